Source: an optimization exercise on an open RTL-to-GDS flow (aim: small area and a short achievable clock period). Production flows keep margins and buffers that such runs may drop. In this exercise RTL edits were held to simulation tests only and were not proved equivalent to the original. Order is by start time. A run may have started before the one above it ended, and the first run may already hold edits. The series may have gaps, and a smaller design here may also do less where the tests do not look. Power and IR drop assume default switching activity.

==> design.v <==
module exec_alu #(
    parameter XLEN = 32
) (
    input  wire [2:0]      op,
    input  wire [XLEN-1:0] a,
    input  wire [XLEN-1:0] b,
    output reg  [XLEN-1:0] value,
    output reg             fault
);
    localparam [2:0] OP_ADD  = 3'd0;
    localparam [2:0] OP_SUB  = 3'd1;
    localparam [2:0] OP_MULU = 3'd2;
    localparam [2:0] OP_DIVU = 3'd3;
    localparam [2:0] OP_REMU = 3'd4;
    wire b_zero = (b == {XLEN{1'b0}});
    always @(*) begin
        value = {XLEN{1'b0}};
        fault = 1'b0;
        case (op)
            OP_ADD:  value = a + b;
            OP_SUB:  value = a - b;
            OP_MULU: value = a * b;
            OP_DIVU: begin
                if (b_zero) fault = 1'b1;
                else        value = a / b;
            end
            OP_REMU: begin
                if (b_zero) fault = 1'b1;
                else        value = a % b;
            end
            default: ;
        endcase
    end
endmodule
module execute_alu_forward_unit #(
    parameter XLEN  = 32,
    parameter PCW   = 32,
    parameter LANES = 2
) (
    input  wire                  clk,
    input  wire                  rst,
    input  wire [LANES-1:0]      iss_valid,
    input  wire [LANES*3-1:0]    iss_op,
    input  wire [LANES*XLEN-1:0] iss_a,
    input  wire [LANES*XLEN-1:0] iss_b,
    input  wire [LANES*6-1:0]    iss_dest,
    input  wire [LANES*PCW-1:0]  iss_pc,
    output wire [LANES-1:0]      res_valid,
    output wire [LANES*PCW-1:0]  res_pc,
    output wire [LANES*6-1:0]    res_dest,
    output wire [LANES*XLEN-1:0] res_value,
    output wire [LANES-1:0]      res_fault,
    output wire [LANES-1:0]      res_wakeup
);
    reg [LANES-1:0]      lat_valid;
    reg [LANES*3-1:0]    lat_op;
    reg [LANES*XLEN-1:0] lat_a;
    reg [LANES*XLEN-1:0] lat_b;
    reg [LANES*6-1:0]    lat_dest;
    reg [LANES*PCW-1:0]  lat_pc;
    always @(posedge clk) begin
        if (rst) begin
            lat_valid <= {LANES{1'b0}};
        end else begin
            lat_valid <= iss_valid;
        end
        lat_op   <= iss_op;
        lat_a    <= iss_a;
        lat_b    <= iss_b;
        lat_dest <= iss_dest;
        lat_pc   <= iss_pc;
    end
    genvar i;
    generate
        for (i = 0; i < LANES; i = i + 1) begin : lane
            wire [XLEN-1:0] value;
            wire            fault;
            exec_alu #(.XLEN(XLEN)) alu (
                .op   (lat_op[i*3 +: 3]),
                .a    (lat_a[i*XLEN +: XLEN]),
                .b    (lat_b[i*XLEN +: XLEN]),
                .value(value),
                .fault(fault)
            );
            assign res_valid[i]              = lat_valid[i];
            assign res_pc[i*PCW +: PCW]      = lat_pc[i*PCW +: PCW];
            assign res_dest[i*6 +: 6]        = lat_dest[i*6 +: 6];
            assign res_value[i*XLEN +: XLEN] = value;
            assign res_fault[i]              = lat_valid[i] & fault;
            assign res_wakeup[i]             = lat_valid[i] & ~fault;
        end
    endgenerate
endmodule
==> run.sh <==
#!/bin/bash
# synth_recipe.tcl (not shown) runs the flow's synth.tcl, then flattens the netlist and writes it again
# the make line also repeats each setting of config.mk as NAME=value (left out here)
make -C /OpenROAD-flow-scripts/flow DESIGN_CONFIG=/design/flow/config.mk WORK_HOME=/design/flow/orfs CLKGATE_MAP_FILE= SYNTH_SCRIPT=/design/flow/synth_recipe.tcl finish
==> config.mk <==
export PLATFORM = sky130hd
export DESIGN_NAME = execute_alu_forward_unit
export DESIGN_NICKNAME = execute_alu_forward_unit
export VERILOG_FILES = /design/flow/design.v
export SDC_FILE = /design/flow/constraint.sdc
export NUM_CORES = 4
export LEC_CHECK = 0
export CAP_MARGIN = 20
export CORE_MARGIN = 2
export CORE_UTILIZATION = 40
export SLEW_MARGIN = 20
==> constraint.sdc <==
create_clock -name core_clock -period 110.0 [get_ports {clk}]
set_input_delay 22.0000 -clock core_clock [delete_from_list [all_inputs] [get_ports {clk}]]
set_output_delay 22.0000 -clock core_clock [all_outputs]
set_load 0.01 [all_outputs]
==> results.yml, run 1 <==
run_status:
  run_status: "finished clean"
setup_path:
  cp-end-kind: "output port"
  cp_max_fo: 35
  crit_type: "reg2out"
  critPathMaxStageDelay_ns: 0.96
  crit_path_top_delay_cell: "a221oi_1"
  crit_path_end: "res_value[56]"
  cp-start-kind: "flop"
  crit_start: "lat_b[55]"
  crit_top_cell: "ha_1"
  arrival_ns: 83.46
  crit_required_ns: 88.00
synthesis:
  synthArstFlopShare: 0
  syn_nets: 15800
  synth-seq-cells: 212
  syn_inst: 13400
  seq_area_frac_synth: 0.0430
  syn_area_um2: 98800
  synth-edff-count: 0
  ys_warn_count: 2
  ys_types: 120
  synth_ff_type: "dfxtp_1"
  avgSynthCellArea_um2: 7.39
power:
  vdd_drop_max_v: 0.000237
  pwr_density_cell_nw_per_um2: 32.6
  totalPowerFinal_mw: 3.76
  p_leak_nw: 55.6
final_layout:
  fin_nets: 16900
  area_delta_synth_final_pct: 16.7
  layout-drive-gt1-share: 0.120
  instances_no_fill: 17700
  final_area_um2: 115000
global_routing:
  grt_use_total: 0.359
  met3_usage: 0.0676
  grt.met1_usage: 0.460
  antenna_found_initial: 27
  grt_max_degree: 40
  grt-ovfl-total: 0
  grt_pass1_vias: 102000
  grt_pass1_wl_um: 677000
  use_met2: 0.557
  top_usage_layer: "met2"
place:
  place_congestion: 1.08
  portBuffers: 359
  hpwl_um: 370000
  placed_cells: 17600
  dpl_cell_area_um2: 114000
timing:
  timing.fmax_ghz: 0.00948
  min_period_over_period: 0.959
  slew_violations: 0
  tightest_slew_ns: 1.18
  setup_viol: 0
  finalCriticalPeriod_ns: 105.46
  hold_viol_final: 0
  relSlewSlack: 0.211
clock_tree:
  clk_pin_slew_ns: 0.09
  clock_sinks: 212
  cts_tree: "done"
  htreeDepth: 1
  clockRootBuffer: "clkbuf_16"
  clockBufferDepth: 3
  cts_made_buffers: 30
  ctsHoldBuffers: 0
die:
  die_x_um: 501
  start_util: 0.402
  num_rows: 182
  io_pins: 360
  core-area_um2: 246000
  die_y_um: 501
  die-area_um2: 251000
detailed_routing:
  via_count: 106000
  wl_per_cell_um: 26.2
  vias_per_cell: 6.01
  antenna_left: 0
  drtIter0Drc: 10600
  dr.pass1.iters: 8
  postRouteWirelength_um: 464000
  remaining_drc_errors: 0
hold_path:
  hp-class: "in2reg"
flow_run:
  maxCapViolCount: 0
-- synth_stat cells (38+ instances only) --
| cell | instances | share of area |
|---|---|---|
| nor4_1 | 72 | 0.0046 |
| mux2_2 | 95 | 0.011 |
| a31oi_1 | 151 | 0.0096 |
| o21a_1 | 262 | 0.020 |
| a21oi_1 | 859 | 0.044 |
| o31ai_1 | 94 | 0.0071 |
| nor3_1 | 338 | 0.017 |
| inv_1 | 1347 | 0.051 |
| o221ai_1 | 39 | 0.0035 |
| and3_1 | 90 | 0.0057 |
| nor2b_1 | 133 | 0.0084 |
| or3_1 | 143 | 0.0091 |
| o31a_1 | 41 | 0.0036 |
| o22ai_1 | 50 | 0.0032 |
| dfxtp_1 | 212 | 0.043 |
| buf_1 | 79 | 0.0030 |
| xor2_1 | 356 | 0.032 |
| a21boi_0 | 43 | 0.0033 |
| ha_1 | 1374 | 0.17 |
| nand4_1 | 108 | 0.0068 |
| mux2i_1 | 85 | 0.0086 |
| nor2_1 | 1183 | 0.045 |
| a21o_1 | 349 | 0.027 |
| and2_1 | 213 | 0.013 |
| fa_1 | 820 | 0.17 |
| or2_2 | 102 | 0.0065 |
| a221o_1 | 38 | 0.0039 |
| nand2_1 | 1733 | 0.066 |
| o21ai_0 | 529 | 0.027 |
| o21bai_1 | 92 | 0.0070 |
| o211ai_1 | 109 | 0.0083 |
| xnor2_1 | 615 | 0.055 |
| a221oi_1 | 42 | 0.0037 |
| clkbuf_1 | 416 | 0.016 |
| nand2b_1 | 104 | 0.0066 |
| nand3_1 | 286 | 0.014 |
| a211oi_1 | 109 | 0.0083 |
-- cells by family after synthesis --
kind of cell	count (synthesis)	share of synthesized area
xor+xnor	971	0.0861
compound gates	3286	0.222
flops	212	0.0430
fa+ha+maj	2194	0.340
mux	181	0.0197
buf+inv	1876	0.0720
simple gates	4656	0.217
-- stage by stage --
stage	utilization	hold WS [ns]	setup slack (ns)	setup TNS (ns)
2_1_floorplan	-	22.03	13.83	0
3_3_place_gp	0.463	22.44	2.25	0
3_5_place_dp	0.463	22.45	1.66	0
4_1_cts	0.467	21.64	0.570	0
5_1_grt	0.469	21.68	-0.0489	-0.138
6_report	0.469	21.68	4.54	0
-- placed cells by master (no fill, tap or decap), types with 210 or more instances in the layout --
master and count:
a21o_1 348, a21oi_1 850, and2_1 210, buf_4 1205
clkdlybuf4s50_1 359, fa_1 820, ha_1 1374, inv_1 1325
nand2_1 1730, nand3_1 286, nor2_1 1167, nor3_1 331
o21a_1 262, o21ai_0 514, xnor2_1 615, xor2_1 356
-- sequential cells by signal, indices dropped and copies added, names as in the netlist --
| register | flops |
|---|---|
| lat_b | 64 |
| lat_valid | 2 |
| lat_pc | 64 |
| lat_a | 64 |
| lat_op | 6 |
| lat_dest | 12 |
-- where the power goes --
group,internal [mW],switching (mW),leakage [nW]
combinational,1.30,2.27,53.3
sequential,0.0810,0.00453,1.79
clock,0.0588,0.0511,0.498
total,1.44,2.32,55.6
-- layout make-up --
cell class / instances / area [µm²]
Fill cell: 25000 / 130000
Multi-Input combinational cell: 11300 / 88100
Timing Repair Buffer: 1573 / 12800
Inverter: 1350 / 5070
Sequential cell: 212 / 4250
Tap cell: 3220 / 4030
Clock buffer: 34 / 776
Clock inverter: 18 / 246
Antenna cell: 5 / 12.5
-- layer usage --
metal  part of all wire  wire length (µm)  up-vias
met2               0.42            196000     5390
met1               0.40            185000    50900
met4              0.079             36500       30
li1                   -                 -    48700
met3              0.098             45400     1378
met5            0.00055               255        -
-- repair_timing --
item	4_1_cts	5_1_grt
endpoints found under the hold margin	0	0
gates resized for setup	0	119
setup buffers	0	3
endpoints found under the setup margin	0	64
-- worst min-delay path by stage --
stage / startpoint / to / slack [ns] / cells after the start
floorplan: iss_a[0] / lat_a[0] / 22.03 / 0
global placement: iss_a[37] / lat_a[37] / 22.44 / 1
detailed placement: iss_a[39] / lat_a[39] / 22.45 / 1
CTS: iss_dest[0] / lat_dest[0] / 21.64 / 1
global route: iss_op[5] / lat_op[5] / 21.68 / 1
finish: iss_dest[0] / lat_dest[0] / 21.68 / 1
-- critical path: cells and delay by family, from the launching register on --
kind                       cells  cell delay (ns)
adders and majority gates     31            10.13
AOI/OAI and AO/OA            157            42.81
buffers and inverters         19             4.48
muxes                          6             2.29
and+or+nand+nor               89            22.28
DFF                            1             0.53
==> run 2, diff against run 1 <==
==> design.v (replaced) <==
module exec_alu_front #(
    parameter K = 16
) (
    input  wire [31:0]  a,
    input  wire [31:0]  b,
    output wire [31:0]  x,       
    output wire [K-1:0] q        
);
    wire [32:0] nz;
    assign nz[32] = 1'b0;
    genvar w;
    generate
        for (w = 31; w >= 0; w = w - 1) begin : nzg
            assign nz[w] = nz[w+1] | b[w];
        end
    endgenerate
    wire [31:0] r [0:K];
    assign r[0] = 32'd0;
    genvar k;
    generate
        for (k = 1; k <= K; k = k + 1) begin : row
            wire [k-1:0] t;
            if (k == 1) begin : t1
                assign t = a[32-k];
            end else begin : tn
                assign t = {r[k-1][k-2:0], a[32-k]};
            end
            wire [k:0] d = {1'b0, t} - {1'b0, b[k-1:0]};
            wire       qb = ~d[k] & ~nz[k];
            assign q[K-k] = qb;
            assign r[k] = {{(32-k){1'b0}}, (qb ? d[k-1:0] : t)};
        end
    endgenerate
    assign x = {r[K][K-1:0], a[31-K:0]};
endmodule
module exec_alu #(
    parameter K = 16
) (
    input  wire [2:0]   op,
    input  wire [31:0]  x,       
    input  wire [31:0]  b,
    input  wire [K-1:0] qh,      
    output reg  [31:0]  value,
    output wire         fault
);
    localparam [2:0] OP_ADD  = 3'd0;
    localparam [2:0] OP_SUB  = 3'd1;
    localparam [2:0] OP_MULU = 3'd2;
    localparam [2:0] OP_DIVU = 3'd3;
    localparam [2:0] OP_REMU = 3'd4;
    wire b_zero = ~|b;
    wire [32:0] nz;
    assign nz[32] = 1'b0;
    genvar w;
    generate
        for (w = 31; w >= 0; w = w - 1) begin : nzg
            assign nz[w] = nz[w+1] | b[w];
        end
    endgenerate
    wire [31:0] r [K:32];
    assign r[K] = {{(32-K){1'b0}}, x[31:32-K]};
    wire [31-K:0] ql;
    genvar k;
    generate
        for (k = K + 1; k <= 32; k = k + 1) begin : row
            wire [k-1:0] t = {r[k-1][k-2:0], x[32-k]};
            wire [k:0]   d = {1'b0, t} - {1'b0, b[k-1:0]};
            wire         qb;
            if (k == 32) begin : last
                assign qb = ~d[k];
            end else begin : mid
                assign qb = ~d[k] & ~nz[k];
            end
            assign ql[32-k] = qb;
            if (k == 32) begin : r32
                assign r[k] = qb ? d[k-1:0] : t;
            end else begin : rn
                assign r[k] = {{(32-k){1'b0}}, (qb ? d[k-1:0] : t)};
            end
        end
    endgenerate
    wire        sub = op[0];
    wire [31:0] sum = x + (b ^ {32{sub}}) + {31'd0, sub};
    wire [31:0] prod = x * b;
    assign fault = b_zero & (op[2] | (op[1] & op[0]));
    always @(*) begin
        if (op[2])
            value = b_zero ? 32'd0 : r[32];
        else if (op[1] & op[0])
            value = b_zero ? 32'd0 : {qh, ql};
        else if (op[1])
            value = prod;
        else
            value = sum;
    end
endmodule
module execute_alu_forward_unit #(
    parameter XLEN  = 32,
    parameter PCW   = 32,
    parameter LANES = 2,
    parameter K     = 19
) (
    input  wire                  clk,
    input  wire                  rst,
    input  wire [LANES-1:0]      iss_valid,
    input  wire [LANES*3-1:0]    iss_op,
    input  wire [LANES*XLEN-1:0] iss_a,
    input  wire [LANES*XLEN-1:0] iss_b,
    input  wire [LANES*6-1:0]    iss_dest,
    input  wire [LANES*PCW-1:0]  iss_pc,
    output wire [LANES-1:0]      res_valid,
    output wire [LANES*PCW-1:0]  res_pc,
    output wire [LANES*6-1:0]    res_dest,
    output wire [LANES*XLEN-1:0] res_value,
    output wire [LANES-1:0]      res_fault,
    output wire [LANES-1:0]      res_wakeup
);
    reg [LANES-1:0]      lat_valid;
    reg [LANES*3-1:0]    lat_op;
    reg [LANES*XLEN-1:0] lat_x;
    reg [LANES*XLEN-1:0] lat_b;
    reg [LANES*K-1:0]    lat_q;
    reg [LANES*6-1:0]    lat_dest;
    reg [LANES*PCW-1:0]  lat_pc;
    wire [LANES*XLEN-1:0] nx;
    wire [LANES*K-1:0]    nq;
    genvar i;
    generate
        for (i = 0; i < LANES; i = i + 1) begin : front
            wire [XLEN-1:0] dx;
            wire [2:0]      op = iss_op[i*3 +: 3];
            exec_alu_front #(.K(K)) fr (
                .a(iss_a[i*XLEN +: XLEN]),
                .b(iss_b[i*XLEN +: XLEN]),
                .x(dx),
                .q(nq[i*K +: K])
            );
            assign nx[i*XLEN +: XLEN] = (op[2] | (op[1] & op[0])) ? dx : iss_a[i*XLEN +: XLEN];
        end
    endgenerate
    always @(posedge clk) begin
        if (rst) begin
            lat_valid <= {LANES{1'b0}};
        end else begin
            lat_valid <= iss_valid;
        end
        lat_op   <= iss_op;
        lat_x    <= nx;
        lat_b    <= iss_b;
        lat_q    <= nq;
        lat_dest <= iss_dest;
        lat_pc   <= iss_pc;
    end
    generate
        for (i = 0; i < LANES; i = i + 1) begin : lane
            wire [XLEN-1:0] value;
            wire            fault;
            exec_alu #(.K(K)) alu (
                .op   (lat_op[i*3 +: 3]),
                .x    (lat_x[i*XLEN +: XLEN]),
                .b    (lat_b[i*XLEN +: XLEN]),
                .qh   (lat_q[i*K +: K]),
                .value(value),
                .fault(fault)
            );
            assign res_valid[i]              = lat_valid[i];
            assign res_pc[i*PCW +: PCW]      = lat_pc[i*PCW +: PCW];
            assign res_dest[i*6 +: 6]        = lat_dest[i*6 +: 6];
            assign res_value[i*XLEN +: XLEN] = value;
            assign res_fault[i]              = lat_valid[i] & fault;
            assign res_wakeup[i]             = lat_valid[i] & ~fault;
        end
    endgenerate
endmodule
==> run 2 against run 1 <==
Critical path type is now in2reg. Maximum frequency rose by 54%. Combinational power rose by 12%. Clock-buffer cell count rose by 20. Die area rose by 6.2%. Total power rose by 12%. Sequential share of layout area rose by 0.68 points.
==> results.yml, run 2 <==
run_status:
  run_status: "finished clean"
global_routing:
  antenna_found_initial: 12
  grt_use_total: 0.298
  grt_max_degree: 55
  grt_pass1_vias: 99700
  grt_pass1_wl_um: 612000
  grt-ovfl-total: 0
timing:
  relSlewSlack: 0.210
  min_period_over_period: 0.624
  hold_viol_final: 0
  finalCriticalPeriod_ns: 68.59
  setup_viol: 0
  fin_setup_tns_ns: 0
  slew_violations: 0
  tightest_slew_ns: 1.17
  grt_setup_unrepaired: "false"
  timing.fmax_ghz: 0.0146
die:
  die-area_um2: 266000
  num_rows: 188
  io_pins: 360
  die_x_um: 516
  start_util: 0.401
  core-area_um2: 262000
  die_y_um: 516
detailed_routing:
  postRouteWirelength_um: 406000
  dr.pass1.iters: 9
  drtIter0Drc: 10400
  wl_per_cell_um: 22.7
  antenna_left: 0
  remaining_drc_errors: 0
  via_count: 105000
  vias_per_cell: 5.89
synthesis:
  synthArstFlopShare: 0
  yosys-top-cells-area: "fa_1, ha_1, nand2_1"
  syn_area_um2: 105000
  synth_top_area_share: 0.168
  synth-edff-count: 0
  avgSynthCellArea_um2: 7.44
  ys_types: 100
  synth_top_area_cell: "fa_1"
  synth_common_cells: "nand2_1, inv_1, ha_1"
  synth_ff_type: "dfxtp_1"
  seq_area_frac_synth: 0.0477
  ys_warn_count: 3
  synth-seq-cells: 250
  syn_nets: 16600
  syn_inst: 14100
  synth.most_common_cell: "nand2_1"
clock_tree:
  cts_setup_buffers: 0
  cts_tree: "done"
  cts_resized: 0
  ctsHoldBuffers: 0
  htreeDepth: 2
  clk_pin_slew_ns: 0.06
  clockBufferDepth: 3
  clock_sinks: 250
  cts_made_buffers: 40
  clockRootBuffer: "clkbuf_16"
hold_path:
  hp-class: "in2reg"
  min_from: "iss_pc[13]"
setup_path:
  cp-start-kind: "input pin"
  crit_path_top_delay_cell: "nor4_2"
  arrival_ns: 69.10
  crit_required_ns: 110.51
  crit_top_cell: "o21ai_0"
  cp-end-kind: "flop"
  crit_type: "in2reg"
  crit_start: "iss_b[61]"
  critPathMaxStageDelay_ns: 0.94
  cp_max_fo: 24
flow_run:
  maxCapViolCount: 0
place:
  hpwl_um: 317000
  portBuffers: 359
  place_congestion: 0.984
  placed_cells: 17800
final_layout:
  layout-drive-gt1-share: 0.0489
  mostFrequentLayoutCells: "nand2_1, inv_1, ha_1"
  largestRegisters: "lat_b x64, lat_pc x64, lat_x x64"
  area_delta_synth_final_pct: 9.52
  instances_no_fill: 17900
  fin_nets: 16800
  final_common_cell: "nand2_1"
power:
  vdd_drop_max_v: 0.000144
  p_leak_nw: 54.4
  pwr_density_cell_nw_per_um2: 36.6
==> run 2: logic make-up after synthesis <==
kind of cell,Yosys count,synth area share
fa+ha+maj,2284,0.335
xor+xnor,1032,0.0861
mux,232,0.0240
simple gates,4410,0.192
flops,250,0.0477
buf+inv,2061,0.0740
compound gates,3838,0.241
==> run 2: layer usage <==
metal	share of wire	vias up	wire length, µm	track usage
met1	0.44	50400	177000	0.417
met4	0.046	6	18600	0.117
met2	0.42	4832	170000	0.450
met5	0.000094	-	38	0
li1	-	49400	-	-
met3	0.10	776	40600	0.0536
==> run 2: power breakdown <==
part           switching (mW)  internal, mW  total, mW
registers             0.00406        0.0953     0.0994
logic                    2.41          1.56       3.97
clock network          0.0595        0.0823      0.142
==> run 2: final cells by class <==
class / count / area [µm²]
well taps: 3515 / 4400
clock buffers: 54 / 1180
fillers: 27100 / 147000
flip-flops and latches: 250 / 5010
clock inverters: 17 / 208
diodes: 26 / 65.1
inverters: 1621 / 6080
repair buffers: 633 / 5650
multi-input cells: 11800 / 92300
==> run 2: metrics by stage <==
step / area, µm² / util / hold slack, ns / setup WS, ns / total power, mW
2_1_floorplan: 105000 / - / 22.03 / 49.86 / 2.66
3_3_place_gp: 113000 / 0.434 / 22.45 / 41.66 / 3.94
3_5_place_dp: 113000 / 0.434 / 22.44 / 41.67 / 3.94
4_1_cts: 115000 / 0.439 / 21.69 / 42.21 / 4.12
5_1_grt: 115000 / 0.439 / 21.71 / 37.35 / 4.56
6_report: 115000 / 0.439 / 21.73 / 41.41 / 4.21
==> run 2: path summary, 6_finish.rpt <==
kind	end	slack (ns)	cells after the start
min	lat_pc[13]	21.73	1
max	lat_x[57]	41.41	177
==> run 2: critical path, delay by kind of cell <==
| kind | cells | cell delay, ns |
|---|---|---|
| muxes | 4 | 1.68 |
| adders and majority gates | 18 | 6.42 |
| and+or+nand+nor | 43 | 10.37 |
| AOI/OAI and AO/OA | 93 | 23.18 |
| buffers and inverters | 19 | 5.37 |
==> run 3, diff against run 2 <==
==> design.v (replaced) <==
module exec_alu_row #(
    parameter W = 1
) (
    input  wire [W-1:0] x,
    input  wire [W-1:0] y,
    input  wire         cin,
    input  wire         div,     
    input  wire         hz,      
    input  wire         force_sel,  
    output wire         qbit,
    output wire [W-1:0] out
);
    wire [W:0] s = {1'b0, x} + {1'b0, y} + {{W{1'b0}}, cin};
    assign qbit = s[W] & hz;
    wire sel = div ? qbit : force_sel;
    assign out = sel ? s[W-1:0] : x;
endmodule
module exec_alu_front #(
    parameter K = 19
) (
    input  wire [2:0]   op,
    input  wire [31:0]  a,
    input  wire [31:0]  b,
    output wire [31:0]  x,       
    output wire [31:0]  y,       
    output wire [K-1:0] q        
);
    wire is_div = op[2] | (op[1] & op[0]);
    wire is_mul = ~op[2] & op[1] & ~op[0];
    wire inv    = is_div | (~op[1] & op[0]);
    assign y = is_mul ? a : (b ^ {32{inv}});
    wire [31:0] nb = is_mul ? 32'd0 : a;    
    wire [32:0] hz;
    assign hz[32] = 1'b1;
    genvar w;
    generate
        for (w = 31; w >= 0; w = w - 1) begin : hzg
            assign hz[w] = hz[w+1] & ~b[w];
        end
    endgenerate
    wire [31:0] o [0:K];
    assign o[0] = 32'd0;
    generate
        for (w = 1; w <= K; w = w + 1) begin : row
            wire [w-1:0] xr;
            if (w == 1) begin : x1
                assign xr = nb[32-w];
            end else begin : xn
                assign xr = {o[w-1][w-2:0], nb[32-w]};
            end
            wire [w-1:0] orow;
            exec_alu_row #(.W(w)) r (
                .x(xr), .y(y[w-1:0]), .cin(inv), .div(is_div), .hz(hz[w]),
                .force_sel(is_mul & b[32-w]), .qbit(q[K-w]), .out(orow)
            );
            assign o[w] = {{(32-w){1'b0}}, orow};
        end
    endgenerate
    assign x = {o[K][K-1:0], (is_mul ? b[31-K:0] : a[31-K:0])};
endmodule
module exec_alu #(
    parameter K = 19
) (
    input  wire [2:0]   op,
    input  wire [31:0]  x,
    input  wire [31:0]  y,
    input  wire [K-1:0] qh,
    output wire [31:0]  value,
    output wire         fault
);
    wire is_div = op[2] | (op[1] & op[0]);
    wire is_mul = ~op[2] & op[1] & ~op[0];
    wire inv    = is_div | (~op[1] & op[0]);
    wire [32:0] hz;
    assign hz[32] = 1'b1;
    genvar w;
    generate
        for (w = 31; w >= 0; w = w - 1) begin : hzg
            assign hz[w] = hz[w+1] & y[w];
        end
    endgenerate
    wire b_zero = hz[0];
    wire [31:0] low = x[31-K:0];                
    wire [31:0] o [K:32];
    assign o[K] = {{(32-K){1'b0}}, x[31:32-K]};
    wire [31-K:0] ql;
    generate
        for (w = K + 1; w <= 32; w = w + 1) begin : row
            wire [w-1:0] xr = {o[w-1][w-2:0], low[32-w] & ~is_mul};
            wire [w-1:0] orow;
            exec_alu_row #(.W(w)) r (
                .x(xr), .y(y[w-1:0]), .cin(inv), .div(is_div), .hz(hz[w]),
                .force_sel(is_mul ? low[32-w] : (w == 32)), .qbit(ql[32-w]), .out(orow)
            );
            assign o[w] = {{(32-w){1'b0}}, orow};
        end
    endgenerate
    assign fault = is_div & b_zero;
    assign value = fault ? 32'd0 :
                   (is_div & ~op[2]) ? {qh, ql} : o[32];
endmodule
module execute_alu_forward_unit #(
    parameter XLEN  = 32,
    parameter PCW   = 32,
    parameter LANES = 2,
    parameter K     = 18
) (
    input  wire                  clk,
    input  wire                  rst,
    input  wire [LANES-1:0]      iss_valid,
    input  wire [LANES*3-1:0]    iss_op,
    input  wire [LANES*XLEN-1:0] iss_a,
    input  wire [LANES*XLEN-1:0] iss_b,
    input  wire [LANES*6-1:0]    iss_dest,
    input  wire [LANES*PCW-1:0]  iss_pc,
    output wire [LANES-1:0]      res_valid,
    output wire [LANES*PCW-1:0]  res_pc,
    output wire [LANES*6-1:0]    res_dest,
    output wire [LANES*XLEN-1:0] res_value,
    output wire [LANES-1:0]      res_fault,
    output wire [LANES-1:0]      res_wakeup
);
    reg [LANES-1:0]      lat_valid;
    reg [LANES*3-1:0]    lat_op;
    reg [LANES*XLEN-1:0] lat_x;
    reg [LANES*XLEN-1:0] lat_y;
    reg [LANES*K-1:0]    lat_q;
    reg [LANES*6-1:0]    lat_dest;
    reg [LANES*PCW-1:0]  lat_pc;
    wire [LANES*XLEN-1:0] nx;
    wire [LANES*XLEN-1:0] ny;
    wire [LANES*K-1:0]    nq;
    genvar i;
    generate
        for (i = 0; i < LANES; i = i + 1) begin : front
            exec_alu_front #(.K(K)) fr (
                .op(iss_op[i*3 +: 3]),
                .a (iss_a[i*XLEN +: XLEN]),
                .b (iss_b[i*XLEN +: XLEN]),
                .x (nx[i*XLEN +: XLEN]),
                .y (ny[i*XLEN +: XLEN]),
                .q (nq[i*K +: K])
            );
        end
    endgenerate
    always @(posedge clk) begin
        if (rst) begin
            lat_valid <= {LANES{1'b0}};
        end else begin
            lat_valid <= iss_valid;
        end
        lat_op   <= iss_op;
        lat_x    <= nx;
        lat_y    <= ny;
        lat_q    <= nq;
        lat_dest <= iss_dest;
        lat_pc   <= iss_pc;
    end
    generate
        for (i = 0; i < LANES; i = i + 1) begin : lane
            wire [XLEN-1:0] value;
            wire            fault;
            exec_alu #(.K(K)) alu (
                .op   (lat_op[i*3 +: 3]),
                .x    (lat_x[i*XLEN +: XLEN]),
                .y    (lat_y[i*XLEN +: XLEN]),
                .qh   (lat_q[i*K +: K]),
                .value(value),
                .fault(fault)
            );
            assign res_valid[i]              = lat_valid[i];
            assign res_pc[i*PCW +: PCW]      = lat_pc[i*PCW +: PCW];
            assign res_dest[i*6 +: 6]        = lat_dest[i*6 +: 6];
            assign res_value[i*XLEN +: XLEN] = value;
            assign res_fault[i]              = lat_valid[i] & fault;
            assign res_wakeup[i]             = lat_valid[i] & ~fault;
        end
    endgenerate
endmodule
--- a/config.mk
+++ b/config.mk
@@ -5,6 +5,7 @@
 export SDC_FILE = /design/flow/constraint.sdc
 export NUM_CORES = 4
 export LEC_CHECK = 0
+export ABC_AREA = 1
 export CAP_MARGIN = 20
 export CORE_MARGIN = 2
 export CORE_UTILIZATION = 40
==> run 3 against run 2 <==
Cell area shrank 36%. Combinational power fell by 62%. Critical path depth up 135. Cell count decreased by 28%. Non-clock buffer count is 149 lower. Die area decreased by 36%. Sequential power rose by 9%. Core utilization is 0.23 points higher. Global-route usage fell by 2.5 points. Via count down 35%. Largest cell class unchanged.
==> results.yml, run 3 <==
synthesis:
  synth.most_common_cell: "nand2_1"
  syn_area_um2: 66800
  syn_nets: 11700
  syn_inst: 10300
  synth-edff-count: 0
  ys_types: 80
  ys_warn_count: 3
  synth_top_area_cell: "ha_1"
  synth_common_cells: "nand2_1, inv_1, a21oi_1"
  avgSynthCellArea_um2: 6.47
  seq_area_frac_synth: 0.0743
  synth_top_area_share: 0.185
  synth-seq-cells: 248
  synth_ff_type: "dfxtp_1"
  yosys-top-cells-area: "ha_1, nand2_1, a21oi_1"
  synthArstFlopShare: 0
clock_tree:
  clockBufferDepth: 3
  cts_tree: "done"
  clockRootBuffer: "clkbuf_16"
  clk_pin_slew_ns: 0.06
  cts_made_buffers: 28
  cts_setup_buffers: 0
  htreeDepth: 1
  clock_sinks: 248
  cts_resized: 0
  ctsHoldBuffers: 0
final_layout:
  multi_input_area_um2: 55400
  largestRegisters: "lat_pc x64, lat_x x64, lat_y x64"
  final_common_cell: "nand2_1"
  layout-drive-gt1-share: 0.105
  area_delta_synth_final_pct: 10.1
  mostFrequentLayoutCells: "nand2_1, inv_1, a21oi_1"
  fin_nets: 11900
  fill_cells: 17500
  instances_no_fill: 12800
  final-seq-area_um2: 4960
setup_path:
  cp_top_family: "compound AO/OA/AOI/OAI gates"
  arrival_ns: 54.05
  cp-start-kind: "flop"
  cp-end-kind: "output port"
  crit_type: "reg2out"
  crit_top_cell: "nand2_1"
  critPathBufInv: 32
  crit_path_top_delay_cell: "a21oi_1"
  critPathMaxStageDelay_ns: 1.02
  cp_max_fo: 47
  crit_required_ns: 88.00
detailed_routing:
  postRouteWirelength_um: 240000
  dr.pass1.iters: 8
  remaining_drc_errors: 0
  via_count: 68900
  wl_per_cell_um: 18.7
  drtIter0Drc: 4997
  vias_per_cell: 5.37
  antenna_left: 0
die:
  io_pins: 360
  num_rows: 150
  start_util: 0.401
  core-area_um2: 167000
  die_x_um: 413
  die-area_um2: 170000
  die_y_um: 413
hold_path:
  hp-class: "in2reg"
  holdPathStages: 1
  min_from: "iss_pc[17]"
  min_to: "lat_pc[17]"
timing:
  timing.fmax_ghz: 0.0131
  tightest_slew_ns: 1.16
  hold_viol_final: 0
  slew_violations: 0
  finalCriticalPeriod_ns: 76.05
  setup_viol: 0
  min_period_over_period: 0.691
  relSlewSlack: 0.219
  fin_setup_tns_ns: 0
  grt_setup_unrepaired: "false"
place:
  portBuffers: 359
  placed_cells: 12800
  place_congestion: 0.946
  hpwl_um: 192000
power:
  p_leak_nw: 38.1
  pwr_density_cell_nw_per_um2: 23.4
  vdd_drop_max_v: 0.0000153
global_routing:
  grt_pass1_wl_um: 371000
  grt_max_degree: 57
  antenna_found_initial: 8
  grt_pass1_vias: 65200
  grt_use_total: 0.272
  grt-ovfl-total: 0
run_status:
  run_status: "finished clean"
flow_run:
  maxCapViolCount: 0
## run 3: area by class of cell
cell class	count	share of cell area
clock buffers	36	0.0105
well taps	2204	0.0375
multi-input cells	8540	0.753
diodes	7	0.000238
flip-flops and latches	248	0.0675
inverters	1304	0.0669
clock inverters	15	0.00308
repair buffers	484	0.0616
## run 3: metrics by stage
| stage | worst slack [ns] | cell area (µm²) | hold WS [ns] | power, mW | util |
|---|---|---|---|---|---|
| global placement | 34.85 | 72600 | 22.45 | 1.58 | 0.435 |
| finish | 33.95 | 73600 | 21.81 | 1.72 | 0.442 |
| detailed placement | 34.82 | 72600 | 22.45 | 1.59 | 0.436 |
| floorplan | 50.74 | 66800 | 22.03 | 1.22 | - |
| global route | 28.69 | 73600 | 21.78 | 1.90 | 0.442 |
| CTS | 34.02 | 73600 | 21.77 | 1.71 | 0.442 |
## run 3: kinds of logic after synthesis
logic type | after synthesis | share of synthesized area
buffers and inverters | 1540 | 0.0978
AND/OR/NAND/NOR | 4203 | 0.279
AO/OA/AOI/OAI | 2443 | 0.224
XOR/XNOR | 778 | 0.102
adder cells (fa/ha/maj) | 1116 | 0.223
flip-flops | 248 | 0.0743
## run 3: worst max-delay path by stage
stage / end / start / cells past startpoint / slack [ns]
6_report: res_value[32] / lat_op[3] / 312 / 33.95
5_1_grt: res_value[32] / lat_op[3] / 314 / 28.69
4_1_cts: res_value[32] / lat_op[3] / 312 / 34.02
3_5_place_dp: res_value[32] / lat_op[3] / 312 / 34.82
3_3_place_gp: res_value[32] / lat_op[4] / 313 / 34.85
2_1_floorplan: res_value[33] / lat_op[3] / 322 / 50.74
## run 3: power breakdown
group          internal (mW)  switching, mW
registers             0.0984        0.00954
clock network         0.0595         0.0438
logic                  0.594          0.916
total                  0.752          0.969
## run 3: layer usage
layer,vias to the layer above,GRT usage,share of wire
met2,1919,0.434,0.44
li1,35000,-,-
met3,399,0.0257,0.057
met4,2,0.0920,0.038
met1,31600,0.383,0.47
met5,-,0,0.000054
==> run 4, diff against run 3 <==
--- a/config.mk
+++ b/config.mk
@@ -8,5 +8,5 @@
 export ABC_AREA = 1
 export CAP_MARGIN = 20
 export CORE_MARGIN = 2
-export CORE_UTILIZATION = 40
+export CORE_UTILIZATION = 65
 export SLEW_MARGIN = 20
==> run 4 against run 3 <==
Area after synthesis unchanged. Cell count decreased by 6.6%. Sequential cell count unchanged. Combinational power about the same. Sequential share of layout area increased by 0.11 points. Cell area decreased by 1.6%. Largest power group unchanged. Synthesized cell count unchanged. Non-clock buffer count decreased by 6. Largest cell class unchanged. Critical endpoint is now res_value[34]. Total power decreased by 0.39%.
==> results.yml, run 4 <==
clock_tree:
  htreeDepth: 1
  cts_tree: "done"
  clockBufferDepth: 3
  clock_sinks: 248
  clk_pin_slew_ns: 0.07
  cts_resized: 0
  ctsHoldBuffers: 0
  clockRootBuffer: "clkbuf_16"
  cts_setup_buffers: 0
  cts_made_buffers: 26
place:
  placed_cells: 11900
  dpl_cell_area_um2: 71500
  portBuffers: 359
  dp_slack_ns: 36.34
  hpwl_um: 181000
  place_congestion: 1.03
synthesis:
  synthAdderAreaFrac: 0.223
  synth.most_common_cell: "nand2_1"
  synth-edff-count: 0
  ys_warn_count: 3
  synth_xor_area_frac: 0.102
  syn_inst: 10300
  synth_comb_area_leader: "simple AND/OR/NAND/NOR gates"
  avgSynthCellArea_um2: 6.47
  syn_area_um2: 66800
  ys_types: 80
  yosys-top-cells-area: "ha_1, nand2_1, a21oi_1"
  synthMuxAreaShare: 0
  synth-seq-cells: 248
  synth_top_area_share: 0.185
  seq_area_frac_synth: 0.0743
  synth_top_area_cell: "ha_1"
  synth_common_cells: "nand2_1, inv_1, a21oi_1"
  synth_ff_type: "dfxtp_1"
  synthArstFlopShare: 0
  yosys.area_share.simple: 0.279
  synth-compound-area-share: 0.224
  syn_nets: 11700
final_layout:
  layout-drive-gt1-share: 0.104
  mostFrequentLayoutCells: "nand2_1, inv_1, a21oi_1"
  final_area_um2: 72400
  area_delta_synth_final_pct: 8.37
  instances_no_fill: 12000
  final_util: 0.711
  final_common_cell: "nand2_1"
  largestRegisters: "lat_pc x64, lat_x x64, lat_y x64"
  fin_nets: 11900
power:
  totalPowerFinal_mw: 1.71
  p_leak_nw: 38.0
  pwr_density_cell_nw_per_um2: 23.7
  vdd_drop_max_v: 0.0000179
timing:
  fin_setup_tns_ns: 0
  slew_violations: 0
  worst_hold_slack_ns: 21.83
  setup_viol: 0
  finalCriticalPeriod_ns: 75.31
  tightest_slew_ns: 1.12
  timing.fmax_ghz: 0.0133
  grt_setup_unrepaired: "false"
  setup_slack_ns: 34.69
  relSlewSlack: 0.248
  min_period_over_period: 0.685
  hold_viol_final: 0
setup_path:
  cp-start-kind: "flop"
  arrival_ns: 53.31
  crit_type: "reg2out"
  crit_path_top_delay_cell: "a21oi_1"
  cp_top_family: "compound AO/OA/AOI/OAI gates"
  crit_required_ns: 88.00
  critPathBufInv: 35
  cp-end-kind: "output port"
  cp_max_fo: 47
  critPathMaxStageDelay_ns: 0.83
  crit_top_cell: "nand2_1"
die:
  die_y_um: 325
  start_util: 0.656
  die_x_um: 325
  die-area_um2: 105000
  io_pins: 360
  num_rows: 117
  core-area_um2: 102000
hold_path:
  hp-class: "in2reg"
detailed_routing:
  wl_per_cell_um: 19.1
  remaining_drc_errors: 0
  dr.pass1.iters: 6
  vias_per_cell: 5.99
  via_count: 71800
  postRouteWirelength_um: 229000
  antenna_left: 0
  drtIter0Drc: 6919
global_routing:
  grt_pass1_vias: 67700
  grt_pass1_wl_um: 357000
  grt_use_total: 0.415
  grt-ovfl-total: 0
  grt_max_degree: 60
  antenna_found_initial: 10
flow_run:
  maxCapViolCount: 0
run_status:
  run_status: "finished clean"
[run 4: power by group]
| group | total, mW | leakage [nW] | switching (mW) | internal [mW] |
|---|---|---|---|---|
| registers | 0.107 | 2.08 | 0.00917 | 0.0983 |
| logic | 1.51 | 35.5 | 0.913 | 0.595 |
| clock network | 0.0989 | 0.446 | 0.0443 | 0.0546 |
| total | 1.71 | 38.0 | 0.966 | 0.747 |
[run 4: logic make-up after synthesis]
family,after synthesis
and+or+nand+nor,4203
AOI/OAI and AO/OA,2443
buffers and inverters,1540
adders and majority gates,1116
xor gates and xnor gates,778
DFF,248
[run 4: layer usage]
layer	global-route usage	wire length, µm	up-vias
li1	-	-	34900
met1	0.541	94000	32700
met2	0.655	97700	3442
met3	0.0793	24500	709
met4	0.202	12800	6
met5	0.00815	148	-
[run 4: layout make-up]
type	instances	area, µm²
Multi-Input combinational cell	8540	55400
Fill cell	9005	29500
Sequential cell	248	4960
Inverter	1304	4920
Timing Repair Buffer	478	4490
Tap cell	1368	1710
Clock buffer	32	723
Clock inverter	15	199
Antenna cell	8	20.0
[run 4: final timing paths]
check       endpoint  slack, ns  cells after the start       start
min       lat_pc[42]      21.83                      1  iss_pc[42]
max    res_value[34]      34.69                    316   lat_op[4]
==> run 5, diff against run 4 <==
--- a/design.v
+++ b/design.v
@@ -23,11 +23,13 @@
     input  wire [31:0]  b,
     output wire [31:0]  x,       
     output wire [31:0]  y,       
-    output wire [K-1:0] q        
+    output wire [K-1:0] q,       
+    output wire [3:0]   fl       
 );
     wire is_div = op[2] | (op[1] & op[0]);
     wire is_mul = ~op[2] & op[1] & ~op[0];
     wire inv    = is_div | (~op[1] & op[0]);
+    assign fl = {~op[2] & op[1] & op[0], inv, is_mul, is_div};
     assign y = is_mul ? a : (b ^ {32{inv}});
     wire [31:0] nb = is_mul ? 32'd0 : a;    
     wire [32:0] hz;
@@ -61,16 +63,17 @@
 module exec_alu #(
     parameter K = 19
 ) (
-    input  wire [2:0]   op,
+    input  wire [3:0]   fl,      
     input  wire [31:0]  x,
     input  wire [31:0]  y,
     input  wire [K-1:0] qh,
     output wire [31:0]  value,
     output wire         fault
 );
-    wire is_div = op[2] | (op[1] & op[0]);
-    wire is_mul = ~op[2] & op[1] & ~op[0];
-    wire inv    = is_div | (~op[1] & op[0]);
+    wire is_div = fl[0];
+    wire is_mul = fl[1];
+    wire inv    = fl[2];
+    wire is_quo = fl[3];
     wire [32:0] hz;
     assign hz[32] = 1'b1;
     genvar w;
@@ -96,8 +99,7 @@
         end
     endgenerate
     assign fault = is_div & b_zero;
-    assign value = fault ? 32'd0 :
-                   (is_div & ~op[2]) ? {qh, ql} : o[32];
+    assign value = fault ? 32'd0 : is_quo ? {qh, ql} : o[32];
 endmodule
 module execute_alu_forward_unit #(
     parameter XLEN  = 32,
@@ -121,7 +123,7 @@
     output wire [LANES-1:0]      res_wakeup
 );
     reg [LANES-1:0]      lat_valid;
-    reg [LANES*3-1:0]    lat_op;
+    reg [LANES*4-1:0]    lat_fl;
     reg [LANES*XLEN-1:0] lat_x;
     reg [LANES*XLEN-1:0] lat_y;
     reg [LANES*K-1:0]    lat_q;
@@ -130,6 +132,7 @@
     wire [LANES*XLEN-1:0] nx;
     wire [LANES*XLEN-1:0] ny;
     wire [LANES*K-1:0]    nq;
+    wire [LANES*4-1:0]    nfl;
     genvar i;
     generate
         for (i = 0; i < LANES; i = i + 1) begin : front
@@ -139,7 +142,8 @@
                 .b (iss_b[i*XLEN +: XLEN]),
                 .x (nx[i*XLEN +: XLEN]),
                 .y (ny[i*XLEN +: XLEN]),
-                .q (nq[i*K +: K])
+                .q (nq[i*K +: K]),
+                .fl(nfl[i*4 +: 4])
             );
         end
     endgenerate
@@ -149,7 +153,7 @@
         end else begin
             lat_valid <= iss_valid;
         end
-        lat_op   <= iss_op;
+        lat_fl   <= nfl;
         lat_x    <= nx;
         lat_y    <= ny;
         lat_q    <= nq;
@@ -161,7 +165,7 @@
             wire [XLEN-1:0] value;
             wire            fault;
             exec_alu #(.K(K)) alu (
-                .op   (lat_op[i*3 +: 3]),
+                .fl   (lat_fl[i*4 +: 4]),
                 .x    (lat_x[i*XLEN +: XLEN]),
                 .y    (lat_y[i*XLEN +: XLEN]),
                 .qh   (lat_q[i*K +: K]),
==> flow/run.sh (new file) <==
#!/bin/bash
set -eo pipefail
bash standard.sh SETUP_SLACK_MARGIN=40 TNS_END_PERCENT=0 finish > make_finish.log 2>&1
==> standard.sh (new file) <==
#!/bin/bash
# synth_recipe.tcl (not shown) runs the flow's synth.tcl, then flattens the netlist and writes it again
# the make line also repeats each setting of config.mk as NAME=value (left out here)
make -C /OpenROAD-flow-scripts/flow DESIGN_CONFIG=/design/flow/config.mk WORK_HOME=/design/flow/orfs CLKGATE_MAP_FILE= SYNTH_SCRIPT=/design/flow/synth_recipe.tcl "${@:-finish}"
--- a/config.mk
+++ b/config.mk
@@ -8,5 +8,5 @@
 export ABC_AREA = 1
 export CAP_MARGIN = 20
 export CORE_MARGIN = 2
-export CORE_UTILIZATION = 65
+export CORE_UTILIZATION = 60
 export SLEW_MARGIN = 20
removed: run.sh
==> run 5 against run 4 <==
Synthesized cell count grew 2.3%. Worst hold slack gained 0.023 ns. Cell count grew 3.6%. Global-route usage shrank 3.5 points. Sequential cell count grew 2. Critical path type unchanged. First-iteration DRC count shrank 7.0%. Setup slack gained 9.3 ns. Combinational power grew 23%. Wire length shrank 0.90%.
==> results.yml, run 5 <==
synthesis:
  synth_comb_area_leader: "simple AND/OR/NAND/NOR gates"
  synth.most_common_cell: "nand2_1"
  synth-edff-count: 0
  synth_top_area_cell: "ha_1"
  synthAdderAreaFrac: 0.223
  synth_common_cells: "nand2_1, inv_1, a21oi_1"
  synthMuxAreaShare: 0
  synth_ff_type: "dfxtp_1"
  syn_inst: 10600
  syn_area_um2: 67000
  synth-seq-cells: 250
  yosys.area_share.simple: 0.284
  ys_types: 78
  synth_xor_area_frac: 0.108
  synth-compound-area-share: 0.215
  seq_area_frac_synth: 0.0747
  synth_top_area_share: 0.185
  synthArstFlopShare: 0
  syn_nets: 11900
  yosys-top-cells-area: "ha_1, nand2_1, a21oi_1"
  avgSynthCellArea_um2: 6.34
  ys_warn_count: 3
detailed_routing:
  dr.pass1.iters: 8
  wl_per_cell_um: 18.3
  postRouteWirelength_um: 227000
  remaining_drc_errors: 0
  drtIter0Drc: 6438
  antenna_left: 0
  via_count: 72200
  vias_per_cell: 5.81
timing:
  fin_setup_tns_ns: 0
  setup_slack_ns: 43.96
  tightest_slew_ns: 0.911
  slew_violations: 0
  grt_setup_unrepaired: "true"
  timing.fmax_ghz: 0.0151
  finalCriticalPeriod_ns: 66.04
  setup_viol: 0
  min_period_over_period: 0.600
  relSlewSlack: 0.387
  hold_viol_final: 0
power:
  p_leak_nw: 39.1
  vdd_drop_max_v: 0.0000207
  comb_power_share: 0.906
  clkPwrFrac: 0.042
  swShare: 0.570
  pwr-share-seq: 0.053
  p_int_mw: 0.883
  netSwitchingPower_mw: 1.17
  pwr_density_cell_nw_per_um2: 27.8
setup_path:
  crit_top_cell: "nand2_1"
  cp_max_fo: 44
  crit_required_ns: 88.00
  crit_type: "reg2out"
  arrival_ns: 44.04
  cp-start-kind: "flop"
  cp-end-kind: "output port"
  critPathMaxStageDelay_ns: 0.66
  crit_path_top_delay_cell: "o21ai_0"
global_routing:
  antenna_found_initial: 10
  grt_use_total: 0.380
  grt-ovfl-total: 0
  grt_pass1_wl_um: 349000
  grt_max_degree: 74
  grt_pass1_vias: 65900
final_layout:
  multi_input_area_um2: 55800
  fill_cells: 10300
  largestRegisters: "lat_pc x64, lat_x x64, lat_y x64"
  instances_no_fill: 12400
  final_common_cell: "nand2_1"
  final-seq-area_um2: 5010
  mostFrequentLayoutCells: "nand2_1, inv_1, a21oi_1"
  area_delta_synth_final_pct: 10.2
  fin_nets: 12200
  layout-drive-gt1-share: 0.0942
clock_tree:
  cts_tree: "done"
  cts_made_buffers: 25
  clock_sinks: 250
  clockRootBuffer: "clkbuf_16"
  htreeDepth: 1
  clockBufferDepth: 3
  clk_pin_slew_ns: 0.07
die:
  die_y_um: 338
  num_rows: 122
  start_util: 0.605
  io_pins: 360
  core-area_um2: 111000
  die_x_um: 338
  die-area_um2: 114000
place:
  placed_cells: 12300
  dp_slack_ns: 39.70
  hpwl_um: 177000
  portBuffers: 359
  place_congestion: 1.01
hold_path:
  min_from: "iss_pc[25]"
  holdPathStages: 1
  min_to: "lat_pc[25]"
  hp-class: "in2reg"
flow_run:
  maxCapViolCount: 0
run_status:
  run_status: "finished clean"
[run 5: worst max path at each step]
stage | startpoint | slack [ns] | cells past startpoint | end
2_1_floorplan | iss_op[3] | 50.96 | 288 | lat_x[49]
3_3_place_gp | lat_fl[5] | 41.35 | 287 | res_value[35]
3_5_place_dp | lat_fl[5] | 39.70 | 288 | res_value[35]
4_1_cts | lat_y[60] | 40.12 | 297 | res_value[35]
5_1_grt | iss_op[0] | 39.78 | 298 | lat_x[16]
6_report | lat_y[28] | 43.96 | 280 | res_value[2]
[run 5: cell families (layout without fill, tap and decap cells)]
kind of cell               after synthesis  in the layout
DFF                                    250            250
buffers and inverters                 1588           1948
xor gates and xnor gates               822            822
other                                    0              8
AOI/OAI and AO/OA                     2413           2421
adders and majority gates             1116           1116
and+or+nand+nor                       4376           4376
[run 5: metrics by stage]
| step | hold slack, ns | cell area (µm²) | power (mW) | utilization |
|---|---|---|---|---|
| detailed placement | 22.45 | 72100 | 1.91 | 0.651 |
| CTS | 21.83 | 72900 | 2.01 | 0.659 |
| global route | 21.85 | 73800 | 2.27 | 0.667 |
| finish | 21.85 | 73800 | 2.06 | 0.667 |
| floorplan | 22.03 | 67000 | 1.47 | - |
| global placement | 22.45 | 72100 | 1.89 | 0.651 |
[run 5: repair_timing]
item / CTS / global route
hold buffers: 0 / 0
setup buffers: 0 / 54
gates resized for setup: 5 / 103
pin swaps: 2 / 11
gates cloned: 2 / 19
setup endpoints to repair: 32 / 102
[run 5: per-layer routing]
layer / vias up / wire [µm] / track usage
met5: - / 39 / 0
met4: 4 / 9540 / 0.149
met3: 566 / 22400 / 0.0520
met2: 3068 / 95500 / 0.584
met1: 32800 / 99600 / 0.534
li1: 35800 / - / -
[run 5: area by class of cell]
type,instances,share of cell area
Multi-Input combinational cell,8735,0.756
Inverter,1356,0.0711
Sequential cell,250,0.0678
Timing Repair Buffer,536,0.0674
Tap cell,1488,0.0252
Clock buffer,32,0.00937
Clock inverter,11,0.00127
Timing Repair inverter,13,0.00105
Antenna cell,8,0.000271
[run 5: critical path: cells and delay by family (launching register included)]
kind	cells	cell delay [ns]
flip-flops	1	0.61
AO/OA/AOI/OAI	119	19.32
XOR/XNOR	1	0.18
buffers and inverters	39	7.99
adder cells (fa/ha/maj)	13	4.32
AND/OR/NAND/NOR	108	10.87
[run 5: power groups by stage]
stage / clock network [mW] / logic (mW) / registers [mW]
2_1_floorplan: 0 / 1.36 / 0.115
3_3_place_gp: 0 / 1.78 / 0.110
3_5_place_dp: 0 / 1.80 / 0.110
4_1_cts: 0.0874 / 1.81 / 0.108
5_1_grt: 0.0902 / 2.07 / 0.109
6_report: 0.0856 / 1.86 / 0.108
==> run 6, diff against run 5 <==
==> flow/run.sh (replaced) <==
#!/bin/bash
set -eo pipefail
bash standard.sh SETUP_SLACK_MARGIN=46 TNS_END_PERCENT=0 finish > make_finish.log 2>&1
--- a/config.mk
+++ b/config.mk
@@ -8,5 +8,5 @@
 export ABC_AREA = 1
 export CAP_MARGIN = 20
 export CORE_MARGIN = 2
-export CORE_UTILIZATION = 60
+export CORE_UTILIZATION = 45
 export SLEW_MARGIN = 20
==> run 6 against run 5 <==
Total power up 8.4%. Sequential share of layout area shrank 0.74 points. Core utilization decreased by 10 points. Sequential cell count unchanged. Clock power rose by 9.6%. Area after synthesis unchanged.
==> results.yml, run 6 <==
detailed_routing:
  wl_per_cell_um: 18.6
  drtIter0Drc: 5901
  via_count: 73600
  vias_per_cell: 5.50
  postRouteWirelength_um: 249000
  remaining_drc_errors: 0
  antenna_left: 0
  dr.pass1.iters: 7
timing:
  slew_violations: 0
  hold_viol_final: 0
  setup_slack_ns: 47.83
  finalCriticalPeriod_ns: 62.17
  fin_setup_tns_ns: 0
  min_period_over_period: 0.565
  timing.fmax_ghz: 0.0161
  relSlewSlack: 0.284
  setup_viol: 0
  tightest_slew_ns: 1.07
  grt_setup_unrepaired: "true"
final_layout:
  area_delta_synth_final_pct: 24.1
  layout-drive-gt1-share: 0.181
  fin_nets: 12700
  final_common_cell: "nand2_1"
  largestRegisters: "lat_pc x64, lat_x x64, lat_y x64"
  mostFrequentLayoutCells: "nand2_1, inv_1, a21oi_1"
  fill_cells: 14400
place:
  place_congestion: 0.961
  portBuffers: 359
  hpwl_um: 184000
  dp_slack_ns: 37.47
clock_tree:
  clockBufferDepth: 3
  clock_sinks: 250
  htreeDepth: 1
  ctsHoldBuffers: 0
  clk_pin_slew_ns: 0.06
  clockRootBuffer: "clkbuf_16"
  cts_made_buffers: 25
  cts_tree: "done"
setup_path:
  crit_path_top_delay_cell: "fa_2"
  critPathBufInv: 38
  critPathMaxStageDelay_ns: 0.41
  cp_top_family: "compound AO/OA/AOI/OAI gates"
  crit_top_cell: "nand2_1"
  crit_required_ns: 88.00
  cp_max_fo: 35
  crit_type: "reg2out"
  cp-start-kind: "flop"
  arrival_ns: 40.17
  cp-end-kind: "output port"
global_routing:
  antenna_found_initial: 12
  grt-ovfl-total: 0
  grt_max_degree: 63
  grt_pass1_wl_um: 368000
  grt_use_total: 0.301
  grt_pass1_vias: 66600
hold_path:
  hp-class: "in2reg"
power:
  pwr_density_cell_nw_per_um2: 26.8
  netSwitchingPower_mw: 1.25
  pwr-share-seq: 0.049
  swShare: 0.560
  p_leak_nw: 43.1
  comb_power_share: 0.909
  vdd_drop_max_v: 0.0000151
  p_int_mw: 0.980
  clkPwrFrac: 0.042
synthesis:
  synth-seq-cells: 250
  syn_nets: 11900
  ys_types: 78
  ys_warn_count: 3
  synth-edff-count: 0
  syn_area_um2: 67000
  synthArstFlopShare: 0
  synth.most_common_cell: "nand2_1"
  seq_area_frac_synth: 0.0747
  synth_ff_type: "dfxtp_1"
  avgSynthCellArea_um2: 6.34
  synth_top_area_share: 0.185
  synth_common_cells: "nand2_1, inv_1, a21oi_1"
  syn_inst: 10600
  yosys-top-cells-area: "ha_1, nand2_1, a21oi_1"
  synth_top_area_cell: "ha_1"
die:
  core-area_um2: 148000
  die_y_um: 390
  num_rows: 141
  io_pins: 360
  start_util: 0.454
  die-area_um2: 152000
  die_x_um: 390
flow_run:
  maxCapViolCount: 0
run_status:
  run_status: "finished clean"
==> run 6: cell counts after synthesis <==
No cell type changed its count.
==> run 6: power by group through the flow <==
stage	Clock (mW)	Sequential, mW	Combinational [mW]
6_report	0.0938	0.108	2.03
5_1_grt	0.0983	0.109	2.24
4_1_cts	0.0959	0.108	1.86
3_5_place_dp	0	0.110	1.82
3_3_place_gp	0	0.110	1.80
2_1_floorplan	0	0.115	1.36
==> run 6: worst paths after layout <==
path | start | endpoint | slack (ns) | cells after the start
max | lat_y[60] | res_value[42] | 47.83 | 305
min | iss_op[5] | lat_fl[7] | 21.75 | 2
==> run 6: layer usage <==
| layer | GRT usage | routed length [µm] | vias up |
|---|---|---|---|
| met5 | 0 | 0 | - |
| met1 | 0.434 | 115000 | 34000 |
| met4 | 0.0793 | 7310 | 0 |
| met3 | 0.0255 | 17100 | 345 |
| met2 | 0.476 | 109000 | 2378 |
| li1 | - | - | 36800 |
==> run 6: stage by stage <==
step / instances / power [mW] / hold WS [ns] / utilization / area, µm²
2_1_floorplan: 10600 / 1.47 / 22.03 / - / 67000
3_3_place_gp: 12700 / 1.91 / 22.45 / 0.492 / 72700
3_5_place_dp: 12800 / 1.93 / 22.45 / 0.493 / 72700
4_1_cts: 12900 / 2.06 / 21.83 / 0.512 / 75600
5_1_grt: 13400 / 2.45 / 21.75 / 0.563 / 83100
6_report: 13400 / 2.23 / 21.75 / 0.563 / 83100
==> run 6: layout make-up <==
| cell class | count | area, µm² | share of cell area |
|---|---|---|---|
| multi-input combinational | 8737 | 59400 | 0.715 |
| timing repair buffer | 1024 | 9870 | 0.119 |
| inverter | 1356 | 5350 | 0.0643 |
| sequential | 250 | 5020 | 0.0605 |
| tap | 1930 | 2410 | 0.0291 |
| clock buffer | 32 | 682 | 0.00820 |
| clock inverter | 13 | 186 | 0.00224 |
| timing repair inverter | 22 | 156 | 0.00188 |
| antenna | 11 | 27.5 | 0.000331 |
==> run 6: kinds of logic after synthesis <==
family | Yosys count | synth area share
and+or+nand+nor | 4376 | 0.284
AOI/OAI and AO/OA | 2413 | 0.215
buffers and inverters | 1588 | 0.0963
adders and majority gates | 1116 | 0.223
xor gates and xnor gates | 822 | 0.108
DFF | 250 | 0.0747
==> run 6: repair_timing <==
item / 4_1_cts / 5_1_grt
gates cloned: 29 / 41
setup buffers: 86 / 412
gates resized for setup: 238 / 866
pin swaps: 27 / 392
endpoints found under the setup margin: 103 / 103
==> run 7, diff against run 6 <==
==> flow/run.sh (replaced) <==
#!/bin/bash
set -eo pipefail
bash standard.sh SETUP_SLACK_MARGIN=50 TNS_END_PERCENT=0 finish > make_finish.log 2>&1
==> run 7 against run 6 <==
Still clean on timing, DRC and antenna. Combinational power increased by 7%. Wire length up 4.0%. Area after synthesis did not move. Maximum frequency grew 4.5%. Sequential share of layout area fell by 0.34 points. Worst hold slack worse by 0.075 ns. First-iteration DRC count grew 0.69%. Core utilization is 3.5 points higher. Sequential power about the same.
==> results.yml, run 7 <==
place:
  place_congestion: 0.961
  placed_cells: 12800
  hpwl_um: 184000
  portBuffers: 359
global_routing:
  grt.met1_usage: 0.448
  met3_usage: 0.0292
  grt_use_total: 0.319
  grt-ovfl-total: 0
  top_usage_layer: "met2"
  use_met2: 0.516
  antenna_found_initial: 11
  grt_pass1_wl_um: 390000
  grt_max_degree: 63
  grt_pass1_vias: 70800
timing:
  tightest_slew_ns: 1.09
  fin_setup_tns_ns: 0
  grt_setup_unrepaired: "true"
  setup_viol: 0
  timing.fmax_ghz: 0.0168
  min_period_over_period: 0.541
  finalCriticalPeriod_ns: 59.48
  worst_hold_slack_ns: 21.67
  hold_viol_final: 0
  relSlewSlack: 0.276
  slew_violations: 0
clock_tree:
  cts_tree: "done"
  clockRootBuffer: "clkbuf_16"
  clockBufferDepth: 3
  htreeDepth: 1
  clock_sinks: 250
  clk_pin_slew_ns: 0.06
  cts_made_buffers: 25
setup_path:
  crit_top_cell: "nand2_1"
  crit_path_top_delay_cell: "fa_1"
  arrival_ns: 37.48
  crit_required_ns: 88.00
  cp-end-kind: "output port"
  cp_max_fo: 28
  critPathMaxStageDelay_ns: 0.44
  crit_type: "reg2out"
  cp-start-kind: "flop"
die:
  num_rows: 141
  io_pins: 360
  core-area_um2: 148000
  die_x_um: 390
  die-area_um2: 152000
  die_y_um: 390
  start_util: 0.454
final_layout:
  final_common_cell: "nand2_1"
  fin_nets: 13100
  largestRegisters: "lat_pc x64, lat_x x64, lat_y x64"
  layout-drive-gt1-share: 0.245
  instances_no_fill: 13700
  final_util: 0.597
  fill_cells: 13900
  mostFrequentLayoutCells: "nand2_1, inv_1, a21oi_1"
  area_delta_synth_final_pct: 31.7
synthesis:
  synth.most_common_cell: "nand2_1"
  syn_area_um2: 67000
  syn_inst: 10600
  yosys-top-cells-area: "ha_1, nand2_1, a21oi_1"
  synth-edff-count: 0
  ys_warn_count: 3
  synthArstFlopShare: 0
  synth_common_cells: "nand2_1, inv_1, a21oi_1"
  synth_ff_type: "dfxtp_1"
  seq_area_frac_synth: 0.0747
  ys_types: 78
  syn_nets: 11900
  avgSynthCellArea_um2: 6.34
  synth-seq-cells: 250
  synth_top_area_cell: "ha_1"
  synth_top_area_share: 0.185
detailed_routing:
  antenna_left: 0
  via_count: 75800
  wl_per_cell_um: 18.9
  dr.pass1.iters: 7
  vias_per_cell: 5.53
  remaining_drc_errors: 0
  postRouteWirelength_um: 259000
  drtIter0Drc: 5942
power:
  p_leak_nw: 44.8
  pwr_density_cell_nw_per_um2: 26.9
  vdd_drop_max_v: 0.0000165
run_status:
  run_status: "finished clean"
flow_run:
  maxCapViolCount: 0
hold_path:
  hp-class: "in2reg"
  holdPathStages: 2
## run 7: path summary, 6_finish.rpt
kind                            end  startpoint
worst max-delay path  res_value[57]   lat_y[63]
worst min-delay path      lat_fl[7]   iss_op[5]
## run 7: power by group
group | internal [mW] | total, mW | switching, mW
clock | 0.0535 | 0.0939 | 0.0403
sequential | 0.101 | 0.109 | 0.00836
combinational | 0.906 | 2.17 | 1.27
total | 1.06 | 2.37 | 1.31
## run 7: cells by family after synthesis
logic type | Yosys count | synth area share
xor+xnor | 822 | 0.108
simple gates | 4376 | 0.284
flops | 250 | 0.0747
fa+ha+maj | 1116 | 0.223
buf+inv | 1588 | 0.0963
compound gates | 2413 | 0.215
## run 7: worst max-delay path: cells and delay by family, from the launching register on
| kind | cells | cell delay (ns) |
|---|---|---|
| adders and majority gates | 13 | 3.93 |
| AOI/OAI and AO/OA | 120 | 16.32 |
| and+or+nand+nor | 121 | 11.26 |
| DFF | 1 | 0.41 |
| buffers and inverters | 39 | 4.81 |
## run 7: cell type report
class | instances | area, µm² | area share
flip-flops and latches | 250 | 5040 | 0.0571
repair inverters | 25 | 180 | 0.00204
diodes | 10 | 25.0 | 0.000284
multi-input cells | 8739 | 61900 | 0.701
clock inverters | 13 | 186 | 0.00211
well taps | 1930 | 2410 | 0.0274
repair buffers | 1336 | 12400 | 0.141
clock buffers | 32 | 682 | 0.00773
inverters | 1356 | 5390 | 0.0611
## run 7: timing repair
item | 4_1_cts | 5_1_grt
setup endpoints to repair | 105 | 104
hold buffers | 0 | 0
resized for setup | 1122 | 758
pin swaps | 410 | 687
cloned | 72 | 7
setup buffers | 481 | 325
## run 7: through the flow
stage	instance area (µm²)	power, mW	setup slack [ns]
3_5_place_dp	72700	1.93	37.47
6_report	88200	2.37	50.52
2_1_floorplan	67000	1.47	50.96
3_3_place_gp	72700	1.91	37.61
4_1_cts	82700	2.19	49.60
5_1_grt	88200	2.59	47.99
## run 7: routing by layer
metal,up-vias,share of wire
met1,35400,0.45
li1,37500,-
met3,468,0.069
met4,0,0.034
met2,2493,0.44
met5,-,0
==> run 8, diff against run 7 <==
==> flow/run.sh (replaced) <==
#!/bin/bash
set -eo pipefail
bash standard.sh SETUP_SLACK_MARGIN=44 TNS_END_PERCENT=0 cts > make_cts.log 2>&1
bash standard.sh SETUP_SLACK_MARGIN=40 TNS_END_PERCENT=0 finish > make_finish.log 2>&1
--- a/config.mk
+++ b/config.mk
@@ -8,5 +8,5 @@
 export ABC_AREA = 1
 export CAP_MARGIN = 20
 export CORE_MARGIN = 2
-export CORE_UTILIZATION = 45
+export CORE_UTILIZATION = 60
 export SLEW_MARGIN = 20
==> run 8 against run 7 <==
Still clean on timing, DRC and antenna. First-iteration DRC count up 4.7%. Area after synthesis unchanged. Worst hold slack better by 0.18 ns. Sequential power about the same. Synthesized cell count unchanged. Die area down 25%. Critical path type unchanged. Largest power group unchanged.
==> results.yml, run 8 <==
clock_tree:
  cts_made_buffers: 25
  ctsHoldBuffers: 0
  clk_pin_slew_ns: 0.06
  htreeDepth: 1
  clock_sinks: 250
  clockRootBuffer: "clkbuf_16"
  cts_tree: "done"
  clockBufferDepth: 3
timing:
  tightest_slew_ns: 0.933
  slew_violations: 0
  setup_viol: 0
  relSlewSlack: 0.373
  fin_setup_tns_ns: 0
  timing.fmax_ghz: 0.0151
  setup_slack_ns: 43.93
  finalCriticalPeriod_ns: 66.07
  grt_setup_unrepaired: "true"
  min_period_over_period: 0.601
  hold_viol_final: 0
final_layout:
  mostFrequentLayoutCells: "nand2_1, inv_1, a21oi_1"
  layout-drive-gt1-share: 0.0935
  largestRegisters: "lat_pc x64, lat_x x64, lat_y x64"
  fill_cells: 10300
  final_common_cell: "nand2_1"
  area_delta_synth_final_pct: 10.1
  multi_input_area_um2: 55800
  final-seq-area_um2: 5010
  fin_nets: 12200
setup_path:
  crit_type: "reg2out"
  critPathBufInv: 39
  crit_path_top_delay_cell: "o21ai_0"
  cp-end-kind: "output port"
  crit_top_cell: "nand2_1"
  cp_max_fo: 44
  cp-start-kind: "flop"
  cp_top_family: "compound AO/OA/AOI/OAI gates"
  arrival_ns: 44.07
  critPathMaxStageDelay_ns: 0.65
  crit_required_ns: 88.00
die:
  die_y_um: 338
  start_util: 0.605
  core-area_um2: 111000
  io_pins: 360
  die-area_um2: 114000
  die_x_um: 338
  num_rows: 122
hold_path:
  min_from: "iss_pc[44]"
  hp-class: "in2reg"
  holdPathStages: 1
  min_to: "lat_pc[44]"
synthesis:
  yosys-top-cells-area: "ha_1, nand2_1, a21oi_1"
  ys_types: 78
  synth_top_area_cell: "ha_1"
  synth.most_common_cell: "nand2_1"
  seq_area_frac_synth: 0.0747
  synth_xor_area_frac: 0.108
  synthArstFlopShare: 0
  yosys.area_share.simple: 0.284
  avgSynthCellArea_um2: 6.34
  synth_top_area_share: 0.185
  synth-seq-cells: 250
  synthAdderAreaFrac: 0.223
  synth-compound-area-share: 0.215
  synth-edff-count: 0
  syn_nets: 11900
  syn_inst: 10600
  synth_comb_area_leader: "simple AND/OR/NAND/NOR gates"
  synthMuxAreaShare: 0
  synth_ff_type: "dfxtp_1"
  synth_common_cells: "nand2_1, inv_1, a21oi_1"
  ys_warn_count: 3
  syn_area_um2: 67000
run_status:
  run_status: "finished clean"
global_routing:
  grt-ovfl-total: 0
  grt_max_degree: 65
  antenna_found_initial: 10
  grt_pass1_wl_um: 352000
  grt_use_total: 0.383
  grt_pass1_vias: 66300
detailed_routing:
  remaining_drc_errors: 0
  wl_per_cell_um: 18.3
  via_count: 72100
  postRouteWirelength_um: 227000
  drtIter0Drc: 6222
  antenna_left: 0
  dr.pass1.iters: 6
  vias_per_cell: 5.81
place:
  hpwl_um: 177000
  portBuffers: 359
  place_congestion: 1.01
  dp_slack_ns: 39.70
power:
  vdd_drop_max_v: 0.0000207
  pwr_density_cell_nw_per_um2: 27.9
  p_leak_nw: 39.0
flow_run:
  maxCapViolCount: 0
==> run 8: worst max-delay path by stage <==
stage | from | end | cells after the start
6_report | lat_y[28] | res_value[2] | 280
3_5_place_dp | lat_fl[5] | res_value[35] | 288
3_3_place_gp | lat_fl[5] | res_value[35] | 287
5_1_grt | iss_op[0] | lat_x[16] | 298
2_1_floorplan | iss_op[3] | lat_x[49] | 288
4_1_cts | iss_op[0] | lat_x[22] | 294
==> run 8: power breakdown <==
part           leakage [nW]  internal [mW]  switching, mW
logic                  36.6          0.737           1.13
registers              2.09          0.101        0.00757
clock network         0.384         0.0450         0.0406
==> run 8: kinds of logic after synthesis <==
logic type | after synthesis
DFF | 250
buffers and inverters | 1588
xor gates and xnor gates | 822
and+or+nand+nor | 4376
AOI/OAI and AO/OA | 2413
adders and majority gates | 1116
==> run 8: routing by layer <==
metal	routed length, µm	share of wire	up-vias	track usage
li1	-	-	35800	-
met1	99300	0.44	32700	0.537
met2	95200	0.42	3110	0.588
met3	22500	0.099	583	0.0549
met4	10000	0.044	4	0.155
met5	21	0.000093	-	0
==> run 8: through the flow <==
step | hold slack (ns) | utilization | area (µm²) | instances | power [mW]
3_3_place_gp | 22.45 | 0.651 | 72100 | 12300 | 1.89
2_1_floorplan | 22.03 | - | 67000 | 10600 | 1.47
4_1_cts | 21.83 | 0.663 | 73300 | 12400 | 2.02
3_5_place_dp | 22.45 | 0.651 | 72100 | 12300 | 1.91
5_1_grt | 21.85 | 0.667 | 73800 | 12400 | 2.27
6_report | 21.86 | 0.667 | 73800 | 12400 | 2.06
==> run 8: area by class of cell <==
| class | count | share of cell area |
|---|---|---|
| multi-input cells | 8734 | 0.757 |
| inverters | 1356 | 0.0711 |
| flip-flops and latches | 250 | 0.0679 |
| repair buffers | 528 | 0.0667 |
| well taps | 1488 | 0.0252 |
| clock buffers | 32 | 0.00938 |
| clock inverters | 11 | 0.00127 |
| repair inverters | 13 | 0.00110 |
| diodes | 8 | 0.000271 |
==> run 8: what timing repair did <==
action	4_1_cts	5_1_grt
setup endpoints to repair	70	102
pin swaps	7	4
endpoints found under the hold margin	0	0
setup buffers	24	22
cloned	12	8
gates resized for setup	56	44
==> run 9, diff against run 8 <==
==> flow/run.sh (replaced) <==
#!/bin/bash
set -eo pipefail
bash standard.sh SETUP_SLACK_MARGIN=47 TNS_END_PERCENT=0 cts > make_cts.log 2>&1
bash standard.sh SETUP_SLACK_MARGIN=38 TNS_END_PERCENT=0 finish > make_finish.log 2>&1
==> run 9 against run 8 <==
Maximum frequency grew 2.9%. Global-route usage grew 0.79 points. Area after synthesis is the same. Largest power group unchanged. Highest routed layer unchanged.
==> results.yml, run 9 <==
final_layout:
  layout-drive-gt1-share: 0.104
  area_delta_synth_final_pct: 11.7
  final_common_cell: "nand2_1"
  final_area_um2: 74800
  largestRegisters: "lat_pc x64, lat_x x64, lat_y x64"
  fin_nets: 12300
  mostFrequentLayoutCells: "nand2_1, inv_1, a21oi_1"
clock_tree:
  clockBufferDepth: 3
  clock_sinks: 250
  cts_tree: "done"
  htreeDepth: 1
  clockRootBuffer: "clkbuf_16"
  cts_made_buffers: 25
  clk_pin_slew_ns: 0.07
  ctsHoldBuffers: 0
setup_path:
  cp-start-kind: "flop"
  crit_path_top_delay_cell: "clkdlybuf4s50_1"
  cp_top_family: "compound AO/OA/AOI/OAI gates"
  critPathMaxStageDelay_ns: 0.61
  arrival_ns: 42.23
  cp-end-kind: "output port"
  crit_type: "reg2out"
  cp_max_fo: 44
  critPathBufInv: 36
  crit_start: "lat_y[28]"
  crit_top_cell: "nand2_1"
  crit_required_ns: 88.00
place:
  portBuffers: 359
  dpl_cell_area_um2: 72100
  place_congestion: 1.01
  hpwl_um: 177000
die:
  core-area_um2: 111000
  die-area_um2: 114000
  die_y_um: 338
  die_x_um: 338
  start_util: 0.605
  io_pins: 360
  num_rows: 122
synthesis:
  syn_nets: 11900
  seq_area_frac_synth: 0.0747
  synth-edff-count: 0
  avgSynthCellArea_um2: 6.34
  synth.most_common_cell: "nand2_1"
  synth_top_area_cell: "ha_1"
  ys_warn_count: 3
  syn_inst: 10600
  synth_common_cells: "nand2_1, inv_1, a21oi_1"
  syn_area_um2: 67000
  ys_types: 78
  yosys-top-cells-area: "ha_1, nand2_1, a21oi_1"
  synth_ff_type: "dfxtp_1"
  synthArstFlopShare: 0
  synth-seq-cells: 250
  synth_top_area_share: 0.185
flow_run:
  maxCapViolCount: 0
detailed_routing:
  dr.pass1.iters: 6
  postRouteWirelength_um: 231000
  drtIter0Drc: 6817
  remaining_drc_errors: 0
  wl_per_cell_um: 18.5
  via_count: 72800
  vias_per_cell: 5.83
  antenna_left: 0
timing:
  hold_viol_final: 0
  tightest_slew_ns: 1.18
  fin_setup_tns_ns: 0
  finalCriticalPeriod_ns: 64.23
  grt_setup_unrepaired: "false"
  min_period_over_period: 0.584
  relSlewSlack: 0.208
  worst_hold_slack_ns: 21.85
  slew_violations: 0
  timing.fmax_ghz: 0.0156
  setup_viol: 0
global_routing:
  grt-ovfl-total: 0
  antenna_found_initial: 12
  grt_use_total: 0.391
  grt_max_degree: 65
  grt_pass1_vias: 67700
  grt_pass1_wl_um: 359000
  top_usage_layer: "met2"
  grt.met1_usage: 0.544
  met3_usage: 0.0570
  use_met2: 0.601
power:
  pwr_density_cell_nw_per_um2: 27.9
  vdd_drop_max_v: 0.0000204
  totalPowerFinal_mw: 2.08
  p_leak_nw: 39.5
hold_path:
  hp-class: "in2reg"
  min_from: "iss_pc[25]"
run_status:
  run_status: "finished clean"
## run 9: cell types whose count changed in the layout (fill, tap and decap cells not counted), sizes merged
cell / before / now
clkdlybuf4s50: 359 / 358
bufbuf: 0 / 3
buf: 169 / 230
bufinv: 3 / 2
nand2: 2795 / 2796
nor2: 519 / 520
clkinv: 16 / 18
diode: 8 / 9
clkinvlp: 30 / 34
dlygate4sd2: 0 / 1
## run 9: worst paths after layout
check	to	slack (ns)	cells after the start
max	res_value[12]	45.77	280
min	lat_pc[25]	21.85	1
## run 9: cell families after synthesis
logic type	count (synthesis)	share of synthesized area
flip-flops	250	0.0747
AND/OR/NAND/NOR	4376	0.284
AO/OA/AOI/OAI	2413	0.215
buffers and inverters	1588	0.0963
XOR/XNOR	822	0.108
adder cells (fa/ha/maj)	1116	0.223
## run 9: power by group
group	switching, mW	internal, mW	leakage, nW	total, mW
Combinational	1.14	0.753	37.0	1.89
Sequential	0.00753	0.101	2.09	0.108
Clock	0.0407	0.0450	0.384	0.0857
## run 9: final cells by class
type	count	area (µm²)
Fill cell	10200	35900
Tap cell	1488	1860
Timing Repair inverter	18	114
Clock inverter	11	93.8
Sequential cell	250	5010
Timing Repair Buffer	592	5610
Multi-Input combinational cell	8736	56100
Clock buffer	32	692
Inverter	1356	5280
Antenna cell	9	22.5
## run 9: repair_timing
action                                  CTS  global route
hold endpoints to repair                  0             0
endpoints found under the setup margin  102             0
resized for setup                       219             0
setup buffers                           104             0
## run 9: layer usage
layer | up-vias | share of wire | wire length [µm]
met5 | - | 0.00010 | 23
met4 | 4 | 0.045 | 10400
met3 | 625 | 0.097 | 22500
met2 | 3119 | 0.42 | 96900
met1 | 33200 | 0.44 | 101000
li1 | 35900 | - | -
## run 9: metrics by stage
step / cells / utilization / setup slack (ns)
finish: 12500 / 0.676 / 45.77
global route: 12500 / 0.676 / 41.85
CTS: 12500 / 0.676 / 46.90
detailed placement: 12300 / 0.651 / 39.70
global placement: 12300 / 0.651 / 41.35
floorplan: 10600 / - / 50.96
==> run 10, diff against run 9 <==
==> flow/run.sh (replaced) <==
#!/bin/bash
set -eo pipefail
PORTBUF="BUFFER_PORTS_ARGS=-buffer_cell sky130_fd_sc_hd__buf_1"
bash standard.sh SETUP_SLACK_MARGIN=44 TNS_END_PERCENT=0 "$PORTBUF" cts > make_cts.log 2>&1
bash standard.sh SETUP_SLACK_MARGIN=40 TNS_END_PERCENT=0 "$PORTBUF" finish > make_finish.log 2>&1
==> run 10 against run 9 <==
Total power down 3.7%. Sequential cell count did not move. Critical path type unchanged. Combinational power fell by 4%. Synthesized cell count is the same.
==> results.yml, run 10 <==
global_routing:
  grt_max_degree: 71
  grt_pass1_vias: 65600
  antenna_found_initial: 15
  grt_pass1_wl_um: 347000
  grt-ovfl-total: 0
  grt_use_total: 0.378
place:
  dpl_cell_area_um2: 69800
  hpwl_um: 175000
  place_congestion: 1.00
  portBuffers: 359
detailed_routing:
  remaining_drc_errors: 0
  via_count: 71800
  dr.pass1.iters: 6
  wl_per_cell_um: 18.1
  vias_per_cell: 5.78
  postRouteWirelength_um: 225000
  drtIter0Drc: 5885
  antenna_left: 0
synthesis:
  synth_common_cells: "nand2_1, inv_1, a21oi_1"
  yosys-top-cells-area: "ha_1, nand2_1, a21oi_1"
  synthArstFlopShare: 0
  synth-seq-cells: 250
  synth_top_area_share: 0.185
  syn_area_um2: 67000
  seq_area_frac_synth: 0.0747
  syn_inst: 10600
  ys_types: 78
  synth.most_common_cell: "nand2_1"
  synth_top_area_cell: "ha_1"
  avgSynthCellArea_um2: 6.34
  syn_nets: 11900
  synth_ff_type: "dfxtp_1"
  synth-edff-count: 0
  ys_warn_count: 3
timing:
  slew_violations: 0
  timing.fmax_ghz: 0.0150
  grt_setup_unrepaired: "true"
  relSlewSlack: 0.235
  hold_viol_final: 0
  finalCriticalPeriod_ns: 66.68
  tightest_slew_ns: 1.14
  fin_setup_tns_ns: 0
  min_period_over_period: 0.606
  setup_viol: 0
hold_path:
  hp-class: "in2reg"
power:
  p_int_mw: 0.832
  netSwitchingPower_mw: 1.17
  vdd_drop_max_v: 0.0000213
  pwr_density_cell_nw_per_um2: 28.0
  p_leak_nw: 38.1
  swShare: 0.585
  comb_power_share: 0.901
  pwr-share-seq: 0.054
  clkPwrFrac: 0.045
die:
  die_y_um: 338
  num_rows: 122
  start_util: 0.605
  die-area_um2: 114000
  die_x_um: 338
  io_pins: 360
  core-area_um2: 111000
clock_tree:
  clk_pin_slew_ns: 0.08
  ctsHoldBuffers: 0
  cts_made_buffers: 25
  clock_sinks: 250
  clockRootBuffer: "clkbuf_16"
  cts_tree: "done"
  htreeDepth: 1
  clockBufferDepth: 3
setup_path:
  arrival_ns: 44.68
  cp-end-kind: "output port"
  crit_top_cell: "nand2_1"
  crit_type: "reg2out"
  cp_max_fo: 48
  cp-start-kind: "flop"
  critPathMaxStageDelay_ns: 0.49
  crit_required_ns: 88.00
  crit_path_top_delay_cell: "dfxtp_1"
final_layout:
  final_area_um2: 71600
  fill_cells: 10700
  fin_nets: 12200
  largestRegisters: "lat_pc x64, lat_x x64, lat_y x64"
  area_delta_synth_final_pct: 6.95
  final_common_cell: "nand2_1"
  mostFrequentLayoutCells: "nand2_1, inv_1, a21oi_1"
  layout-drive-gt1-share: 0.0950
run_status:
  run_status: "finished clean"
flow_run:
  maxCapViolCount: 0
## run 10: final cells by class
cell class | count | area (µm²) | area share
Multi-Input combinational cell | 8738 | 56000 | 0.782
Tap cell | 1488 | 1860 | 0.0260
Clock inverter | 18 | 181 | 0.00253
Timing Repair Buffer | 520 | 2610 | 0.0364
Inverter | 1356 | 5210 | 0.0728
Sequential cell | 250 | 5010 | 0.0699
Clock buffer | 27 | 653 | 0.00912
Antenna cell | 16 | 40.0 | 0.000559
Timing Repair inverter | 12 | 75.1 | 0.00105
## run 10: worst paths after layout
path | start | to | slack (ns) | cells past startpoint
worst max-delay path | lat_y[61] | res_value[49] | 43.32 | 290
worst min-delay path | iss_pc[12] | lat_pc[12] | 21.51 | 1
## run 10: layer usage
layer	wire, µm	track usage
met1	101000	0.534
met4	8900	0.133
met5	13	0
met3	19800	0.0416
met2	95700	0.594
## run 10: cells by family (layout without fill, tap and decap cells)
group	after synthesis	after routing	synth area share
other cells	0	16	0
simple gates	4376	4377	0.284
flops	250	250	0.0747
xor+xnor	822	822	0.108
fa+ha+maj	1116	1116	0.223
buf+inv	1588	1933	0.0963
compound gates	2413	2423	0.215
## run 10: worst max-delay path, delay by kind of cell, from the launching register on
kind                     cells  cell delay, ns
AO/OA/AOI/OAI              126           21.14
flip-flops                   1            0.49
adder cells (fa/ha/maj)     13            4.55
AND/OR/NAND/NOR            124           13.19
buffers and inverters       27            4.49
## run 10: per-stage QoR
step                setup WS, ns  total power [mW]  utilization  hold WS, ns  instances
floorplan                  50.96              1.47            -        22.03      10600
global placement           38.01              1.83        0.631        22.09      12300
detailed placement         37.72              1.85        0.631        22.09      12300
CTS                        43.93              1.97        0.645        21.49      12400
global route               39.78              2.21        0.647        21.51      12400
finish                     43.32              2.01        0.647        21.51      12400
## run 10: timing repair
item                       CTS  global route
cloned                      18             5
setup endpoints to repair   69           101
hold endpoints to repair     0             0
setup buffers               27            15
pin swaps                   11             5
resized for setup           94            13
## run 10: power by group through the flow
stage,clock [mW],sequential [mW],combinational [mW]
2_1_floorplan,0,0.115,1.36
3_3_place_gp,0,0.110,1.72
3_5_place_dp,0,0.110,1.74
4_1_cts,0.0913,0.108,1.77
5_1_grt,0.0932,0.109,2.01
6_report,0.0902,0.108,1.81
==> run 11, diff against run 10 <==
==> flow/run.sh (replaced) <==
#!/bin/bash
set -eo pipefail
PORTBUF="BUFFER_PORTS_ARGS=-buffer_cell sky130_fd_sc_hd__buf_1"
bash standard.sh SETUP_SLACK_MARGIN=47 TNS_END_PERCENT=0 "$PORTBUF" cts > make_cts.log 2>&1
bash standard.sh SETUP_SLACK_MARGIN=38 TNS_END_PERCENT=0 "$PORTBUF" finish > make_finish.log 2>&1
==> run 11 against run 10 <==
Sequential power about the same. Setup slack improved by 2.8 ns. Clock-buffer cell count unchanged. Global-route usage increased by 0.62 points. Clock power about the same. Cell count increased by 0.68%. Sequential cell count unchanged. Sequential share of layout area decreased by 0.12 points. Die area unchanged. Wire length increased by 0.97%. Total power increased by 1.1%.
==> results.yml, run 11 <==
run_status:
  run_status: "finished clean"
hold_path:
  hp-class: "in2reg"
  holdPathStages: 1
detailed_routing:
  postRouteWirelength_um: 227000
  vias_per_cell: 5.78
  drtIter0Drc: 5863
  wl_per_cell_um: 18.2
  remaining_drc_errors: 0
  antenna_left: 0
  via_count: 72300
  dr.pass1.iters: 6
synthesis:
  synthMuxAreaShare: 0
  synthArstFlopShare: 0
  synth.most_common_cell: "nand2_1"
  seq_area_frac_synth: 0.0747
  synth_ff_type: "dfxtp_1"
  synth-compound-area-share: 0.215
  synth_common_cells: "nand2_1, inv_1, a21oi_1"
  synth_comb_area_leader: "simple AND/OR/NAND/NOR gates"
  ys_warn_count: 3
  synth_top_area_share: 0.185
  syn_area_um2: 67000
  synthAdderAreaFrac: 0.223
  avgSynthCellArea_um2: 6.34
  yosys.area_share.simple: 0.284
  synth-seq-cells: 250
  syn_nets: 11900
  synth_xor_area_frac: 0.108
  ys_types: 78
  synth_top_area_cell: "ha_1"
  yosys-top-cells-area: "ha_1, nand2_1, a21oi_1"
  syn_inst: 10600
  synth-edff-count: 0
global_routing:
  grt-ovfl-total: 0
  grt_max_degree: 71
  antenna_found_initial: 15
  grt_use_total: 0.384
  grt_pass1_vias: 66600
  grt_pass1_wl_um: 353000
setup_path:
  crit_required_ns: 88.00
  cp_max_fo: 37
  cp-end-kind: "output port"
  crit_type: "reg2out"
  cp-start-kind: "flop"
  crit_path_top_delay_cell: "dfxtp_2"
  crit_top_cell: "nand2_1"
  arrival_ns: 41.84
  critPathMaxStageDelay_ns: 0.41
die:
  core-area_um2: 111000
  die-area_um2: 114000
  io_pins: 360
  die_x_um: 338
  num_rows: 122
  die_y_um: 338
  start_util: 0.605
timing:
  relSlewSlack: 0.216
  grt_setup_unrepaired: "false"
  setup_viol: 0
  timing.fmax_ghz: 0.0157
  slew_violations: 0
  min_period_over_period: 0.580
  fin_setup_tns_ns: 0
  worst_hold_slack_ns: 21.51
  tightest_slew_ns: 1.16
  hold_viol_final: 0
  finalCriticalPeriod_ns: 63.84
place:
  dpl_cell_area_um2: 69800
  hpwl_um: 175000
  place_congestion: 1.00
  portBuffers: 359
power:
  pwr_density_cell_nw_per_um2: 27.8
  p_leak_nw: 38.6
  vdd_drop_max_v: 0.0000213
  totalPowerFinal_mw: 2.03
clock_tree:
  clockRootBuffer: "clkbuf_16"
  cts_made_buffers: 25
  clock_sinks: 250
  clk_pin_slew_ns: 0.08
  cts_tree: "done"
  clockBufferDepth: 3
  htreeDepth: 1
final_layout:
  fin_nets: 12300
  mostFrequentLayoutCells: "nand2_1, inv_1, a21oi_1"
  final_common_cell: "nand2_1"
  final_util: 0.659
  final_area_um2: 72900
  largestRegisters: "lat_pc x64, lat_x x64, lat_y x64"
  area_delta_synth_final_pct: 8.91
  layout-drive-gt1-share: 0.107
flow_run:
  maxCapViolCount: 0
[run 11: changes by cell type in the layout (fill, tap and decap cells not counted), sizes merged]
cell | previous run | this run
clkdlybuf4s18 | 0 | 1
clkinv | 15 | 17
bufbuf | 0 | 4
clkinvlp | 31 | 40
buf | 520 | 593
inv | 1337 | 1332
[run 11: worst paths after layout]
path                       start       endpoint  slack (ns)
worst max-delay path   lat_y[61]  res_value[63]       46.16
worst min-delay path  iss_pc[12]     lat_pc[12]       21.51
[run 11: critical path, delay by kind of cell, from the launching register on]
kind / cells / cell delay, ns
AO/OA/AOI/OAI: 128 / 19.46
XOR/XNOR: 1 / 0.25
adder cells (fa/ha/maj): 13 / 4.53
buffers and inverters: 27 / 3.55
flip-flops: 1 / 0.41
AND/OR/NAND/NOR: 122 / 12.93
[run 11: layout make-up]
| cell class | count | area [µm²] |
|---|---|---|
| diodes | 16 | 40.0 |
| repair buffers | 598 | 3460 |
| fillers | 10500 | 37700 |
| flip-flops and latches | 250 | 5010 |
| repair inverters | 18 | 109 |
| clock inverters | 18 | 181 |
| inverters | 1356 | 5280 |
| well taps | 1488 | 1860 |
| clock buffers | 27 | 653 |
| multi-input cells | 8738 | 56300 |
[run 11: power by group]
| group | internal [mW] | switching, mW |
|---|---|---|
| clock | 0.0485 | 0.0418 |
| combinational | 0.696 | 1.13 |
| sequential | 0.101 | 0.00752 |
| total | 0.845 | 1.18 |
[run 11: logic make-up (layout without fill, tap and decap cells)]
logic type               Yosys count  after routing
AO/OA/AOI/OAI                   2413           2423
XOR/XNOR                         822            822
adder cells (fa/ha/maj)         1116           1116
AND/OR/NAND/NOR                 4376           4377
other                              0             16
buffers and inverters           1588           2017
flip-flops                       250            250
[run 11: through the flow]
stage,cells,setup WS [ns]
CTS,12500,46.91
detailed placement,12300,37.72
finish,12500,46.16
floorplan,10600,50.96
global route,12500,42.12
global placement,12300,38.01
[run 11: repair_timing]
action / CTS / global route
hold buffers: 0 / 0
resized for setup: 244 / 0
setup buffers: 115 / 0
setup endpoints to repair: 103 / 0
[run 11: layer usage]
layer  part of all wire  vias up  GRT usage  routed length, µm
li1                   -    35900          -                  -
met1               0.44    33100      0.533             100000
met2               0.43     2854      0.605              97000
met3              0.091      490     0.0515              20600
met4              0.041        2      0.142               9390
met5           0.000057        -          0                 13

port drivers added, routing unchanged:
The results above use ideal ports. As a check the final layouts listed here were re-extracted and re-timed, cells and wires unchanged. Step 1, drivers: a clkbuf_16 drives clk and a buf_2 each remaining input, both assumed. Step 2 moves the port delays by t, midway between the first and last clock arrival at a register: inputs arrive t later, outputs are due t later. That takes back most of the time a late clock gives input paths. Slacks: ideal ports / drivers / drivers and shift; pairs: ideal ports / drivers.
run	t (ns)	setup WS [ns]	hold slack, ns	worst setup path after step 2	pins driven straight from the clock port
run 1	0.799	4.544 / 4.467 / 5.266	21.676 / 21.621 / 22.420	register to output	1
run 2	0.778	41.411 / 41.394 / 40.697	21.732 / 21.661 / 22.439	input to register	1
run 3	0.687	33.953 / 33.878 / 34.565	21.811 / 21.758 / 22.445	register to output	1
run 4	0.665	34.686 / 34.618 / 35.283	21.832 / 21.785 / 22.450	register to output	1
run 5	0.650	43.956 / 43.887 / 43.662	21.855 / 21.807 / 22.457	input to register	1
run 6	0.643	47.833 / 47.762 / 48.200	21.748 / 21.705 / 22.348	input to register	1
run 7	0.645	50.525 / 50.454 / 50.181	21.673 / 21.636 / 22.281	input to register	1
run 8	0.650	43.928 / 43.859 / 43.939	21.858 / 21.811 / 22.461	input to register	1
run 9	0.651	45.773 / 45.705 / 45.443	21.852 / 21.805 / 22.456	input to register	1
run 10	0.637	43.322 / 43.258 / 43.629	21.507 / 21.469 / 22.105	input to register	1
run 11	0.641	46.161 / 46.095 / 45.688	21.506 / 21.466 / 22.107	input to register	1
After both steps setup and hold are still met in every run listed. The setup slack of run 2, which loses most, moves by -0.017 ns with the drivers and by -0.714 ns with both steps.
